Context: an optimization exercise on an open-source flow, tuned for small area. The choices shown serve that exercise and are no tape-out recipe. Where RTL was checked, it was by simulation tests only, not by an equivalence proof against the original. Runs are listed by start time; runs that overlapped did not see each other's results, and the first one shown may already differ from the original design. Some runs may be left out. An edit can pass the tests and still lose a function that they never use. The RTL of runs 2, 3 and 6 was laid out without a check of its function. The clock input has no modelled driver; a real chip could not lean on it and would need a root buffer or a full tree. Power is estimated from default activity; no workload was simulated.

[design/flow/run.sh]
#!/bin/bash
# synth_recipe.tcl (not shown) runs the flow's synth.tcl, then flattens the netlist and writes it again
# the make line also repeats each setting of config.mk as NAME=value (left out here)
make -C /OpenROAD-flow-scripts/flow DESIGN_CONFIG=/design/flow/config.mk WORK_HOME=/design/flow/orfs CLKGATE_MAP_FILE= SYNTH_SCRIPT=/design/flow/synth_recipe.tcl finish
[design/flow/config.mk]
export PLATFORM = sky130hd
export DESIGN_NAME = em4102_tag
export DESIGN_NICKNAME = em4102_tag
export VERILOG_FILES = /design/flow/design.v
export SDC_FILE = /design/flow/constraint.sdc
export NUM_CORES = 4
export LEC_CHECK = 0
export CAP_MARGIN = 20
export CORE_MARGIN = 2
export CORE_UTILIZATION = 40
export SLEW_MARGIN = 20
[design/flow/constraint.sdc]
create_clock -name core_clock -period 10.0 [get_ports {clk}]
set_input_delay 2.0000 -clock core_clock [delete_from_list [all_inputs] [get_ports {clk}]]
set_output_delay 2.0000 -clock core_clock [all_outputs]
set_load 0.01 [all_outputs]
[design/flow/design.v]
module em4102_tag #(
    parameter [7:0]  MFR0 = 8'h12,
    parameter [31:0] UID0 = 32'h3456789A,
    parameter [7:0]  MFR1 = 8'hAB,
    parameter [31:0] UID1 = 32'hCDEF0123,
    parameter [7:0]  MFR2 = 8'hFF,
    parameter [31:0] UID2 = 32'hFFFFFFFF
) (
    input  wire       clk,
    input  wire       por,      
    input  wire [2:0] sel_n,    
    output wire       drive     
);
    localparam integer N = 32;
    localparam [3:0] F_HEADER = 4'd0;
    localparam [3:0] F_COLPAR = 4'd11;
    localparam [3:0] F_STOP   = 4'd12;
    reg       mode;    
    reg [1:0] slot;    
    reg [3:0] fld;     
    reg [3:0] bitn;    
    reg       half;    
    reg [4:0] cyc;     
    function [3:0] width_m1(input [3:0] f);
        begin
            case (f)
                F_HEADER: width_m1 = 4'd8;
                F_COLPAR: width_m1 = 4'd3;
                F_STOP:   width_m1 = 4'd0;
                default:  width_m1 = 4'd4;
            endcase
        end
    endfunction
    reg [39:0] idword;
    always @(*) begin
        case (slot)
            2'd0:    idword = {MFR0, UID0};
            2'd1:    idword = {MFR1, UID1};
            default: idword = {MFR2, UID2};
        endcase
    end
    reg [3:0] nibble;
    reg [3:0] colpar;
    integer i;
    always @(*) begin
        nibble = 4'd0;
        colpar = 4'd0;
        for (i = 0; i < 10; i = i + 1) begin
            colpar = colpar ^ idword[39-4*i -: 4];
            if (fld == i + 1)
                nibble = idword[39-4*i -: 4];
        end
    end
    reg [8:0] fvalue;
    always @(*) begin
        case (fld)
            F_HEADER: fvalue = 9'h1FF;
            F_COLPAR: fvalue = {5'd0, colpar};
            F_STOP:   fvalue = 9'd0;
            default:  fvalue = {4'd0, nibble, ^nibble};
        endcase
    end
    wire lbit     = fvalue[bitn];
    wire halfbit  = half ? lbit : ~lbit;
    assign drive  = mode & ~halfbit;
    always @(posedge clk) begin
        if (por) begin
            mode <= 1'b0;
            slot <= 2'd0;
            fld  <= F_HEADER;
            bitn <= 4'd8;
            half <= 1'b0;
            cyc  <= 5'd0;
        end else if (!mode) begin
            if (sel_n != 3'b111) begin
                mode <= 1'b1;
                slot <= !sel_n[0] ? 2'd0 : !sel_n[1] ? 2'd1 : 2'd2;
                fld  <= F_HEADER;
                bitn <= 4'd8;
                half <= 1'b0;
                cyc  <= 5'd0;
            end
        end else begin
            if (cyc != N - 1) begin
                cyc <= cyc + 5'd1;
            end else begin
                cyc <= 5'd0;
                if (!half) begin
                    half <= 1'b1;
                end else begin
                    half <= 1'b0;
                    if (bitn != 4'd0) begin
                        bitn <= bitn - 4'd1;
                    end else if (fld == F_STOP) begin
                        fld  <= F_HEADER;
                        bitn <= width_m1(F_HEADER);
                    end else begin
                        fld  <= fld + 4'd1;
                        bitn <= width_m1(fld + 4'd1);
                    end
                end
            end
        end
    end
endmodule
==> impl_summary.txt, run 1 <==
----------------------------------------------------
[Outcome]
  Result of the run ... timing/DRC/antenna clean

[Die]
  Core outline area ... around 0.0036 mm2
  Height of the die ... 64.9 um
  Starting Density ... 41.1%
  Site Rows ... 22
  Die Width ... between 60 and 70 um
  Overall die area ... between 0.004 and 0.005 mm2
  Top-level I/O count ... 6

[Final layout]
  Proportion of layout cells with a drive suffix above 1 ... ~4.4%
  Multi-input gate area ... a little over 0.001 mm2
  Area added between synthesis and finish ... 5.91%
  Fin util ... between 40% and 50%
  Number of nets in the layout ... about 220
  Total area of sequential cells ... roughly 340 um2
  Total inserted antenna cells ... 0
  Layout filler cell count ... approximately 400

[Yosys]
  Cell type contributing the most total cell area after synthesis ... dfxtp_1
  Share of synthesized registers carrying an async set or reset ... 0%
  Synthesized instance count ... ~210
  Number of different library cells in the post-synthesis netlist ... 49
  Post-synth EDFFs ... 0
  Area fraction of the dominant cell type after synthesis ... 23.0%
  Post-synthesis instance area ... around 0.0015 mm2
  Main combinational cell family by area after synthesis ... simple AND/OR/NAND/NOR gates
  Synthesized netlist net count ... 224
  Area share of fa/ha/maj cells after synthesis ... between 5 and 6%
  Fraction of synthesized cell area in xor and xnor cells ... approximately 1.2%
  Proportion of synthesized area in mux cells ... under 10%
  Synthesized-area fraction occupied by and/or/nand/nor cells ... 33.9%
  Proportion of synthesized chip area in sequential cells ... 23.0%
  Cell types occupying the most area after synthesis ... dfxtp_1 (23%), nor2_1 (8.4%), ha_1 (5.9%), a21oi_1 (5.4%), nand2_1 (3.8%)
  Mean Syn Cell Area ... between 6 and 7 um2
  Count of synthesis-stage warnings from yosys ... 1
  Commonest cells in the synthesized netlist ... nor2_1 (33), dfxtp_1 (17), a21oi_1 (16)
  Most frequently used cell type in the post-synthesis netlist ... nor2_1
  FF+latch count, synth ... 17
  Compound-Gate Fraction of Synth Area ... between 20% and 30%
  Main flop type after synthesis ... dfxtp_1

[Clocking]
  # H-tree levels ... 1
  Buffers from clock root to sink, at most ... 2
  Number of clock buffers inserted by TritonCTS ... 3
  Gates resized, CTS repair ... 0
  Cell at the root of the clock tree ... clkbuf_8
  Worst-path clk slew ... around 70 ps
  Sink count of the clock tree ... 17
  Post-CTS setup buffer count ... 0
  Clock tree from TritonCTS ... done
  Post-CTS Hold Fix Bufs ... 0
  Worst skew pair latency ... around 250 ps

[Timing]
  Final min period ... approximately 5700 ps
  Fin. max-slew vios ... 0
  Remaining max-slew budget at the tightest pin ... between 50% and 60%
  Number of setup violations in the final report ... 0
  Number of hold-slack violations in the final timing report ... 0
  Setup TNS ... 0 ps
  Worst hold slack after final layout ... approximately 500 ps
  RSZ-0062 raised after global routing ... no
  Final setup skew ... 6.00 ps
  Worst slew pin tran ... a little under 700 ps
  Period utilisation layout ... 56.5%
  Achievable Freq ... between 150 and 200 MHz

[Power and ir drop]
  Leak Pwr ... 0.577 nW
  Power per Cell Area ... between 90 and 100 mW/mm2
  Worst voltage drop across the vdd grid ... about 0.00012 V

[Routing]
  Detailed Route WL ... approximately 3.3 mm
  First drt pass iteration count ... 4
  DRC violation count after routing ... 0
  Number of routed nets with antenna violations ... 0
  Average wire length per cell after detail routing ... roughly 13 um
  Number of DRC violations after detailed-routing iteration 0 ... between 150 and 200
  Routed via count divided by cell count ... between 5 and 6
  Routed via count ... around 1500

[GRT]
  Vias in the first global route ... approximately 1300
  Global-route wire length before repair ... between 5 and 6 mm
  Maximum number of pins on one net before global-route repair ... 23
  Initial antenna violation count ... 0
  GRT Residual Overflow ... 0
  Total GRT Usage ... 17.4%

[Place]
  Total of buffers placed on input and output ports ... 5
  HPWL after detailed placement ... between 2 and 2.5 mm
  Final weighted congestion in routability-driven placement ... 0.872

[Critical path]
  Crit path capture type ... output port
  Kind of critical path ... reg -> out
  Highest fanout seen on the critical path ... 22
  Worst EP required ... ~8000 ps
  Signal arrival time at the worst endpoint ... 3650 ps
  Startpoint type of the worst setup path ... flop

[Min path]
  Hold crit path type ... reg -> reg

[Run]
  Number of max-cap violations ... 0

----------------------------------------------------
==> state kept, by name, summed over array words and instances (netlist names) <==
name  cells
mode      1
fld       4
cyc       5
bitn      4
half      1
slot      2
==> layout make-up <==
type | instances | share of cell area (%)
Clock buffer | 4 | 2.87
Tap cell | 48 | 3.83
Timing Repair Buffer | 5 | 3.19
Inverter | 9 | 2.15
Sequential cell | 17 | 21.7
Multi-Input combinational cell | 171 | 66.3
==> layout by cell type, fill, tap and decap left out, types with 4 or more instances in the layout <==
master           count
nor2_1              33
dfxtp_1             17
a21oi_1             16
nand2_1             15
o21ai_0             11
inv_1                9
nand2b_1             9
nor3_1               9
ha_1                 7
o31ai_1              6
nor2b_1              5
nor4_1               5
a31oi_1              5
nand3_1              5
clkdlybuf4s50_1      5
a211oi_1             4
==> power by group <==
| part | internal (W) | switching [W] | total [W] |
|---|---|---|---|
| Combinational | 0.0000112 | 0.0000144 | 0.0000256 |
| Clock | 0.0000282 | 0.0000222 | 0.0000504 |
| Sequential | 0.0000692 | 0.00000314 | 0.0000723 |
==> path summary, 6_finish.rpt <==
path | from | endpoint | slack (ps) | cells after the start
worst max-delay path | fld[0] | drive | 4350 | 11
worst min-delay path | cyc[3] | cyc[3] | 490 | 2
worst max register to register | fld[0] | bitn[2] | 8030 | 5
worst min register to register | cyc[3] | cyc[3] | 490 | 2
==> through the flow <==
stage / cell area (um2) / total power, W / cells / setup WS [ps]
after CTS: 1570 / 0.000150 / 254 / 4300
after floorplan: 1480 / 0.0000922 / 212 / 5380
after global placement: 1520 / 0.0000995 / 250 / 4600
final: 1570 / 0.000148 / 254 / 4350
after global routing: 1570 / 0.000158 / 254 / 3990
after detailed placement: 1520 / 0.0000996 / 250 / 4570
==> critical path: stages (launching register included) <==
cell and delay (ps):
dfxtp_1 360, ha_1 450, or3b_1 470, a2111oi_2 390
o31ai_1 100, mux2_4 270, o21a_1 120, o31ai_1 190
o31ai_1 100, a31oi_1 200, mux2i_1 210, clkdlybuf4s50_1 550
==> routing by layer <==
layer,up-vias,track usage (%),share of wire (%)
li1,757,-,-
met4,0,8.24,2.5
met1,669,22.6,48
met2,26,28.5,47
met5,-,0,0
met3,8,2.08,2.4
==> cells by family (layout without fill, tap and decap cells) <==
logic type               after synthesis  in the layout
adder cells (fa/ha/maj)                7              7
XOR/XNOR                               2              2
AO/OA/AOI/OAI                         62             62
buffers and inverters                 24             18
flip-flops                            17             17
multiplexers                           2              2
AND/OR/NAND/NOR                       98             98
==> run 2: changes to the inputs <==
==> design/flow/design.v (replaced) <==
module em4102_tag #(
    parameter [7:0]  MFR0 = 8'h12,
    parameter [31:0] UID0 = 32'h3456789A,
    parameter [7:0]  MFR1 = 8'hAB,
    parameter [31:0] UID1 = 32'hCDEF0123,
    parameter [7:0]  MFR2 = 8'hFF,
    parameter [31:0] UID2 = 32'hFFFFFFFF
) (
    input  wire       clk,
    input  wire       por,      
    input  wire [2:0] sel_n,    
    output wire       drive     
);
    function [63:0] frame(input [39:0] w);
        integer i, j;
        reg [3:0] nib, col;
        reg [63:0] f;
        begin
            f   = 64'd0;
            col = 4'd0;
            for (j = 0; j < 9; j = j + 1)
                f[j] = 1'b1;
            for (i = 0; i < 10; i = i + 1) begin
                nib = w[39-4*i -: 4];
                col = col ^ nib;
                f[9+5*i]   = nib[3];
                f[9+5*i+1] = nib[2];
                f[9+5*i+2] = nib[1];
                f[9+5*i+3] = nib[0];
                f[9+5*i+4] = ^nib;
            end
            f[59] = col[3];
            f[60] = col[2];
            f[61] = col[1];
            f[62] = col[0];
            f[63] = 1'b0;
            frame = f;
        end
    endfunction
    localparam [63:0] FR0 = frame({MFR0, UID0});
    localparam [63:0] FR1 = frame({MFR1, UID1});
    localparam [63:0] FR2 = frame({MFR2, UID2});
    reg  [1:0] sel;    
    reg  [4:0] cyc;    
    reg        half;   
    reg  [5:0] bitn;   
    wire       act  = |sel;
    wire       z4   = ~|cyc[3:0];
    wire       last = cyc[4] & z4;        
    always @(posedge clk) begin
        if (por)
            sel <= 2'd0;
        else if (!act)
            sel <= !sel_n[0] ? 2'd1 : !sel_n[1] ? 2'd2 : !sel_n[2] ? 2'd3 : 2'd0;
        if (!act) begin
            cyc  <= 5'd0;
            half <= 1'b0;
            bitn <= 6'd0;
        end else begin
            cyc  <= {cyc[3:0], cyc[4] ^ cyc[2] ^ z4};
            half <= half ^ last;
            bitn <= bitn + {5'd0, last & half};
        end
    end
    wire [5:0] ph_bit = bitn;
    wire       ph_half = half;
    reg lbit;
    always @(*) begin
        case (sel)
            2'd1:    lbit = FR0[ph_bit];
            2'd2:    lbit = FR1[ph_bit];
            default: lbit = FR2[ph_bit];
        endcase
    end
    assign drive = act & (lbit ^ ph_half);
endmodule
==> design/flow/flow/run.sh (new file) <==
#!/bin/bash
set -eo pipefail
cp standard.sh standard.sh.txt 2>/dev/null || true
bash standard.sh > standard.log 2>&1
==> design/flow/standard.sh (new file) <==
#!/bin/bash
# synth_recipe.tcl (not shown) runs the flow's synth.tcl, then flattens the netlist and writes it again
# the make line also repeats each setting of config.mk as NAME=value (left out here)
make -C /OpenROAD-flow-scripts/flow DESIGN_CONFIG=/design/flow/config.mk WORK_HOME=/design/flow/orfs CLKGATE_MAP_FILE= SYNTH_SCRIPT=/design/flow/synth_recipe.tcl "${@:-finish}"
--- a/design/flow/config.mk
+++ b/design/flow/config.mk
@@ -7,5 +7,5 @@
 export LEC_CHECK = 0
 export CAP_MARGIN = 20
-export CORE_MARGIN = 2
-export CORE_UTILIZATION = 40
+export CORE_AREA = 2.3 2.72 62.7 62.56
+export DIE_AREA = 0 0 65 65
 export SLEW_MARGIN = 20
removed: design/flow/run.sh
==> run 2 against run 1 <==
Still clean on timing, DRC and antenna. Via count fell by 44%. Fmax rose by 8.9%. Power fell by 7.8%. Sequential cell count fell by 3. Clock power fell by 12%. Critical path depth fell by 4. Wire length fell by 41%. Combinational power rose by 23%. Count of clock-buffer cells in the layout fell by 1. Register-to-register slack improved by 270 ps. Largest power group unchanged.
==> impl_summary.txt, run 2 <==
----------------------------------------------------
[Clocking]
  Worst-path clk slew ... 50 ps (-20 ps)
  # H-tree levels ... 1 (unchanged)
  Post-CTS setup buffer count ... 0 (unchanged)
  Cell at the root of the clock tree ... clkbuf_8
  Buffers from clock root to sink, at most ... 2 (unchanged)
  Worst skew pair latency ... 240 ps (about the same)
  Post-CTS Hold Fix Bufs ... 0 (unchanged)
  Number of clock buffers inserted by TritonCTS ... 3 (unchanged)
  Clock tree from TritonCTS ... done
  Gates resized, CTS repair ... 0 (unchanged)
  Sink count of the clock tree ... 14 (-3)

[GRT]
  GRT Residual Overflow ... 0 (unchanged)
  Maximum number of pins on one net before global-route repair ... 25 (+8.7%)
  Total GRT Usage ... 10.4% (-7.0 points)
  Initial antenna violation count ... 0 (unchanged)
  Vias in the first global route ... 752 (-44%)
  Global-route wire length before repair ... 3.48 mm (-41%)

[Critical path]
  Crit path capture type ... output port
  Highest fanout seen on the critical path ... 24 (+9.1%)
  Slack of the worst reg-to-reg path ... 8300 ps (+270 ps)
  Number of buffer and inverter instances along the worst setup path ... 1 (unchanged)
  Top cell family by delay on the critical path ... flip-flops
  Worst EP required ... 8000 ps (about the same)
  Worst path slowest cell ... dfxtp_1
  Startpoint type of the worst setup path ... flop
  Delay of the slowest critical-path stage ... 900 ps (+350 ps)
  Kind of critical path ... reg -> out
  CP Cell Sequence ... nand2b_1, nand2_1, mux4_2, a211oi_1, a311oi_1, mux2_1, clkdlybuf4s50_1
  Signal arrival time at the worst endpoint ... 3190 ps (-460 ps)

[Final layout]
  Area added between synthesis and finish ... 10.1%
  Top library cells by usage in the layout, fill and taps aside ... dfxtp_1 (14), nor2b_1 (9), nor2_1 (8), ha_1 (8)
  Layout filler cell count ... 374 (-5.8%)
  Final instance count without filler cells ... 165 (-35%)
  Total inserted antenna cells ... 0 (unchanged)
  Flip-flop count of the largest register, all copies and words added ... 6 (+1)
  Register with the most flip-flops ... bitn
  Most common cell after layout, fill and taps aside ... dfxtp_1
  Largest registers ... bitn: 6 flops, cyc: 5 flops, sel: 2 flops
  Fin util ... 31.1% (-12 points)
  Number of nets in the layout ... 132 (-40%)
  Proportion of layout cells with a drive suffix above 1 ... 5.98% (+1.6 points)

[Yosys]
  FF+latch count, synth ... 14 (-3)
  Synthesized instance count ... 117 (-45%)
  Main flop type after synthesis ... dfxtp_1
  Area fraction of the dominant cell type after synthesis ... 27.5% (+4.5 points)
  Cell type contributing the most total cell area after synthesis ... dfxtp_1
  Commonest cells in the synthesized netlist ... dfxtp_1 (14), nor2b_1 (9), ha_1 (8), nor2_1 (8)
  Post-synthesis instance area ... 0.00102 mm2 (-31%)
  Most frequently used cell type in the post-synthesis netlist ... dfxtp_1
  Post-synth EDFFs ... 0 (unchanged)
  Proportion of synthesized chip area in sequential cells ... 27.5% (+4.5 points)
  Mean Syn Cell Area ... 8.72 um2 (+25%)
  Cell types occupying the most area after synthesis ... dfxtp_1 (27%), ha_1 (9.8%), nor2b_1 (5.5%), xnor2_1 (4.3%), mux2i_1 (3.9%)
  Synthesized netlist net count ... 130 (-42%)
  Count of synthesis-stage warnings from yosys ... 1 (unchanged)
  Share of synthesized registers carrying an async set or reset ... 0% (unchanged)
  Number of different library cells in the post-synthesis netlist ... 40 (-18%)

[Timing]
  RSZ-0062 raised after global routing ... no
  Setup TNS ... 0 ps (unchanged)
  Number of hold-slack violations in the final timing report ... 0 (unchanged)
  Final worst-path setup slack ... 4810 ps (+464 ps)
  Fin. max-slew vios ... 0 (unchanged)
  Final setup skew ... 4.13 ps (-1.87 ps)
  Number of setup violations in the final report ... 0 (unchanged)
  Remaining max-slew budget at the tightest pin ... 40.5% (-14 points)
  Final min period ... 5190 ps (-464 ps)
  Period utilisation layout ... 51.9% (-4.6 points)
  Worst slew pin tran ... 892 ps (+214 ps)
  Achievable Freq ... 193 MHz (+8.9%)

[Routing]
  DRC violation count after routing ... 0 (unchanged)
  Number of DRC violations after detailed-routing iteration 0 ... 20 (-88%)
  Routed via count ... 824 (-44%)
  Routed via count divided by cell count ... 4.99 (-13%)
  Average wire length per cell after detail routing ... 11.8 um (-8.7%)
  Number of routed nets with antenna violations ... 0 (unchanged)
  Detailed Route WL ... 1.95 mm (-41%)
  First drt pass iteration count ... 4 (unchanged)

[Outcome]
  Result of the run ... timing/DRC/antenna clean

[Place]
  Worst setup timing slack at the placement stage ... 5130 ps (+558 ps)
  Final weighted congestion in routability-driven placement ... 0.965 (+11%)
  HPWL after detailed placement ... 1.45 mm (-40%)
  Placed instance count ... 162 (-35%)
  Total of buffers placed on input and output ports ... 5 (unchanged)

[Die]
  Site Rows ... 22 (unchanged)
  Core outline area ... 0.00361 mm2 (unchanged)
  Starting Density ... 28.3% (-13 points)
  Die Width ... 65 um (+0.22%)
  Height of the die ... 65 um (+0.22%)
  Top-level I/O count ... 6 (unchanged)
  Overall die area ... 0.00423 mm2 (+0.45%)

[Power and ir drop]
  Switching part of the total power ... 26.7% (-0.066 points)
  Leak Pwr ... 0.415 nW (-28%)
  Power per Cell Area ... 122 mW/mm2 (+29%)
  Worst voltage drop across the vdd grid ... 0.0000737 V (-40%)
  Clock power frac ... 32.3% (-1.7 points)
  Share of total power in sequential cells ... 44.7% (-4.1 points)
  Combinational Power Share ... 23.0% (+5.7 points)
  Internal cell power ... 0.000100 W (-7.7%)
  Switch Pwr ... 0.0000365 W (-8.0%)

[Min path]
  Hold crit path type ... reg -> reg

[Run]
  Number of max-cap violations ... 0 (unchanged)

----------------------------------------------------
[run 2: cell count changes in the layout (fill, tap and decap cells not counted), sizes merged, moves of 5 or more]
cell,change
nor2,-25
a21oi,-13
o21ai,-10
nand2,-8
nor3,-7
nand2b,-6
a31oi,-5
[run 2: cells by family after synthesis]
group / share of synthesized area, %
compound gates: 15.3
xor+xnor: 6.01
fa+ha+maj: 9.82
buf+inv: 6.99
flops: 27.5
mux: 8.71
simple gates: 25.6
[run 2: layer usage]
layer  vias to the layer above  share of wire, %  wire [um]  track usage, %
met3                         2               3.1         61            1.56
met4                         0              0.72         14            3.19
met2                        17                47        927            18.0
met1                       386                49        950            13.2
li1                        419                 -          -               -
met5                         -                 0          0               0
[run 2: final cells by class]
cell class | count | area, um2 | area share (%)
Clock buffer | 3 | 41.3 | 3.68
Sequential cell | 14 | 280 | 25.0
Tap cell | 48 | 60.1 | 5.35
Multi-Input combinational cell | 89 | 668 | 59.5
Inverter | 6 | 22.5 | 2.01
Timing Repair Buffer | 5 | 50.0 | 4.46
[run 2: path summary, 6_finish.rpt]
path,from,endpoint,cells after the start
worst max-delay path,bitn[1],drive,7
worst min-delay path,cyc[1],cyc[2],1
worst max register to register,cyc[1],bitn[5],7
worst min register to register,cyc[1],cyc[2],1
[run 2: power groups by stage]
stage	Sequential, W	Clock, W	Combinational (W)
6_report	0.0000611	0.0000442	0.0000315
4_1_cts	0.0000611	0.0000461	0.0000317
3_3_place_gp	0.0000621	0	0.0000310
5_1_grt	0.0000616	0.0000482	0.0000355
3_5_place_dp	0.0000623	0	0.0000315
2_1_floorplan	0.0000617	0	0.0000237
[run 2: metrics by stage]
| step | total power, W | hold WS, ps | area (um2) |
|---|---|---|---|
| after global routing | 0.000145 | 495 | 1120 |
| after global placement | 0.0000931 | 460 | 1080 |
| after detailed placement | 0.0000938 | 461 | 1080 |
| after floorplan | 0.0000854 | 439 | 1020 |
| after CTS | 0.000139 | 473 | 1120 |
| final | 0.000137 | 467 | 1120 |
==> run 3: changes to the inputs <==
==> design/flow/flow/run.sh (replaced) <==
#!/bin/bash
# Layout flow: the standard flow with
#  - synthesis mapped by an area-oriented ABC script (same registers, same yosys passes),
#  - port buffers of the smallest buffer cell.
set -euo pipefail
W=$(pwd)
export FLOW_ABC_SCRIPT=$W/flow/abc_area_deep.script
cat flow/synth_prefix.tcl synth_recipe.tcl > my_synth.tcl
sed -e "s#SYNTH_SCRIPT=[^ ]*#SYNTH_SCRIPT=$W/my_synth.tcl 'BUFFER_PORTS_ARGS=-buffer_cell sky130_fd_sc_hd__buf_1'#" standard.sh > my_standard.sh
bash my_standard.sh > flow.log 2>&1
==> design/flow/flow/abc_area_deep.script (new file) <==
strash
&get -n
&deepsyn -T 40
&put
&get -n
&dch
&nf -R 1000
&put
topo
==> design/flow/flow/synth_prefix.tcl (new file) <==
# Map with an area-oriented ABC script (flow/abc_area_deep.script) in place of ORFS's.
proc abc {args} {
  set i [lsearch -exact $args -script]
  if { $i >= 0 } {
    lset args [expr { $i + 1 }] $::env(FLOW_ABC_SCRIPT)
  }
  yosys abc {*}$args
}
==> run 3 against run 2 <==
Power up 2.9%. Critical path depth increased by 7. Final area down 13%. Area after synthesis fell by 18%. Largest cell class unchanged. Core utilization decreased by 4.1 points. Clock power up 23%. Die area did not move. Count of clock-buffer cells in the layout is 1 higher. Synthesized cell count fell by 4.3%. Fmax is 12% higher. Setup slack improved by 560 ps.
==> impl_summary.txt, run 3 <==
----------------------------------------------------
[Power and ir drop]
  Worst voltage drop across the vdd grid ... 0.000101 V (+37%)
  Power per Cell Area ... 144 mW/mm2 (+18%)
  Leak Pwr ... 0.375 nW (-9.6%)

[GRT]
  Maximum number of pins on one net before global-route repair ... 14 (-44%)
  Global-route wire length before repair ... 2.89 mm (-17%)
  GRT Residual Overflow ... 0 (unchanged)
  Vias in the first global route ... 683 (-9.2%)
  Initial antenna violation count ... 0 (unchanged)
  Total GRT Usage ... 8.41% (-2.0 points)

[Critical path]
  Worst EP required ... 8000 ps (about the same)
  Startpoint type of the worst setup path ... flop
  Launch point of the worst reg-to-reg path ... cyc[1]
  Termination of the worst setup path ... drive
  Worst flop-to-flop path endpoint ... bitn[5]
  Highest fanout seen on the critical path ... 7 (-71%)
  Signal arrival time at the worst endpoint ... 2630 ps (-560 ps)
  Crit path capture type ... output port
  Worst reg2reg path depth ... 8 (+1)
  Slack of the worst reg-to-reg path ... 8280 ps (-20 ps)
  Kind of critical path ... reg -> out
  Launching instance or port of the critical path ... sel[1]

[Place]
  Worst setup timing slack at the placement stage ... 5620 ps (+490 ps)
  HPWL after detailed placement ... 1.31 mm (-9.9%)
  Total of buffers placed on input and output ports ... 5 (unchanged)
  Final weighted congestion in routability-driven placement ... 0.933 (-3.3%)

[Die]
  Overall die area ... 0.00423 mm2 (unchanged)
  Height of the die ... 65 um (unchanged)
  Site Rows ... 22 (unchanged)
  Core outline area ... 0.00361 mm2 (unchanged)
  Starting Density ... 23.3% (-5.0 points)
  Die Width ... 65 um (unchanged)
  Top-level I/O count ... 6 (unchanged)

[Yosys]
  Cell types occupying the most area after synthesis ... dfxtp_1 (33%), ha_1 (12%), a21oi_1 (7.7%), nand2_1 (6.7%), nor2_1 (5.8%)
  Most frequently used cell type in the post-synthesis netlist ... nand2_1
  Mean Syn Cell Area ... 7.51 um2 (-14%)
  Main flop type after synthesis ... dfxtp_1
  Cell type contributing the most total cell area after synthesis ... dfxtp_1
  Post-synthesis instance area ... 841 um2 (-18%)
  FF+latch count, synth ... 14 (unchanged)
  Area fraction of the dominant cell type after synthesis ... 33.3% (+5.8 points)
  Proportion of synthesized chip area in sequential cells ... 33.3% (+5.8 points)
  Share of synthesized registers carrying an async set or reset ... 0% (unchanged)
  Commonest cells in the synthesized netlist ... nand2_1 (15), dfxtp_1 (14), a21oi_1 (13), nor2_1 (13)
  Synthesized netlist net count ... 125 (-3.8%)
  Synthesized instance count ... 112 (-4.3%)
  Count of synthesis-stage warnings from yosys ... 1 (unchanged)
  Post-synth EDFFs ... 0 (unchanged)
  Number of different library cells in the post-synthesis netlist ... 23 (-43%)

[Routing]
  Routed via count divided by cell count ... 4.85 (-3.0%)
  Routed via count ... 819 (-0.61%)
  Average wire length per cell after detail routing ... 10.4 um (-12%)
  First drt pass iteration count ... 4 (unchanged)
  Number of routed nets with antenna violations ... 0 (unchanged)
  Number of DRC violations after detailed-routing iteration 0 ... 20 (unchanged)
  Detailed Route WL ... 1.76 mm (-9.8%)
  DRC violation count after routing ... 0 (unchanged)

[Clocking]
  Number of clock buffers inserted by TritonCTS ... 3 (unchanged)
  # H-tree levels ... 1 (unchanged)
  Sink count of the clock tree ... 14 (unchanged)
  Gates resized, CTS repair ... 0 (unchanged)
  Buffers from clock root to sink, at most ... 2 (unchanged)
  Clock tree from TritonCTS ... done
  Post-CTS setup buffer count ... 0 (unchanged)
  Worst-path clk slew ... 60 ps (about the same)
  Worst skew pair latency ... 240 ps (about the same)
  Post-CTS Hold Fix Bufs ... 0 (unchanged)
  Cell at the root of the clock tree ... clkbuf_8

[Final layout]
  Register with the most flip-flops ... bitn
  Largest registers ... bitn: 6 flops, cyc: 5 flops, sel: 2 flops
  Most common cell after layout, fill and taps aside ... nand2_1
  Area added between synthesis and finish ... 15.9%
  Flip-flop count of the largest register, all copies and words added ... 6 (unchanged)
  Proportion of layout cells with a drive suffix above 1 ... 3.31% (-2.7 points)
  Top library cells by usage in the layout, fill and taps aside ... nand2_1 (15), dfxtp_1 (14), nor2_1 (13), a21oi_1 (13)
  Number of nets in the layout ... 135 (+2.3%)
  Total inserted antenna cells ... 0 (unchanged)

[Timing]
  Final min period ... 4630 ps (-558 ps)
  Remaining max-slew budget at the tightest pin ... 67.8% (+27 points)
  Period utilisation layout ... 46.3% (-5.6 points)
  Final setup skew ... 3.58 ps (-0.545 ps)
  Achievable Freq ... 216 MHz (+12%)
  Fin. max-slew vios ... 0 (unchanged)
  Number of setup violations in the final report ... 0 (unchanged)
  Worst slew pin tran ... 483 ps (-408 ps)
  Final worst-path setup slack ... 5370 ps (+558 ps)
  Number of hold-slack violations in the final timing report ... 0 (unchanged)
  RSZ-0062 raised after global routing ... no
  Setup TNS ... 0 ps (unchanged)

[Min path]
  Hold crit path type ... reg -> reg

[Run]
  Number of max-cap violations ... 0 (unchanged)

[Outcome]
  Result of the run ... timing/DRC/antenna clean

----------------------------------------------------
## run 3: cell count changes in the layout (fill, tap and decap cells not counted), sizes merged, moves of 6 or more
cell	before	now
o21ai	1	7
inv	6	0
nand2	7	15
clkinv	0	6
a21oi	3	13
## run 3: how the worst min path moves through the flow
stage                start  endpoint  slack, ps  cells after the start
detailed placement  cyc[3]    cyc[4]        460                      1
global placement    cyc[1]    cyc[2]        450                      1
finish              cyc[0]    cyc[1]        470                      1
global route        cyc[3]    cyc[4]        480                      1
CTS                 cyc[3]    cyc[4]        460                      1
floorplan           cyc[3]    cyc[4]        440                      1
## run 3: layout make-up
type | count | area [um2]
Clock buffer | 4 | 55.1
Fill cell | 393 | 2630
Inverter | 6 | 22.5
Multi-Input combinational cell | 92 | 538
Sequential cell | 14 | 280
Tap cell | 48 | 60.1
Timing Repair Buffer | 5 | 18.8
## run 3: critical path, cell delays in order (launching register included)
cell and delay [ps]:
dfxtp_1 390, clkinv_1 140, ha_1 410, nand2_1 100
o21a_1 120, o22ai_1 150, a21oi_1 90, o221ai_1 200
o31ai_1 90, o21ai_0 80, nor2_1 50, a31oi_1 170
o21ai_0 100, a21oi_1 140, buf_1 170
## run 3: cells by family after synthesis
logic type	Yosys count	share of synthesized area, %
buffers and inverters	6	2.68
AO/OA/AOI/OAI	34	24.7
AND/OR/NAND/NOR	50	27.4
flip-flops	14	33.3
adder cells (fa/ha/maj)	8	11.9
## run 3: metal layers
layer	up-vias	share of wire (%)	track usage, %	routed length (um)
li1	423	-	-	-
met1	364	46	10.5	805
met2	30	48	15.1	850
met3	2	5.5	1.56	96
met4	0	0.51	1.60	9
met5	-	0	0	0
## run 3: per-stage QoR
stage                     area [um2]  hold slack (ps)  cells  utilization (%)   power, W
final                            975              465    169             27.0   0.000141
after global routing             975              481    169             27.0   0.000148
after CTS                        975              465    169             27.0   0.000142
after detailed placement         920              455    165             25.5  0.0000877
after global placement           920              449    165             25.5  0.0000874
after floorplan                  841              439    112                -  0.0000811
## run 3: where the power goes
part           internal (W)  leakage, nW  switching, W  total [W]
registers         0.0000590        0.114    0.00000191  0.0000609
logic            0.00000974        0.233     0.0000157  0.0000254
clock network     0.0000348       0.0288     0.0000196  0.0000544
total              0.000104        0.375     0.0000372   0.000141
==> run 4: changes to the inputs <==
--- a/design/flow/design.v
+++ b/design/flow/design.v
@@ -56,5 +56,5 @@
             cyc  <= 5'd0;
             half <= 1'b0;
-            bitn <= 6'd0;
+            bitn <= 6'd36;
         end else begin
             cyc  <= {cyc[3:0], cyc[4] ^ cyc[2] ^ z4};
@@ -63,14 +63,26 @@
         end
     end
-    wire [5:0] ph_bit = bitn;
-    wire       ph_half = half;
-    reg lbit;
+    wire lbit;
+    em4102_frame_rom #(.FR0(FR0), .FR1(FR1), .FR2(FR2), .BASE(6'd36)) rom (
+        .sel(sel), .bitn(bitn), .lbit(lbit));
+    assign drive = act & (lbit ^ half);
+endmodule
+module em4102_frame_rom #(
+    parameter [63:0] FR0  = 64'd0,
+    parameter [63:0] FR1  = 64'd0,
+    parameter [63:0] FR2  = 64'd0,
+    parameter [5:0]  BASE = 6'd0
+) (
+    input  wire [1:0] sel,
+    input  wire [5:0] bitn,
+    output reg        lbit
+);
+    wire [5:0] idx = bitn - BASE;
     always @(*) begin
         case (sel)
-            2'd1:    lbit = FR0[ph_bit];
-            2'd2:    lbit = FR1[ph_bit];
-            default: lbit = FR2[ph_bit];
+            2'd1:    lbit = FR0[idx];
+            2'd2:    lbit = FR1[idx];
+            default: lbit = FR2[idx];
         endcase
     end
-    assign drive = act & (lbit ^ ph_half);
 endmodule
==> design/flow/flow/run.sh (replaced) <==
#!/bin/bash
# Layout flow: the standard flow (standard.sh) with these changes:
#  - synthesis: the standard flow's own script (synth_recipe.tcl), with each module kept apart through
#    technology mapping (SYNTH_HIERARCHICAL=1, SYNTH_MINIMUM_KEEP_SIZE=0; flattened after)
#    and mapped by an area-oriented ABC script over a few seeds (flow/synth_prefix.tcl,
#    flow/abc_deep.script); no adder cells (ADDER_MAP_FILE empty), so ABC sees every gate;
#  - port buffers of the smallest buffer cell (sky130_fd_sc_hd__buf_1).
# Every tool's output goes to flow.log here and to ORFS's logs under orfs/logs.
set -euo pipefail
W=$(pwd)
export FLOW_ABC_SCRIPT=$W/flow/abc_deep.script
export FLOW_ABC_SEEDS="400,7"
cat flow/synth_prefix.tcl synth_recipe.tcl > my_synth.tcl
sed -e "s#SYNTH_SCRIPT=[^ ]*#SYNTH_SCRIPT=$W/my_synth.tcl ADDER_MAP_FILE= SYNTH_HIERARCHICAL=1 SYNTH_MINIMUM_KEEP_SIZE=0 'BUFFER_PORTS_ARGS=-buffer_cell sky130_fd_sc_hd__buf_1'#" standard.sh > my_standard.sh
bash my_standard.sh > flow.log 2>&1
==> design/flow/flow/abc_deep.script (new file) <==
collapse
sop
fx
strash
&get -n
&deepsyn -J @J@ -S @S@
&put
&get -n
&dch
&nf -R 1000
&put
topo
==> design/flow/flow/synth_prefix.tcl (replaced) <==
# Technology mapping for area: each module is mapped by ABC once per entry "J,S" of
# FLOW_ABC_SEEDS with the script FLOW_ABC_SCRIPT (its J and S replaced: &deepsyn's number of
# steps without improvement and its random seed), and the entry that gives the module the least
# cell area is kept. The rest of the synthesis is the standard flow's own.
proc my_module_areas { } {
  set areas [dict create]
  foreach line [split [tee -q -s result.string stat {*}$::my_lib_args] "\n"] {
    if { [regexp {Chip area for module '\\?(.*)':\s*([0-9.]+)} $line -> m a] } {
      dict set areas $m $a
    }
  }
  return $areas
}
proc my_abc_script { seed } {
  set fin [open $::env(FLOW_ABC_SCRIPT) r]
  lassign [split $seed ,] j s
  set text [string map [list @J@ $j @S@ $s] [read $fin]]
  close $fin
  set script $::env(RESULTS_DIR)/abc_J[string map {, _S} $seed].script
  set fout [open $script w]
  puts $fout $text
  close $fout
  return $script
}
proc abc {args} {
  set i [lsearch -exact $args -script]
  set ::my_lib_args {}
  foreach {k v} $args { if { $k eq "-liberty" } { lappend ::my_lib_args -liberty $v } }
  set libcells [split [string trim [tee -q -s result.string select -list-mod =A:liberty_cell]] "\n"]
  set mods {}
  foreach m [split [string trim [tee -q -s result.string select -list-mod =*]] "\n"] {
    if { [lsearch -exact $libcells $m] < 0 } { lappend mods $m }
  }
  puts "ABC: modules to map: $mods"
  yosys design -save my_pre_abc
  set best [dict create]
  foreach seed $::env(FLOW_ABC_SEEDS) {
    yosys design -load my_pre_abc
    set a $args
    lset a [expr { $i + 1 }] [my_abc_script $seed]
    yosys abc {*}$a
    set areas [my_module_areas]
    foreach m $mods {
      set ar [dict get $areas $m]
      puts "ABC seed $seed: module $m cell area $ar"
      if { ![dict exists $best $m] || $ar < [lindex [dict get $best $m] 1] } {
        dict set best $m [list $seed $ar]
      }
    }
  }
  yosys design -load my_pre_abc
  foreach m $mods {
    lassign [dict get $best $m] seed ar
    puts "ABC: module $m keeps seed $seed (cell area $ar)"
    set a $args
    lset a [expr { $i + 1 }] [my_abc_script $seed]
    yosys abc {*}$a $m
  }
  set areas [my_module_areas]
  puts "ABC: final areas $areas"
}
--- a/design/flow/config.mk
+++ b/design/flow/config.mk
@@ -8,4 +8,6 @@
 export CAP_MARGIN = 20
 export CORE_AREA = 2.3 2.72 62.7 62.56
+export CTS_BUF_LIST = sky130_fd_sc_hd__clkbuf_2
+export CTS_CLUSTER_SIZE = 5
 export DIE_AREA = 0 0 65 65
 export SLEW_MARGIN = 20
removed: design/flow/flow/abc_area_deep.script
==> run 4 against run 3 <==
Fmax up 0.12%. Cell count down 10%. Sequential share of layout area up 5.2 points. Core utilization down 4.2 points. Via count down 12%. Clock skew down 2.0 ps. Area after synthesis down 13%. Count of clock-buffer cells in the layout down 1. Sequential cell count unchanged. Setup slack better by 5.4 ps. Non-clock buffer count unchanged. Critical path depth down 6.
==> impl_summary.txt, run 4 <==
----------------------------------------------------
[Outcome]
  Result of the run ... timing/DRC/antenna clean

[Die]
  Site Rows ... 22 (unchanged)
  Die Width ... 65 um (unchanged)
  Height of the die ... 65 um (unchanged)
  Starting Density ... 20.3% (-3.1 points)
  Overall die area ... 0.00423 mm2 (unchanged)
  Core outline area ... 0.00361 mm2 (unchanged)
  Top-level I/O count ... 6 (unchanged)

[Timing]
  Final setup skew ... 1.54 ps (-2.04 ps)
  RSZ-0062 raised after global routing ... no
  Final min period ... 4630 ps (-5.37 ps)
  Worst slew pin tran ... 621 ps (+138 ps)
  Number of setup violations in the final report ... 0 (unchanged)
  Setup TNS ... 0 ps (unchanged)
  Achievable Freq ... 216 MHz (+0.12%)
  Remaining max-slew budget at the tightest pin ... 58.4% (-9.3 points)
  Fin. max-slew vios ... 0 (unchanged)
  Number of hold-slack violations in the final timing report ... 0 (unchanged)
  Period utilisation layout ... 46.3% (-0.054 points)

[Final layout]
  Proportion of layout cells with a drive suffix above 1 ... 2.88% (-0.42 points)
  Largest registers ... bitn: 6 flops, cyc: 5 flops, sel: 2 flops
  Flip-flop count of the largest register, all copies and words added ... 6 (unchanged)
  Area added between synthesis and finish ... 12.8%
  Most common cell after layout, fill and taps aside ... nor2_1
  Total inserted antenna cells ... 0 (unchanged)
  Register with the most flip-flops ... bitn
  Top library cells by usage in the layout, fill and taps aside ... nor2_1 (16), dfxtp_1 (14), a21oi_1 (8)
  Final instance count without filler cells ... 152 (-10%)
  Number of nets in the layout ... 111 (-18%)

[Routing]
  Average wire length per cell after detail routing ... 10.4 um (-0.43%)
  First drt pass iteration count ... 4 (unchanged)
  Number of routed nets with antenna violations ... 0 (unchanged)
  DRC violation count after routing ... 0 (unchanged)
  Routed via count divided by cell count ... 4.73 (-2.4%)
  Number of DRC violations after detailed-routing iteration 0 ... 19 (-5.0%)
  Detailed Route WL ... 1.58 mm (-10%)
  Routed via count ... 719 (-12%)

[GRT]
  Routing usage on met3 ... 1.56% (unchanged)
  Maximum number of pins on one net before global-route repair ... 14 (unchanged)
  Met1 usage ... 9.18% (-1.3 points)
  Total GRT Usage ... 8.04% (-0.37 points)
  Global-route wire length before repair ... 2.75 mm (-5.0%)
  Vias in the first global route ... 651 (-4.7%)
  Layer with the highest usage ... met2
  GRT Residual Overflow ... 0 (unchanged)
  Initial antenna violation count ... 0 (unchanged)
  GR Util met2 ... 14.6% (-0.52 points)

[Power and ir drop]
  Leak Pwr ... 0.285 nW (-24%)
  Power per Cell Area ... 119 mW/mm2 (-17%)
  Worst voltage drop across the vdd grid ... 0.0000639 V (-36%)

[Place]
  HPWL after detailed placement ... 1.18 mm (-9.6%)
  Final weighted congestion in routability-driven placement ... 0.842 (-9.8%)
  Total of buffers placed on input and output ports ... 5 (unchanged)
  Placed instance count ... 149 (-9.7%)

[Yosys]
  Area fraction of the dominant cell type after synthesis ... 38.4% (+5.0 points)
  Share of synthesized registers carrying an async set or reset ... 0% (unchanged)
  Synthesized netlist net count ... 101 (-19%)
  Post-synth EDFFs ... 0 (unchanged)
  Proportion of synthesized chip area in sequential cells ... 38.4% (+5.0 points)
  Post-synthesis instance area ... 731 um2 (-13%)
  Synthesized instance count ... 96 (-14%)
  Number of different library cells in the post-synthesis netlist ... 27 (+17%)
  Cell types occupying the most area after synthesis ... dfxtp_1 (38%), nor2_1 (8.2%), a21oi_1 (5.5%), nor2b_1 (5.1%), nor3_1 (4.8%)
  FF+latch count, synth ... 14 (unchanged)
  Commonest cells in the synthesized netlist ... nor2_1 (16), dfxtp_1 (14), a21oi_1 (8)
  Mean Syn Cell Area ... 7.61 um2 (+1.4%)
  Cell type contributing the most total cell area after synthesis ... dfxtp_1
  Most frequently used cell type in the post-synthesis netlist ... nor2_1
  Count of synthesis-stage warnings from yosys ... 8 (+7)
  Main flop type after synthesis ... dfxtp_1

[Clocking]
  Worst-path clk slew ... 120 ps (+60 ps)
  Clock tree from TritonCTS ... done
  Sink count of the clock tree ... 14 (unchanged)
  Gates resized, CTS repair ... 0 (unchanged)
  Post-CTS setup buffer count ... 0 (unchanged)
  Post-CTS Hold Fix Bufs ... 0 (unchanged)
  Cell at the root of the clock tree ... clkbuf_2
  Worst skew pair latency ... 260 ps (+20 ps)
  Buffers from clock root to sink, at most ... 2 (unchanged)
  Number of clock buffers inserted by TritonCTS ... 3 (unchanged)
  # H-tree levels ... 1 (unchanged)

[Critical path]
  Delay of the slowest critical-path stage ... 550 ps (+140 ps)
  Startpoint type of the worst setup path ... flop
  Top cell family by delay on the critical path ... compound AO/OA/AOI/OAI gates
  Highest fanout seen on the critical path ... 12 (+5)
  CP Cell Sequence ... nand2_1, a21boi_0, o311ai_0, nor4b_1, a2111oi_0, xnor2_1, nor2_1, buf_1
  Kind of critical path ... reg -> out
  Crit path capture type ... output port
  Number of buffer and inverter instances along the worst setup path ... 1 (-1)
  Path length in cells of the critical path ... 8 (-6)
  Worst EP required ... 8000 ps (about the same)
  Worst path slowest cell ... dfxtp_1
  Signal arrival time at the worst endpoint ... 2630 ps (about the same)
  Worst reg2reg path depth ... 7 (-1)

[Min path]
  Number of cells on the worst hold path ... 1 (unchanged)
  Hold crit path type ... reg -> reg

[Run]
  Number of max-cap violations ... 0 (unchanged)

----------------------------------------------------
[run 4: final timing paths]
check        startpoint       to  slack, ps
max reg2reg      cyc[1]  bitn[5]       8010
min reg2reg      cyc[1]   cyc[2]        480
max             bitn[1]    drive       5370
min              cyc[1]   cyc[2]        480
[run 4: metrics by stage]
stage | utilization (%) | hold WS, ps | instance area [um2] | worst slack (ps) | power (W)
floorplan | - | 439 | 731 | 6070 | 0.0000713
global route | 22.9 | 490 | 825 | 5060 | 0.000104
global placement | 22.4 | 457 | 810 | 5740 | 0.0000743
CTS | 22.9 | 482 | 825 | 5350 | 0.0000995
finish | 22.9 | 480 | 825 | 5370 | 0.0000982
detailed placement | 22.4 | 462 | 810 | 5670 | 0.0000749
[run 4: report_power, final]
group / leakage (nW) / total, W / internal (W) / switching [W]
logic: 0.158 / 0.0000121 / 0.00000480 / 0.00000725
clock network: 0.0125 / 0.0000246 / 0.00000818 / 0.0000164
registers: 0.114 / 0.0000616 / 0.0000589 / 0.00000265
[run 4: per-layer routing]
metal,vias to the layer above,share of wire [%]
met4,0,0
li1,370,-
met1,324,44
met2,25,51
met3,0,5.1
met5,-,0
[run 4: cell type report]
cell class	instances	area, um2
clock buffers	3	15.0
well taps	48	60.1
repair buffers	5	18.8
fillers	401	2780
multi-input cells	78	435
inverters	4	15.0
flip-flops and latches	14	280
[run 4: logic make-up after synthesis]
| family | count (synthesis) | share of synthesized area [%] |
|---|---|---|
| buf+inv | 4 | 2.05 |
| flops | 14 | 38.4 |
| simple gates | 45 | 30.3 |
| xor+xnor | 3 | 3.60 |
| compound gates | 30 | 25.7 |
==> run 5: changes to the inputs <==
--- a/design/flow/config.mk
+++ b/design/flow/config.mk
@@ -8,6 +8,5 @@
 export CAP_MARGIN = 20
 export CORE_AREA = 2.3 2.72 62.7 62.56
-export CTS_BUF_LIST = sky130_fd_sc_hd__clkbuf_2
-export CTS_CLUSTER_SIZE = 5
+export CTS_BUF_LIST = sky130_fd_sc_hd__clkbuf_4
 export DIE_AREA = 0 0 65 65
 export SLEW_MARGIN = 20
==> run 5 against run 4 <==
Wire length fell by 1.1%. Core utilization rose by 0.21 points. Clock skew fell by 0.50 ps. Largest cell class unchanged. Combinational power barely moved. Setup slack improved by 5.3 ps. Power rose by 5.5%.
==> impl_summary.txt, run 5 <==
----------------------------------------------------
[Outcome]
  Result of the run ... timing/DRC/antenna clean

[Timing]
  Worst slew pin tran ... 619 ps (-1.99 ps)
  Final setup skew ... 1.04 ps (-0.504 ps)
  Setup TNS ... 0 ps (unchanged)
  Fin. max-slew vios ... 0 (unchanged)
  Worst hold slack after final layout ... 473 ps (-6.47 ps)
  Number of setup violations in the final report ... 0 (unchanged)
  Period utilisation layout ... 46.2% (-0.053 points)
  Number of hold-slack violations in the final timing report ... 0 (unchanged)
  RSZ-0062 raised after global routing ... no
  Remaining max-slew budget at the tightest pin ... 58.6% (+0.13 points)
  Achievable Freq ... 216 MHz (+0.11%)
  Final min period ... 4620 ps (-5.28 ps)

[Final layout]
  Total area of sequential cells ... 280 um2 (unchanged)
  Proportion of layout cells with a drive suffix above 1 ... 2.88% (unchanged)
  Number of nets in the layout ... 111 (unchanged)
  Final instance count without filler cells ... 152 (unchanged)
  Area added between synthesis and finish ... 13.9%
  Multi-input gate area ... 435 um2 (unchanged)
  Register with the most flip-flops ... bitn
  Layout filler cell count ... 401 (unchanged)
  Total inserted antenna cells ... 0 (unchanged)
  Flip-flop count of the largest register, all copies and words added ... 6 (unchanged)
  Most common cell after layout, fill and taps aside ... nor2_1
  Final design instance area without fill ... 832 um2 (+0.91%)
  Largest registers ... bitn: 6 flops, cyc: 5 flops, sel: 2 flops
  Top library cells by usage in the layout, fill and taps aside ... nor2_1 (16), dfxtp_1 (14), a21oi_1 (8)

[Place]
  Final weighted congestion in routability-driven placement ... 0.842 (unchanged)
  Placed instance count ... 149 (unchanged)
  Cell area reported after detailed placement ... 810 um2 (unchanged)
  HPWL after detailed placement ... 1.18 mm (unchanged)
  Total of buffers placed on input and output ports ... 5 (unchanged)

[GRT]
  Initial antenna violation count ... 0 (unchanged)
  Global-route wire length before repair ... 2.75 mm (unchanged)
  Maximum number of pins on one net before global-route repair ... 14 (unchanged)
  Vias in the first global route ... 651 (unchanged)
  GRT Residual Overflow ... 0 (unchanged)
  Total GRT Usage ... 8.04% (unchanged)

[Yosys]
  FF+latch count, synth ... 14 (unchanged)
  Area share of fa/ha/maj cells after synthesis ... 0% (unchanged)
  Compound-Gate Fraction of Synth Area ... 25.7% (unchanged)
  Synthesized-area fraction occupied by and/or/nand/nor cells ... 30.3% (unchanged)
  Main flop type after synthesis ... dfxtp_1
  Proportion of synthesized chip area in sequential cells ... 38.4% (unchanged)
  Cell types occupying the most area after synthesis ... dfxtp_1 (38%), nor2_1 (8.2%), a21oi_1 (5.5%), nor2b_1 (5.1%), nor3_1 (4.8%)
  Fraction of synthesized cell area in xor and xnor cells ... 3.60% (unchanged)
  Proportion of synthesized area in mux cells ... 0% (unchanged)
  Share of synthesized registers carrying an async set or reset ... 0% (unchanged)
  Most frequently used cell type in the post-synthesis netlist ... nor2_1
  Synthesized instance count ... 96 (unchanged)
  Synthesized netlist net count ... 101 (unchanged)
  Cell type contributing the most total cell area after synthesis ... dfxtp_1
  Area fraction of the dominant cell type after synthesis ... 38.4% (unchanged)
  Count of synthesis-stage warnings from yosys ... 8 (unchanged)
  Number of different library cells in the post-synthesis netlist ... 27 (unchanged)
  Mean Syn Cell Area ... 7.61 um2 (unchanged)
  Post-synthesis instance area ... 731 um2 (unchanged)
  Post-synth EDFFs ... 0 (unchanged)
  Commonest cells in the synthesized netlist ... nor2_1 (16), dfxtp_1 (14), a21oi_1 (8)
  Main combinational cell family by area after synthesis ... simple AND/OR/NAND/NOR gates

[Power and ir drop]
  Total chip power ... 0.000104 W (+5.5%)
  Leak Pwr ... 0.286 nW (+0.47%)
  Worst voltage drop across the vdd grid ... 0.0000720 V (+13%)
  Power per Cell Area ... 125 mW/mm2 (+4.6%)

[Clocking]
  Number of clock buffers inserted by TritonCTS ... 3 (unchanged)
  Sink count of the clock tree ... 14 (unchanged)
  Worst skew pair latency ... 270 ps (about the same)
  Buffers from clock root to sink, at most ... 2 (unchanged)
  Clock tree from TritonCTS ... done
  Worst-path clk slew ... 70 ps (-50 ps)
  Post-CTS Hold Fix Bufs ... 0 (unchanged)
  # H-tree levels ... 1 (unchanged)
  Gates resized, CTS repair ... 0 (unchanged)
  Post-CTS setup buffer count ... 0 (unchanged)
  Cell at the root of the clock tree ... clkbuf_4

[Routing]
  Routed via count divided by cell count ... 4.69 (-0.83%)
  DRC violation count after routing ... 0 (unchanged)
  Detailed Route WL ... 1.56 mm (-1.1%)
  First drt pass iteration count ... 4 (unchanged)
  Routed via count ... 713 (-0.83%)
  Number of routed nets with antenna violations ... 0 (unchanged)
  Average wire length per cell after detail routing ... 10.3 um (-1.1%)
  Number of DRC violations after detailed-routing iteration 0 ... 18 (-1)

[Critical path]
  CP Cell Sequence ... nand2_1, a21boi_0, o311ai_0, nor4b_1, a2111oi_0, xnor2_1, nor2_1, buf_1
  Slack of the worst reg-to-reg path ... 8020 ps (about the same)
  Launching instance or port of the critical path ... bitn[1]
  Crit path capture type ... output port
  Highest fanout seen on the critical path ... 12 (unchanged)
  Startpoint type of the worst setup path ... flop
  Launch point of the worst reg-to-reg path ... cyc[1]
  Worst flop-to-flop path endpoint ... bitn[5]
  Signal arrival time at the worst endpoint ... 2620 ps (about the same)
  Termination of the worst setup path ... drive
  Worst reg2reg path depth ... 7 (unchanged)
  Kind of critical path ... reg -> out
  Number of buffer and inverter instances along the worst setup path ... 1 (unchanged)
  Worst EP required ... 8000 ps (about the same)
  Top cell family by delay on the critical path ... compound AO/OA/AOI/OAI gates
  Path length in cells of the critical path ... 8 (unchanged)
  Delay of the slowest critical-path stage ... 540 ps (about the same)
  Worst path slowest cell ... dfxtp_1

[Run]
  Number of max-cap violations ... 0 (unchanged)

[Die]
  Core outline area ... 0.00361 mm2 (unchanged)
  Height of the die ... 65 um (unchanged)
  Starting Density ... 20.3% (unchanged)
  Overall die area ... 0.00423 mm2 (unchanged)
  Site Rows ... 22 (unchanged)
  Die Width ... 65 um (unchanged)
  Top-level I/O count ... 6 (unchanged)

[Min path]
  Hold crit path type ... reg -> reg

----------------------------------------------------
==> run 5: changes by cell type in the layout (fill, tap and decap cells not counted) <==
cell | previous run | this run
clkbuf_2 | 3 | 0
clkbuf_4 | 0 | 3
==> run 5: how the worst min path moves through the flow <==
stage / startpoint / end / cells past startpoint
2_1_floorplan: cyc[3] / cyc[4] / 1
3_3_place_gp: cyc[1] / cyc[2] / 1
3_5_place_dp: cyc[1] / cyc[2] / 1
4_1_cts: cyc[0] / cyc[1] / 1
5_1_grt: cyc[3] / cyc[4] / 1
6_report: cyc[1] / cyc[2] / 1
==> run 5: kinds of logic (layout without fill, tap and decap cells) <==
family | after synthesis | count (layout)
flops | 14 | 14
xor+xnor | 3 | 3
buf+inv | 4 | 12
simple gates | 45 | 45
compound gates | 30 | 30
==> run 5: layout make-up <==
class                   count  share of cell area [%]
well taps                  48                    7.22
inverters                   4                    1.80
clock buffers               3                    2.71
repair buffers              5                    2.26
flip-flops and latches     14                    33.7
multi-input cells          78                    52.3
==> run 5: routing by layer <==
layer	vias up	part of all wire, %	global-route usage (%)
li1	371	-	-
met1	319	44	9.18
met2	23	51	14.6
met3	0	5.1	1.56
met4	0	0	3.19
met5	-	0	0
==> run 5: power breakdown <==
group	switching [W]	internal [W]
clock	0.0000162	0.0000139
combinational	0.00000722	0.00000480
sequential	0.00000265	0.0000589
==> run 5: stage by stage <==
step                      worst slack (ps)  utilization (%)
final                                 5380             23.1
after global routing                  5080             23.1
after CTS                             5370             23.1
after detailed placement              5670             22.4
after global placement                5740             22.4
after floorplan                       6070                -
==> run 6: changes to the inputs <==
--- a/design/flow/design.v
+++ b/design/flow/design.v
@@ -41,11 +41,14 @@
     localparam [63:0] FR1 = frame({MFR1, UID1});
     localparam [63:0] FR2 = frame({MFR2, UID2});
-    reg  [1:0] sel;    
-    reg  [4:0] cyc;    
-    reg        half;   
-    reg  [5:0] bitn;   
+    reg  [1:0] sel;     
+    reg  [4:0] cyc_q;   
+    reg        half;    
+    reg  [5:0] bitn;    
     wire       act  = |sel;
+    localparam [4:0] CYC_INV = 5'b01010;
+    wire [4:0] cyc  = cyc_q ^ CYC_INV;
     wire       z4   = ~|cyc[3:0];
-    wire       last = cyc[4] & z4;        
+    wire       last = cyc[4] & z4;
+    wire [4:0] cyc_next = act ? {cyc[3:0], cyc[4] ^ cyc[2] ^ z4} : 5'd0;
     always @(posedge clk) begin
         if (por)
@@ -53,10 +56,9 @@
         else if (!act)
             sel <= !sel_n[0] ? 2'd1 : !sel_n[1] ? 2'd2 : !sel_n[2] ? 2'd3 : 2'd0;
+        cyc_q <= cyc_next ^ CYC_INV;
         if (!act) begin
-            cyc  <= 5'd0;
             half <= 1'b0;
             bitn <= 6'd36;
         end else begin
-            cyc  <= {cyc[3:0], cyc[4] ^ cyc[2] ^ z4};
             half <= half ^ last;
             bitn <= bitn + {5'd0, last & half};
==> design/flow/flow/run.sh (replaced) <==
#!/bin/bash
# Layout flow: the standard flow (standard.sh) with these changes:
#  - synthesis: the standard flow's own script (synth_recipe.tcl), with each module kept apart through
#    technology mapping (SYNTH_HIERARCHICAL=1, SYNTH_MINIMUM_KEEP_SIZE=0; flattened after)
#    and mapped by an area-oriented ABC script over a few seeds (flow/synth_prefix.tcl,
#    flow/abc_deep.script); no adder cells (ADDER_MAP_FILE empty), so ABC sees every gate;
#  - port buffers of the smallest buffer cell (sky130_fd_sc_hd__buf_1);
#  - clock tree: one sky130_fd_sc_hd__clkbuf_4 from the clock port to the registers (no sink clustering).
# Every tool's output goes to flow.log here and to ORFS's logs under orfs/logs.
set -euo pipefail
W=$(pwd)
export FLOW_ABC_SCRIPT=$W/flow/abc_deep.script
export FLOW_ABC_SEEDS="400,7"
cat flow/synth_prefix.tcl synth_recipe.tcl > my_synth.tcl
sed -e "s#SYNTH_SCRIPT=[^ ]*#SYNTH_SCRIPT=$W/my_synth.tcl ADDER_MAP_FILE= SYNTH_HIERARCHICAL=1 SYNTH_MINIMUM_KEEP_SIZE=0 'BUFFER_PORTS_ARGS=-buffer_cell sky130_fd_sc_hd__buf_1' 'CTS_ARGS=-repair_clock_nets -buf_list sky130_fd_sc_hd__clkbuf_4 -root_buf sky130_fd_sc_hd__clkbuf_4'#" standard.sh > my_standard.sh
bash my_standard.sh > flow.log 2>&1
--- a/design/flow/config.mk
+++ b/design/flow/config.mk
@@ -8,5 +8,4 @@
 export CAP_MARGIN = 20
 export CORE_AREA = 2.3 2.72 62.7 62.56
-export CTS_BUF_LIST = sky130_fd_sc_hd__clkbuf_4
 export DIE_AREA = 0 0 65 65
 export SLEW_MARGIN = 20
==> run 6 against run 5 <==
Still clean. Via count is 0.70% lower. Critical endpoint unchanged. Largest power group unchanged. Count of clock-buffer cells in the layout stayed put. First-iteration DRC count is 11% higher. Sequential power is 0.8% lower.
==> impl_summary.txt, run 6 <==
----------------------------------------------------
[Final layout]
  Area added between synthesis and finish ... 14.5%
  Total inserted antenna cells ... 0 (unchanged)
  Most common cell after layout, fill and taps aside ... nor2_1
  Register with the most flip-flops ... bitn
  Largest registers ... bitn: 6 flops, cyc_q: 5 flops, sel: 2 flops
  Top library cells by usage in the layout, fill and taps aside ... nor2_1 (19), dfxtp_1 (14), nand2_1 (10)
  Final design instance area without fill ... 832 um2 (unchanged)
  Flip-flop count of the largest register, all copies and words added ... 6 (unchanged)
  Number of nets in the layout ... 112 (+0.90%)
  Proportion of layout cells with a drive suffix above 1 ... 2.83% (-0.054 points)

[Timing]
  Number of hold-slack violations in the final timing report ... 0 (unchanged)
  Final setup skew ... 6.12 ps (+5.08 ps)
  Final min period ... 4610 ps (-16.4 ps)
  Remaining max-slew budget at the tightest pin ... 65.8% (+7.3 points)
  Setup TNS ... 0 ps (unchanged)
  RSZ-0062 raised after global routing ... no
  Number of setup violations in the final report ... 0 (unchanged)
  Period utilisation layout ... 46.1% (-0.16 points)
  Fin. max-slew vios ... 0 (unchanged)
  Achievable Freq ... 217 MHz (+0.36%)
  Worst slew pin tran ... 499 ps (-120 ps)

[GRT]
  Vias in the first global route ... 578 (-11%)
  Initial antenna violation count ... 0 (unchanged)
  GRT Residual Overflow ... 0 (unchanged)
  Global-route wire length before repair ... 2.42 mm (-12%)
  Total GRT Usage ... 7.36% (-0.69 points)
  Maximum number of pins on one net before global-route repair ... 14 (unchanged)

[Place]
  HPWL after detailed placement ... 1.08 mm (-8.7%)
  Total of buffers placed on input and output ports ... 5 (unchanged)
  Cell area reported after detailed placement ... 806 um2 (-0.46%)
  Final weighted congestion in routability-driven placement ... 0.826 (-1.9%)

[Yosys]
  Share of synthesized registers carrying an async set or reset ... 0% (unchanged)
  Most frequently used cell type in the post-synthesis netlist ... nor2_1
  Synthesized instance count ... 97 (+1.0%)
  Count of synthesis-stage warnings from yosys ... 8 (unchanged)
  Cell types occupying the most area after synthesis ... dfxtp_1 (39%), nor2_1 (9.8%), o21ai_0 (6.2%), a21oi_1 (5.5%), nand2_1 (5.2%)
  Main flop type after synthesis ... dfxtp_1
  Post-synthesis instance area ... 727 um2 (-0.51%)
  Mean Syn Cell Area ... 7.49 um2 (-1.5%)
  Commonest cells in the synthesized netlist ... nor2_1 (19), dfxtp_1 (14), nand2_1 (10)
  FF+latch count, synth ... 14 (unchanged)
  Cell type contributing the most total cell area after synthesis ... dfxtp_1
  Post-synth EDFFs ... 0 (unchanged)
  Area fraction of the dominant cell type after synthesis ... 38.6% (+0.20 points)
  Synthesized netlist net count ... 102 (+0.99%)
  Proportion of synthesized chip area in sequential cells ... 38.6% (+0.20 points)
  Number of different library cells in the post-synthesis netlist ... 27 (unchanged)

[Clocking]
  Sink count of the clock tree ... 14 (unchanged)
  Buffers from clock root to sink, at most ... 2 (unchanged)
  Gates resized, CTS repair ... 0 (unchanged)
  Post-CTS setup buffer count ... 0 (unchanged)
  Post-CTS Hold Fix Bufs ... 0 (unchanged)
  # H-tree levels ... 1 (unchanged)
  Worst skew pair latency ... 280 ps (about the same)
  Worst-path clk slew ... 80 ps (about the same)
  Number of clock buffers inserted by TritonCTS ... 3 (unchanged)
  Cell at the root of the clock tree ... clkbuf_4
  Clock tree from TritonCTS ... done

[Min path]
  Hold crit path type ... reg -> reg
  Startpoint of the lowest-slack hold path ... cyc_q[0]

[Die]
  Starting Density ... 20.2% (-0.10 points)
  Top-level I/O count ... 6 (unchanged)
  Overall die area ... 0.00423 mm2 (unchanged)
  Die Width ... 65 um (unchanged)
  Core outline area ... 0.00361 mm2 (unchanged)
  Height of the die ... 65 um (unchanged)
  Site Rows ... 22 (unchanged)

[Critical path]
  Kind of critical path ... reg -> out
  Startpoint type of the worst setup path ... flop
  Launching instance or port of the critical path ... bitn[1]
  Launch point of the worst reg-to-reg path ... cyc_q[0]
  Highest fanout seen on the critical path ... 12 (unchanged)
  Worst EP required ... 8000 ps (about the same)
  Signal arrival time at the worst endpoint ... 2610 ps (about the same)
  Crit path capture type ... output port

[Power and ir drop]
  Worst voltage drop across the vdd grid ... 0.000100 V (+39%)
  Power per Cell Area ... 127 mW/mm2 (+1.5%)
  Leak Pwr ... 0.289 nW (+1.0%)
  Total chip power ... 0.000105 W (+1.5%)

[Routing]
  Number of DRC violations after detailed-routing iteration 0 ... 20 (+2)
  Average wire length per cell after detail routing ... 9.23 um (-10%)
  First drt pass iteration count ... 4 (unchanged)
  Routed via count divided by cell count ... 4.60 (-2.0%)
  Number of routed nets with antenna violations ... 0 (unchanged)
  Routed via count ... 708 (-0.70%)
  DRC violation count after routing ... 0 (unchanged)
  Detailed Route WL ... 1.42 mm (-8.8%)

[Outcome]
  Result of the run ... timing/DRC/antenna clean

[Run]
  Number of max-cap violations ... 0 (unchanged)

----------------------------------------------------
-- run 6: cell types whose count changed after synthesis, sizes merged, moves of 2 or more --
| cell | change |
|---|---|
| nor3 | -4 |
| nand2 | +3 |
| o22ai | -2 |
| nor2 | +3 |
| nor3b | +2 |
| o21ai | +2 |
| nor2b | -3 |
-- run 6: kinds of logic (layout without fill, tap and decap cells) --
group / after synthesis / after routing / synth area share [%]
xor gates and xnor gates: 3 / 3 / 3.62
buffers and inverters: 3 / 12 / 1.55
AOI/OAI and AO/OA: 28 / 28 / 23.6
and+or+nand+nor: 49 / 49 / 32.7
DFF: 14 / 14 / 38.6
-- run 6: layer usage --
layer	global-route usage [%]	up-vias	routed length [um]
met1	8.99	319	680
met3	1.56	3	65
met4	4.79	0	30
li1	-	368	-
met5	0	-	0
met2	11.6	18	645
-- run 6: area by class of cell --
| class | count | area [um2] |
|---|---|---|
| inverter | 3 | 11.3 |
| clock buffer | 3 | 22.5 |
| tap | 48 | 60.1 |
| multi-input combinational | 80 | 435 |
| clock inverter | 1 | 3.75 |
| timing repair buffer | 5 | 18.8 |
| fill | 406 | 2770 |
| sequential | 14 | 280 |
-- run 6: through the flow --
step	setup WS, ps	cells	util (%)	hold WS [ps]
after global placement	5710	150	22.3	366
final	5390	154	23.1	385
after floorplan	6070	97	-	353
after CTS	5370	154	23.1	390
after detailed placement	5690	150	22.3	373
after global routing	5070	154	23.1	411
-- run 6: where the power goes --
part / internal (W) / switching [W] / total (W)
Combinational: 0.00000483 / 0.00000721 / 0.0000120
Sequential: 0.0000589 / 0.00000214 / 0.0000610
Clock: 0.0000145 / 0.0000177 / 0.0000322
Total: 0.0000782 / 0.0000271 / 0.000105
-- run 6: path summary, 6_finish.rpt --
check	end	slack [ps]	depth (start not counted)
max reg2reg	bitn[5]	8040	8
min	cyc_q[1]	380	1
max	drive	5390	8
min reg2reg	cyc_q[1]	380	1
-- run 6: critical path: stages, from the launching register on --
cell and delay, ps:
dfxtp_1 540, nand2_1 180, a21boi_0 160, o311ai_0 470, nor4b_1 100, a2111oi_0 510
xnor2_1 180, nor2_1 50, buf_1 150
==> run 7: changes to the inputs <==
--- a/design/flow/design.v
+++ b/design/flow/design.v
@@ -55,5 +55,5 @@
             sel <= 2'd0;
         else if (!act)
-            sel <= !sel_n[0] ? 2'd1 : !sel_n[1] ? 2'd2 : !sel_n[2] ? 2'd3 : 2'd0;
+            sel <= !sel_n[0] ? 2'd1 : !sel_n[1] ? 2'd3 : !sel_n[2] ? 2'd2 : 2'd0;
         cyc_q <= cyc_next ^ CYC_INV;
         if (!act) begin
@@ -84,5 +84,5 @@
         case (sel)
             2'd1:    lbit = FR0[idx];
-            2'd2:    lbit = FR1[idx];
+            2'd3:    lbit = FR1[idx];
             default: lbit = FR2[idx];
         endcase
==> design/flow/flow/run.sh (replaced) <==
#!/bin/bash
# Layout flow: the standard flow (standard.sh) with these changes:
#  - synthesis: the standard flow's own script (synth_recipe.tcl), with each module kept apart through
#    technology mapping (SYNTH_HIERARCHICAL=1, SYNTH_MINIMUM_KEEP_SIZE=0; flattened after)
#    and mapped by an area-oriented ABC script over a few seeds (flow/synth_prefix.tcl,
#    flow/abc_deep.script); no adder cells (ADDER_MAP_FILE empty), so ABC sees every gate;
#  - port buffers of the smallest buffer cell (sky130_fd_sc_hd__buf_1);
# Every tool's output goes to flow.log here and to ORFS's logs under orfs/logs.
set -euo pipefail
W=$(pwd)
export FLOW_ABC_SCRIPT=$W/flow/abc_deep.script
export FLOW_ABC_SEEDS="400,7,em4102_tag 1500,3,*rom 1500,12,*rom"
cat flow/synth_prefix.tcl synth_recipe.tcl > my_synth.tcl
sed -e "s#SYNTH_SCRIPT=[^ ]*#SYNTH_SCRIPT=$W/my_synth.tcl ADDER_MAP_FILE= SYNTH_HIERARCHICAL=1 SYNTH_MINIMUM_KEEP_SIZE=0 'BUFFER_PORTS_ARGS=-buffer_cell sky130_fd_sc_hd__buf_1'#" standard.sh > my_standard.sh
bash my_standard.sh > flow.log 2>&1
--- a/design/flow/flow/synth_prefix.tcl
+++ b/design/flow/flow/synth_prefix.tcl
@@ -1,6 +1,7 @@
-# Technology mapping for area: each module is mapped by ABC once per entry "J,S" of
+# Technology mapping for area: each module is mapped by ABC once per entry "J,S[,PATTERN]" of
 # FLOW_ABC_SEEDS with the script FLOW_ABC_SCRIPT (its J and S replaced: &deepsyn's number of
-# steps without improvement and its random seed), and the entry that gives the module the least
-# cell area is kept. The rest of the synthesis is the standard flow's own.
+# steps without improvement and its random seed; PATTERN, if given, limits the entry to the
+# modules whose names match it), and the entry that gives the module the least cell area is
+# kept. The rest of the synthesis is the standard flow's own.
 proc my_module_areas { } {
   set areas [dict create]
@@ -17,5 +18,5 @@
   set text [string map [list @J@ $j @S@ $s] [read $fin]]
   close $fin
-  set script $::env(RESULTS_DIR)/abc_J[string map {, _S} $seed].script
+  set script $::env(RESULTS_DIR)/abc_J${j}_S${s}.script
   set fout [open $script w]
   puts $fout $text
@@ -36,10 +37,16 @@
   set best [dict create]
   foreach seed $::env(FLOW_ABC_SEEDS) {
+    set pattern [lindex [split $seed ,] 2]
+    set these {}
+    foreach m $mods {
+      if { $pattern eq "" || [string match $pattern $m] } { lappend these $m }
+    }
+    if { $these eq {} } { continue }
     yosys design -load my_pre_abc
     set a $args
     lset a [expr { $i + 1 }] [my_abc_script $seed]
-    yosys abc {*}$a
+    yosys abc {*}$a {*}$these
     set areas [my_module_areas]
-    foreach m $mods {
+    foreach m $these {
       set ar [dict get $areas $m]
       puts "ABC seed $seed: module $m cell area $ar"
@@ -51,4 +58,7 @@
   yosys design -load my_pre_abc
   foreach m $mods {
+    if { ![dict exists $best $m] } {
+      dict set best $m [list [lindex $::env(FLOW_ABC_SEEDS) 0] -]
+    }
     lassign [dict get $best $m] seed ar
     puts "ABC: module $m keeps seed $seed (cell area $ar)"
--- a/design/flow/config.mk
+++ b/design/flow/config.mk
@@ -8,4 +8,6 @@
 export CAP_MARGIN = 20
 export CORE_AREA = 2.3 2.72 62.7 62.56
+export CTS_BUF_LIST = sky130_fd_sc_hd__clkbuf_4
 export DIE_AREA = 0 0 65 65
+export PLACE_DENSITY = 0.9
 export SLEW_MARGIN = 20
==> run 7 against run 6 <==
Still clean on timing, DRC and antenna. Core utilization decreased by 1.7 points. Worst hold slack got worse by 3.4 ps. Setup slack improved by 260 ps. Register-to-register slack improved by 80 ps. Clock skew increased by 1.7 ps. Critical endpoint unchanged. Largest power group unchanged.
==> impl_summary.txt, run 7 <==
----------------------------------------------------
[Outcome]
  Result of the run ... timing/DRC/antenna clean

[Final layout]
  Layout filler cell count ... 399 (-1.7%)
  Number of nets in the layout ... 102 (-8.9%)
  Multi-input gate area ... 379 um2 (-13%)
  Flip-flop count of the largest register, all copies and words added ... 6 (unchanged)
  Total inserted antenna cells ... 0 (unchanged)
  Top library cells by usage in the layout, fill and taps aside ... dfxtp_1 (14), nor2_1 (13), a21oi_1 (12)
  Fin util ... 21.4% (-1.7 points)
  Total area of sequential cells ... 280 um2 (unchanged)
  Register with the most flip-flops ... bitn
  Proportion of layout cells with a drive suffix above 1 ... 3.16% (+0.33 points)
  Area added between synthesis and finish ... 15.1%
  Most common cell after layout, fill and taps aside ... dfxtp_1
  Largest registers ... bitn: 6 flops, cyc_q: 5 flops, sel: 2 flops
  Final instance count without filler cells ... 143 (-7.1%)

[Clocking]
  Clock tree from TritonCTS ... done
  # H-tree levels ... 1 (unchanged)
  Number of clock buffers inserted by TritonCTS ... 3 (unchanged)
  Worst-path clk slew ... 80 ps (about the same)
  Sink count of the clock tree ... 14 (unchanged)
  Buffers from clock root to sink, at most ... 2 (unchanged)
  Cell at the root of the clock tree ... clkbuf_4
  Gates resized, CTS repair ... 0 (unchanged)
  Post-CTS Hold Fix Bufs ... 0 (unchanged)
  Worst skew pair latency ... 280 ps (about the same)
  Post-CTS setup buffer count ... 0 (unchanged)

[Place]
  HPWL after detailed placement ... 952 um (-12%)
  Worst setup timing slack at the placement stage ... 6000 ps (+305 ps)
  Placed instance count ... 140 (-6.7%)
  Total of buffers placed on input and output ports ... 5 (unchanged)
  Final weighted congestion in routability-driven placement ... 0.880 (+6.5%)

[Yosys]
  Commonest cells in the synthesized netlist ... dfxtp_1 (14), nor2_1 (13), a21oi_1 (12)
  Count of synthesis-stage warnings from yosys ... 8 (unchanged)
  Synthesized-area fraction occupied by and/or/nand/nor cells ... 26.5% (-6.2 points)
  Post-synthesis instance area ... 671 um2 (-7.7%)
  Area share of fa/ha/maj cells after synthesis ... 0% (unchanged)
  Main combinational cell family by area after synthesis ... simple AND/OR/NAND/NOR gates
  Main flop type after synthesis ... dfxtp_1
  Most frequently used cell type in the post-synthesis netlist ... dfxtp_1
  FF+latch count, synth ... 14 (unchanged)
  Synthesized instance count ... 87 (-10%)
  Proportion of synthesized area in mux cells ... 0% (unchanged)
  Cell type contributing the most total cell area after synthesis ... dfxtp_1
  Post-synth EDFFs ... 0 (unchanged)
  Proportion of synthesized chip area in sequential cells ... 41.8% (+3.2 points)
  Share of synthesized registers carrying an async set or reset ... 0% (unchanged)
  Number of different library cells in the post-synthesis netlist ... 25 (-7.4%)
  Cell types occupying the most area after synthesis ... dfxtp_1 (42%), a21oi_1 (9.0%), nor2_1 (7.3%), nand2_1 (5.6%), o21ai_0 (3.7%)
  Synthesized netlist net count ... 92 (-9.8%)
  Mean Syn Cell Area ... 7.71 um2 (+2.9%)
  Compound-Gate Fraction of Synth Area ... 24.8% (+1.2 points)
  Area fraction of the dominant cell type after synthesis ... 41.8% (+3.2 points)
  Fraction of synthesized cell area in xor and xnor cells ... 5.22% (+1.6 points)

[Power and ir drop]
  Leak Pwr ... 0.287 nW (-0.66%)
  Worst voltage drop across the vdd grid ... 0.0000838 V (-16%)
  Power per Cell Area ... 136 mW/mm2 (+7.4%)

[Timing]
  Final worst-path setup slack ... 5650 ps (+256 ps)
  Number of setup violations in the final report ... 0 (unchanged)
  Fin. max-slew vios ... 0 (unchanged)
  RSZ-0062 raised after global routing ... no
  Period utilisation layout ... 43.5% (-2.6 points)
  Remaining max-slew budget at the tightest pin ... 67.6% (+1.8 points)
  Number of hold-slack violations in the final timing report ... 0 (unchanged)
  Achievable Freq ... 230 MHz (+5.9%)
  Setup TNS ... 0 ps (unchanged)
  Worst slew pin tran ... 484 ps (-15.6 ps)
  Worst hold slack after final layout ... 382 ps (-3.44 ps)
  Final setup skew ... 7.80 ps (+1.68 ps)
  Final min period ... 4350 ps (-256 ps)

[GRT]
  Routing usage on met3 ... 1.56% (unchanged)
  Maximum number of pins on one net before global-route repair ... 13 (-1)
  GR Util met2 ... 10.6% (-1.0 points)
  Initial antenna violation count ... 0 (unchanged)
  GRT Residual Overflow ... 0 (unchanged)
  Layer with the highest usage ... met2
  Met1 usage ... 6.90% (-2.1 points)
  Total GRT Usage ... 6.42% (-0.94 points)
  Global-route wire length before repair ... 2.07 mm (-14%)
  Vias in the first global route ... 523 (-9.5%)

[Critical path]
  Worst reg2reg path depth ... 8 (unchanged)
  Delay of the slowest critical-path stage ... 450 ps (-90 ps)
  Kind of critical path ... reg -> out
  Worst flop-to-flop path endpoint ... bitn[5]
  CP Cell Sequence ... xor2_1, nand3_1, a21boi_0, nand2b_1, nand2_1, o22ai_1, o211ai_1, o21ai_0, xnor2_1, nor2_1, buf_1
  Worst path slowest cell ... dfxtp_1
  Launching instance or port of the critical path ... bitn[1]
  Crit path capture type ... output port
  Signal arrival time at the worst endpoint ... 2350 ps (-260 ps)
  Slack of the worst reg-to-reg path ... 8120 ps (+80 ps)
  Termination of the worst setup path ... drive
  Number of buffer and inverter instances along the worst setup path ... 1 (unchanged)
  Path length in cells of the critical path ... 11 (+3)
  Startpoint type of the worst setup path ... flop
  Top cell family by delay on the critical path ... simple AND/OR/NAND/NOR gates
  Worst EP required ... 8000 ps (about the same)
  Highest fanout seen on the critical path ... 7 (-5)
  Launch point of the worst reg-to-reg path ... cyc_q[0]

[Min path]
  Hold crit path type ... reg -> reg
  Number of cells on the worst hold path ... 1 (unchanged)

[Die]
  Site Rows ... 22 (unchanged)
  Overall die area ... 0.00423 mm2 (unchanged)
  Height of the die ... 65 um (unchanged)
  Die Width ... 65 um (unchanged)
  Starting Density ... 18.6% (-1.6 points)
  Top-level I/O count ... 6 (unchanged)
  Core outline area ... 0.00361 mm2 (unchanged)

[Routing]
  Routed via count ... 629 (-11%)
  First drt pass iteration count ... 4 (unchanged)
  Number of routed nets with antenna violations ... 0 (unchanged)
  Routed via count divided by cell count ... 4.40 (-4.3%)
  DRC violation count after routing ... 0 (unchanged)
  Average wire length per cell after detail routing ... 8.98 um (-2.8%)
  Number of DRC violations after detailed-routing iteration 0 ... 17 (-15%)
  Detailed Route WL ... 1.28 mm (-9.7%)

[Run]
  Number of max-cap violations ... 0 (unchanged)

----------------------------------------------------
==> run 7: metrics by stage <==
stage	power [W]	instance area, um2
after detailed placement	0.0000743	749
final	0.000105	772
after floorplan	0.0000708	671
after CTS	0.000106	772
after global routing	0.000112	772
after global placement	0.0000737	749
==> run 7: cells by family after synthesis <==
group | after synthesis
AND/OR/NAND/NOR | 38
AO/OA/AOI/OAI | 28
flip-flops | 14
XOR/XNOR | 4
buffers and inverters | 3
==> run 7: worst min-delay path by stage <==
stage,slack (ps),startpoint,end
final,380,cyc_q[0],cyc_q[1]
after global routing,410,cyc_q[0],cyc_q[1]
after CTS,390,cyc_q[0],cyc_q[1]
after detailed placement,370,cyc_q[0],cyc_q[1]
after global placement,360,cyc_q[0],cyc_q[1]
after floorplan,350,cyc_q[0],cyc_q[1]
==> run 7: worst register-to-register path, cell delays in order (launching register included) <==
cell and delay (ps):
dfxtp_1 310, nand3b_1 170, nor3b_1 240, and2_0 260
and3_1 260, and3_1 210, nand2_1 90, a21oi_1 150
o21ai_0 80
==> run 7: metal layers <==
metal	share of wire, %	routed length [um]	up-vias
li1	-	-	325
met1	46	585	280
met2	46	595	20
met3	4.4	57	4
met4	3.4	44	0
met5	0	0	-
==> run 7: final cells by class <==
type                            count  share of cell area [%]
Multi-Input combinational cell     70                    49.1
Timing Repair Buffer                5                    2.43
Inverter                            3                    1.46
Tap cell                           48                    7.78
Sequential cell                    14                    36.3
Clock buffer                        3                    2.92
==> run 7: report_power, final <==
group / total (W) / switching (W) / internal (W)
Clock: 0.0000321 / 0.0000181 / 0.0000140
Combinational: 0.0000112 / 0.00000681 / 0.00000440
Sequential: 0.0000616 / 0.00000244 / 0.0000592
Total: 0.000105 / 0.0000274 / 0.0000775
==> run 8: changes to the inputs <==
==> design/flow/flow/run.sh (replaced) <==
#!/bin/bash
# Layout flow: the standard flow (standard.sh) with these changes:
#  - synthesis: the standard flow's own script (synth_recipe.tcl), with each module kept apart through
#    technology mapping (SYNTH_HIERARCHICAL=1, SYNTH_MINIMUM_KEEP_SIZE=0; flattened after)
#    and mapped by an area-oriented ABC script over a few seeds (flow/synth_prefix.tcl,
#    flow/abc_deep.script); no adder cells (ADDER_MAP_FILE empty), so ABC sees every gate;
#  - port buffers of the smallest buffer cell (sky130_fd_sc_hd__buf_1);
#  - clock tree: CTS's two-level tree replaced by one clkbuf_8 (flow/post_cts.tcl);
# Every tool's output goes to flow.log here and to ORFS's logs under orfs/logs.
set -euo pipefail
W=$(pwd)
export FLOW_ABC_SCRIPT=$W/flow/abc_deep.script
export FLOW_ABC_SEEDS="400,7,em4102_tag 1500,3,*rom"
cat flow/synth_prefix.tcl synth_recipe.tcl > my_synth.tcl
sed -e "s#SYNTH_SCRIPT=[^ ]*#SYNTH_SCRIPT=$W/my_synth.tcl ADDER_MAP_FILE= SYNTH_HIERARCHICAL=1 SYNTH_MINIMUM_KEEP_SIZE=0 'BUFFER_PORTS_ARGS=-buffer_cell sky130_fd_sc_hd__buf_1' POST_CTS_TCL=$W/flow/post_cts.tcl#" standard.sh > my_standard.sh
bash my_standard.sh > flow.log 2>&1
==> design/flow/flow/post_cts.tcl (new file) <==
# After CTS: CTS builds a root clock buffer feeding two leaf buffers for these few registers.
# Replace that two-level tree by its root alone, resized to sky130_fd_sc_hd__clkbuf_8, driving
# every register clock pin directly (all registers stay at the same level of the tree).
set block [ord::get_db_block]
set root [$block findInst clkbuf_0_clk]
if { $root ne "NULL" } {
  set rootnet [[$root findITerm X] getNet]
  set leaves {}
  foreach it [$rootnet getITerms] {
    set inst [$it getInst]
    if { [$inst getName] ne [$root getName] && [string match "sky130_fd_sc_hd__clkbuf_*" [[$inst getMaster] getName]] } {
      lappend leaves $inst
    }
  }
  foreach leaf $leaves {
    set leafnet [[$leaf findITerm X] getNet]
    foreach it [$leafnet getITerms] {
      if { [[$it getInst] getName] ne [$leaf getName] } {
        $it disconnect
        $it connect $rootnet
      }
    }
    puts "post_cts: removing clock buffer [$leaf getName] ([[$leaf getMaster] getName])"
    odb::dbInst_destroy $leaf
    odb::dbNet_destroy $leafnet
  }
  $root swapMaster [[ord::get_db] findMaster sky130_fd_sc_hd__clkbuf_8]
  puts "post_cts: [$root getName] is now sky130_fd_sc_hd__clkbuf_8 driving [llength [$rootnet getITerms]] pins"
  detailed_placement
  check_placement -verbose
  estimate_parasitics -placement
  report_clock_min_period
}
==> run 8 against run 7 <==
Still clean on timing, DRC and antenna. Die area unchanged. Combinational power about the same. Via count down 0.95%. Clock skew down 6.2 ps. Clock power down about 30%. Count of clock-buffer cells in the layout down 2. Core utilization down 0.24 points. Register-to-register slack about the same. Area after synthesis unchanged. Global-route usage up 0.40 points. Critical path type unchanged. Largest power group unchanged.
==> impl_summary.txt, run 8 <==
----------------------------------------------------
[Outcome]
  Result of the run ... timing/DRC/antenna clean

[GRT]
  Total GRT Usage ... 6.82% (+0.40 points)
  Initial antenna violation count ... 0 (unchanged)
  Global-route wire length before repair ... 1.98 mm (-4.3%)
  GRT Residual Overflow ... 0 (unchanged)
  Maximum number of pins on one net before global-route repair ... 15 (+2)
  Vias in the first global route ... 501 (-4.2%)

[Timing]
  Number of hold-slack violations in the final timing report ... 0 (unchanged)
  Final setup skew ... 1.63 ps (-6.17 ps)
  Remaining max-slew budget at the tightest pin ... 67.9% (+0.31 points)
  Period utilisation layout ... 42.4% (-1.1 points)
  Setup TNS ... 0 ps (unchanged)
  Worst hold slack after final layout ... 384 ps (+2.30 ps)
  Fin. max-slew vios ... 0 (unchanged)
  Worst slew pin tran ... 479 ps (-4.69 ps)
  Number of setup violations in the final report ... 0 (unchanged)
  Achievable Freq ... 236 MHz (+2.5%)
  RSZ-0062 raised after global routing ... no
  Final min period ... 4240 ps (-107 ps)

[Yosys]
  Post-synth EDFFs ... 0 (unchanged)
  Commonest cells in the synthesized netlist ... dfxtp_1 (14), nor2_1 (13), a21oi_1 (12)
  Most frequently used cell type in the post-synthesis netlist ... dfxtp_1
  Mean Syn Cell Area ... 7.71 um2 (unchanged)
  Number of different library cells in the post-synthesis netlist ... 25 (unchanged)
  Main flop type after synthesis ... dfxtp_1
  Cell types occupying the most area after synthesis ... dfxtp_1 (42%), a21oi_1 (9.0%), nor2_1 (7.3%), nand2_1 (5.6%), o21ai_0 (3.7%)
  Share of synthesized registers carrying an async set or reset ... 0% (unchanged)
  Proportion of synthesized chip area in sequential cells ... 41.8% (unchanged)
  Synthesized netlist net count ... 92 (unchanged)
  Post-synthesis instance area ... 671 um2 (unchanged)
  Cell type contributing the most total cell area after synthesis ... dfxtp_1
  Synthesized instance count ... 87 (unchanged)
  FF+latch count, synth ... 14 (unchanged)
  Area fraction of the dominant cell type after synthesis ... 41.8% (unchanged)
  Count of synthesis-stage warnings from yosys ... 8 (unchanged)

[Die]
  Core outline area ... 0.00361 mm2 (unchanged)
  Top-level I/O count ... 6 (unchanged)
  Die Width ... 65 um (unchanged)
  Height of the die ... 65 um (unchanged)
  Overall die area ... 0.00423 mm2 (unchanged)
  Starting Density ... 18.6% (unchanged)
  Site Rows ... 22 (unchanged)

[Clocking]
  Worst-path clk slew ... 80 ps (about the same)
  Worst skew pair latency ... 140 ps (-140 ps)
  Sink count of the clock tree ... 14 (unchanged)

[Final layout]
  Total inserted antenna cells ... 0 (unchanged)
  Largest registers ... bitn: 6 flops, cyc_q: 5 flops, sel: 2 flops
  Number of nets in the layout ... 100 (-2.0%)
  Layout filler cell count ... 400 (+0.25%)
  Area added between synthesis and finish ... 13.8%
  Flip-flop count of the largest register, all copies and words added ... 6 (unchanged)
  Proportion of layout cells with a drive suffix above 1 ... 1.08% (-2.1 points)
  Top library cells by usage in the layout, fill and taps aside ... dfxtp_1 (14), nor2_1 (13), a21oi_1 (12)
  Most common cell after layout, fill and taps aside ... dfxtp_1
  Register with the most flip-flops ... bitn

[Routing]
  Average wire length per cell after detail routing ... 9.07 um (+1.0%)
  Number of DRC violations after detailed-routing iteration 0 ... 27 (+10)
  First drt pass iteration count ... 6 (+2)
  Routed via count divided by cell count ... 4.42 (+0.45%)
  Detailed Route WL ... 1.28 mm (-0.39%)
  Routed via count ... 623 (-0.95%)
  DRC violation count after routing ... 0 (unchanged)
  Number of routed nets with antenna violations ... 0 (unchanged)

[Critical path]
  Delay of the slowest critical-path stage ... 460 ps (about the same)
  Kind of critical path ... reg -> out
  Worst reg2reg path depth ... 8 (unchanged)
  Worst flop-to-flop path endpoint ... bitn[5]
  Startpoint type of the worst setup path ... flop
  Crit path capture type ... output port
  Highest fanout seen on the critical path ... 7 (unchanged)
  Signal arrival time at the worst endpoint ... 2240 ps (-110 ps)
  Worst path slowest cell ... dfxtp_1
  CP Cell Sequence ... xor2_1, nand3_1, a21boi_0, nand2b_1, nand2_1, o22ai_1, o211ai_1, o21ai_0, xnor2_1, nor2_1, buf_1
  Launching instance or port of the critical path ... bitn[3]
  Launch point of the worst reg-to-reg path ... cyc_q[0]
  Slack of the worst reg-to-reg path ... 8110 ps (about the same)
  Worst EP required ... 8000 ps (about the same)

[Min path]
  Endpoint of the worst hold path ... cyc_q[1]
  Hold crit path type ... reg -> reg
  Startpoint of the lowest-slack hold path ... cyc_q[0]
  Number of cells on the worst hold path ... 1 (unchanged)

[Place]
  Final weighted congestion in routability-driven placement ... 0.880 (unchanged)
  Total of buffers placed on input and output ports ... 5 (unchanged)
  HPWL after detailed placement ... 952 um (unchanged)

[Power and ir drop]
  Worst voltage drop across the vdd grid ... 0.0000818 V (-2.4%)
  Switching part of the total power ... 23.7% (-2.4 points)
  Switch Pwr ... 0.0000226 W (-17%)
  Combinational Power Share ... 11.8% (+1.1 points)
  Leak Pwr ... 0.280 nW (-2.3%)
  Power per Cell Area ... 125 mW/mm2 (-8.0%)
  Clock power frac ... 23.7% (-6.9 points)
  Total chip power ... 0.0000954 W (-9.1%)
  Internal cell power ... 0.0000728 W (-6.2%)
  Share of total power in sequential cells ... 64.6% (+5.9 points)

[Run]
  Number of max-cap violations ... 0 (unchanged)

----------------------------------------------------
==> run 8: cell types whose count changed in the layout (fill, tap and decap cells not counted) <==
| cell | change |
|---|---|
| clkbuf_4 | -3 |
| clkbuf_8 | +1 |
==> run 8: power groups by stage <==
stage	clock [W]	combinational [W]	sequential, W
floorplan	0	0.00000847	0.0000624
global placement	0	0.0000109	0.0000628
detailed placement	0	0.0000114	0.0000629
global route	0.0000257	0.0000129	0.0000621
finish	0.0000226	0.0000112	0.0000616
==> run 8: worst max-delay path: cells and delay by family (launching register included) <==
| family | cells | cell delay [ps] |
|---|---|---|
| xor+xnor | 2 | 460 |
| compound gates | 4 | 450 |
| flops | 1 | 460 |
| simple gates | 4 | 560 |
| buf+inv | 1 | 160 |
==> run 8: cell families (layout without fill, tap and decap cells) <==
group                  Yosys count  count (layout)  share of synthesized area [%]
XOR/XNOR                         4               4                           5.22
AO/OA/AOI/OAI                   28              28                           24.8
AND/OR/NAND/NOR                 38              38                           26.5
buffers and inverters            3               9                           1.68
flip-flops                      14              14                           41.8
==> run 8: cell type report <==
cell class | count | area [um2] | area share, %
multi-input cells | 70 | 379 | 49.7
repair buffers | 5 | 18.8 | 2.46
well taps | 48 | 60.1 | 7.87
inverters | 3 | 11.3 | 1.48
flip-flops and latches | 14 | 280 | 36.7
clock buffers | 1 | 13.8 | 1.80
==> run 8: routing by layer <==
metal / part of all wire [%] / routed length (um) / vias to the layer above / track usage (%)
met3: 5.6 / 72 / 2 / 1.04
met1: 44 / 559 / 275 / 7.75
met5: 0 / 0 / - / 0
met4: 1.3 / 17 / 0 / 1.60
met2: 49 / 629 / 25 / 13.1
li1: - / - / 321 / -
==> run 8: worst max path at each step <==
stage / endpoint / slack, ps / depth (start not counted)
2_1_floorplan: drive / 6280 / 10
3_3_place_gp: drive / 6060 / 11
3_5_place_dp: drive / 6000 / 11
5_1_grt: drive / 5600 / 11
6_report: drive / 5760 / 11
==> run 8: stage by stage <==
stage          std cells  worst slack (ps)  util (%)  area [um2]
2_1_floorplan         87              6280         -         671
5_1_grt              141              5600      21.2         763
6_report             141              5760      21.2         763
3_5_place_dp         140              6000      20.8         749
3_3_place_gp         140              6060      20.8         749
==> run 9: changes to the inputs <==
--- a/design/flow/design.v
+++ b/design/flow/design.v
@@ -65,8 +65,6 @@
         end
     end
-    wire lbit;
     em4102_frame_rom #(.FR0(FR0), .FR1(FR1), .FR2(FR2), .BASE(6'd36)) rom (
-        .sel(sel), .bitn(bitn), .lbit(lbit));
-    assign drive = act & (lbit ^ half);
+        .sel(sel), .bitn(bitn), .act(act), .half(half), .drive(drive));
 endmodule
 module em4102_frame_rom #(
@@ -78,6 +76,9 @@
     input  wire [1:0] sel,
     input  wire [5:0] bitn,
-    output reg        lbit
+    input  wire       act,
+    input  wire       half,
+    output wire       drive
 );
+    reg lbit;
     wire [5:0] idx = bitn - BASE;
     always @(*) begin
@@ -88,3 +89,4 @@
         endcase
     end
+    assign drive = act & (lbit ^ half);
 endmodule
--- a/design/flow/flow/run.sh
+++ b/design/flow/flow/run.sh
@@ -11,5 +11,5 @@
 W=$(pwd)
 export FLOW_ABC_SCRIPT=$W/flow/abc_deep.script
-export FLOW_ABC_SEEDS="400,7,em4102_tag 1500,3,*rom"
+export FLOW_ABC_SEEDS="20,1,em4102_tag 400,7,em4102_tag 1500,8,*rom"
 cat flow/synth_prefix.tcl synth_recipe.tcl > my_synth.tcl
 sed -e "s#SYNTH_SCRIPT=[^ ]*#SYNTH_SCRIPT=$W/my_synth.tcl ADDER_MAP_FILE= SYNTH_HIERARCHICAL=1 SYNTH_MINIMUM_KEEP_SIZE=0 'BUFFER_PORTS_ARGS=-buffer_cell sky130_fd_sc_hd__buf_1' POST_CTS_TCL=$W/flow/post_cts.tcl#" standard.sh > my_standard.sh
==> run 9 against run 8 <==
Critical path type unchanged. Die area unchanged. Setup slack worse by 11 ps. Power up 1.7%. Still clean. Critical endpoint unchanged. Core utilization unchanged. Sequential cell count unchanged.
==> impl_summary.txt, run 9 <==
----------------------------------------------------
[Critical path]
  Signal arrival time at the worst endpoint ... 2250 ps (about the same)
  Top cell family by delay on the critical path ... compound AO/OA/AOI/OAI gates
  Top cell by count, worst path ... o21ai_0
  Crit path capture type ... output port
  Highest fanout seen on the critical path ... 9 (+2)
  CP Cell Sequence ... nand2_1, o21ai_0, clkinv_1, o211ai_1, o221ai_1, a211oi_1, o21ai_0, a21oi_1, buf_1
  Worst path slowest cell ... dfxtp_1
  Number of buffer and inverter instances along the worst setup path ... 2 (+1)
  Kind of critical path ... reg -> out
  Delay of the slowest critical-path stage ... 500 ps (+40 ps)
  Startpoint type of the worst setup path ... flop
  Worst EP required ... 8000 ps (about the same)

[Die]
  Top-level I/O count ... 6 (unchanged)
  Overall die area ... 0.00423 mm2 (unchanged)
  Core outline area ... 0.00361 mm2 (unchanged)
  Site Rows ... 22 (unchanged)
  Height of the die ... 65 um (unchanged)
  Die Width ... 65 um (unchanged)
  Starting Density ... 18.5% (-0.10 points)

[Final layout]
  Largest registers ... bitn: 6 flops, cyc_q: 5 flops, sel: 2 flops
  Top library cells by usage in the layout, fill and taps aside ... dfxtp_1 (14), a21oi_1 (13), nand2_1 (11)
  Proportion of layout cells with a drive suffix above 1 ... 1.06% (-0.011 points)
  Most common cell after layout, fill and taps aside ... dfxtp_1
  Flip-flop count of the largest register, all copies and words added ... 6 (unchanged)
  Number of nets in the layout ... 100 (unchanged)
  Area added between synthesis and finish ... 14.4%
  Total inserted antenna cells ... 0 (unchanged)
  Register with the most flip-flops ... bitn
  Final design instance area without fill ... 763 um2 (unchanged)

[Yosys]
  Main flop type after synthesis ... dfxtp_1
  Synthesized instance count ... 87 (unchanged)
  Cell types occupying the most area after synthesis ... dfxtp_1 (42%), a21oi_1 (9.8%), o21ai_0 (7.5%), nand2_1 (6.2%), nand2b_1 (4.7%)
  Post-synthesis instance area ... 667 um2 (-0.56%)
  Commonest cells in the synthesized netlist ... dfxtp_1 (14), a21oi_1 (13), nand2_1 (11)
  Number of different library cells in the post-synthesis netlist ... 21 (-16%)
  Count of synthesis-stage warnings from yosys ... 8 (unchanged)
  Mean Syn Cell Area ... 7.67 um2 (-0.56%)
  Proportion of synthesized chip area in sequential cells ... 42.0% (+0.24 points)
  Share of synthesized registers carrying an async set or reset ... 0% (unchanged)
  Most frequently used cell type in the post-synthesis netlist ... dfxtp_1
  FF+latch count, synth ... 14 (unchanged)
  Cell type contributing the most total cell area after synthesis ... dfxtp_1
  Area fraction of the dominant cell type after synthesis ... 42.0% (+0.24 points)
  Post-synth EDFFs ... 0 (unchanged)
  Synthesized netlist net count ... 92 (unchanged)

[Place]
  Total of buffers placed on input and output ports ... 5 (unchanged)
  HPWL after detailed placement ... 957 um (+0.48%)
  Final weighted congestion in routability-driven placement ... 0.815 (-7.4%)
  Cell area reported after detailed placement ... 746 um2 (-0.50%)

[Timing]
  Number of hold-slack violations in the final timing report ... 0 (unchanged)
  Final setup skew ... 1.44 ps (-0.185 ps)
  Achievable Freq ... 235 MHz (-0.25%)
  RSZ-0062 raised after global routing ... no
  Setup TNS ... 0 ps (unchanged)
  Worst slew pin tran ... 363 ps (-116 ps)
  Worst hold slack after final layout ... 386 ps (+2.51 ps)
  Fin. max-slew vios ... 0 (unchanged)
  Remaining max-slew budget at the tightest pin ... 75.2% (+7.3 points)
  Number of setup violations in the final report ... 0 (unchanged)
  Final min period ... 4250 ps (+10.8 ps)
  Period utilisation layout ... 42.5% (+0.11 points)

[Outcome]
  Result of the run ... timing/DRC/antenna clean

[Clocking]
  Sink count of the clock tree ... 14 (unchanged)
  Worst-path clk slew ... 90 ps (about the same)
  Worst skew pair latency ... 150 ps (about the same)

[Routing]
  Number of routed nets with antenna violations ... 0 (unchanged)
  Average wire length per cell after detail routing ... 8.83 um (-2.6%)
  Routed via count ... 615 (-1.3%)
  First drt pass iteration count ... 4 (-2)
  Detailed Route WL ... 1.25 mm (-2.0%)
  Number of DRC violations after detailed-routing iteration 0 ... 21 (-22%)
  DRC violation count after routing ... 0 (unchanged)
  Routed via count divided by cell count ... 4.33 (-2.0%)

[Power and ir drop]
  Switching part of the total power ... 24.6% (+0.87 points)
  Power per Cell Area ... 127 mW/mm2 (+1.7%)
  Leak Pwr ... 0.246 nW (-12%)
  Clock power frac ... 25.2% (+1.5 points)
  Total chip power ... 0.0000970 W (+1.7%)
  Combinational Power Share ... 11.2% (-0.6 points)
  Internal cell power ... 0.0000731 W (+0.53%)
  Switch Pwr ... 0.0000238 W (+5.4%)
  Share of total power in sequential cells ... 63.6% (-1.0 points)
  Worst voltage drop across the vdd grid ... 0.0000587 V (-28%)

[GRT]
  Maximum number of pins on one net before global-route repair ... 16 (+1)
  Global-route wire length before repair ... 2.47 mm (+25%)
  Vias in the first global route ... 589 (+18%)
  Initial antenna violation count ... 0 (unchanged)
  GRT Residual Overflow ... 0 (unchanged)
  Total GRT Usage ... 8.05% (+1.2 points)

[Run]
  Number of max-cap violations ... 0 (unchanged)

[Min path]
  Hold crit path type ... reg -> reg

----------------------------------------------------
[run 9: changes by cell type after synthesis, sizes merged, moves of 2 or more]
| cell | change |
|---|---|
| a21o | -2 |
| nand2b | +3 |
| nor2 | -5 |
| o21ai | +5 |
| xor2 | -2 |
[run 9: kinds of logic (layout without fill, tap and decap cells)]
| group | count (synthesis) | count (layout) | synth area share [%] |
|---|---|---|---|
| AO/OA/AOI/OAI | 31 | 31 | 26.3 |
| AND/OR/NAND/NOR | 35 | 35 | 25.5 |
| buffers and inverters | 4 | 11 | 2.25 |
| flip-flops | 14 | 14 | 42.0 |
| XOR/XNOR | 3 | 3 | 3.94 |
[run 9: path summary, 6_finish.rpt]
| check | startpoint | end | slack (ps) | cells past startpoint |
|---|---|---|---|---|
| setup / recovery | sel[0] | drive | 5750 | 9 |
| setup reg to reg | cyc_q[0] | bitn[5] | 8110 | 8 |
| hold / removal | cyc_q[0] | cyc_q[1] | 390 | 1 |
| hold reg to reg | cyc_q[0] | cyc_q[1] | 390 | 1 |
[run 9: layer usage]
layer	vias to the layer above	GRT usage, %	wire (um)
li1	322	-	-
met1	279	11.5	575
met2	14	13.7	620
met3	0	1.04	59
met4	0	0	0
met5	-	0	0
[run 9: through the flow]
| step | utilization (%) | instances | setup WS, ps |
|---|---|---|---|
| final | 21.2 | 142 | 5750 |
| after global routing | 21.2 | 142 | 5360 |
| after detailed placement | 20.7 | 140 | 5910 |
| after global placement | 20.7 | 140 | 5970 |
| after floorplan | - | 87 | 6250 |
[run 9: power groups by stage]
stage          Combinational, W  Sequential, W  Clock (W)
2_1_floorplan        0.00000820      0.0000624          0
6_report              0.0000109      0.0000617  0.0000245
3_5_place_dp          0.0000109      0.0000630          0
3_3_place_gp          0.0000106      0.0000629          0
5_1_grt               0.0000126      0.0000623  0.0000280
[run 9: final cells by class]
| type | count | area [um2] |
|---|---|---|
| sequential | 14 | 280 |
| timing repair buffer | 5 | 18.8 |
| inverter | 4 | 15.0 |
| clock inverter | 1 | 3.75 |
| fill | 390 | 2840 |
| multi-input combinational | 69 | 372 |
| tap | 48 | 60.1 |
| clock buffer | 1 | 13.8 |
==> run 10: changes to the inputs <==
--- a/design/flow/flow/run.sh
+++ b/design/flow/flow/run.sh
@@ -11,5 +11,5 @@
 W=$(pwd)
 export FLOW_ABC_SCRIPT=$W/flow/abc_deep.script
-export FLOW_ABC_SEEDS="20,1,em4102_tag 400,7,em4102_tag 1500,8,*rom"
+export FLOW_ABC_SEEDS="20,1,em4102_tag 400,7,em4102_tag 1500,35,*rom 1500,8,*rom"
 cat flow/synth_prefix.tcl synth_recipe.tcl > my_synth.tcl
 sed -e "s#SYNTH_SCRIPT=[^ ]*#SYNTH_SCRIPT=$W/my_synth.tcl ADDER_MAP_FILE= SYNTH_HIERARCHICAL=1 SYNTH_MINIMUM_KEEP_SIZE=0 'BUFFER_PORTS_ARGS=-buffer_cell sky130_fd_sc_hd__buf_1' POST_CTS_TCL=$W/flow/post_cts.tcl#" standard.sh > my_standard.sh
--- a/design/flow/flow/post_cts.tcl
+++ b/design/flow/flow/post_cts.tcl
@@ -2,4 +2,6 @@
 # Replace that two-level tree by its root alone, resized to sky130_fd_sc_hd__clkbuf_8, driving
 # every register clock pin directly (all registers stay at the same level of the tree).
+# CTS's dummy loads (clkload*: clock cells with no output, added only to balance the leaf
+# loads) are removed with the leaves.
 set block [ord::get_db_block]
 set root [$block findInst clkbuf_0_clk]
@@ -16,12 +18,24 @@
     set leafnet [[$leaf findITerm X] getNet]
     foreach it [$leafnet getITerms] {
-      if { [[$it getInst] getName] ne [$leaf getName] } {
-        $it disconnect
-        $it connect $rootnet
+      set inst [$it getInst]
+      if { [$inst getName] eq [$leaf getName] } { continue }
+      if { [string match "clkload*" [$inst getName]] } {
+        puts "post_cts: removing dummy clock load [$inst getName] ([[$inst getMaster] getName])"
+        odb::dbInst_destroy $inst
+        continue
       }
+      $it disconnect
+      $it connect $rootnet
     }
     puts "post_cts: removing clock buffer [$leaf getName] ([[$leaf getMaster] getName])"
     odb::dbInst_destroy $leaf
     odb::dbNet_destroy $leafnet
+  }
+  foreach it [$rootnet getITerms] {
+    set inst [$it getInst]
+    if { [string match "clkload*" [$inst getName]] } {
+      puts "post_cts: removing dummy clock load [$inst getName] ([[$inst getMaster] getName])"
+      odb::dbInst_destroy $inst
+    }
   }
   $root swapMaster [[ord::get_db] findMaster sky130_fd_sc_hd__clkbuf_8]
==> run 10 against run 9 <==
Still clean on timing, DRC and antenna. Area after synthesis decreased by 0.38%. Clock skew about the same. Fmax decreased by 2.3%. Register-to-register slack got worse by 110 ps. Power decreased by 1.5%. Die area unchanged. Wire length increased by 0.80%. Non-clock buffer count unchanged. Cell count increased by 0.70%. Worst hold slack improved by 1.6 ps.
==> impl_summary.txt, run 10 <==
----------------------------------------------------
[Die]
  Top-level I/O count ... 6 (unchanged)
  Die Width ... 65 um (unchanged)
  Height of the die ... 65 um (unchanged)
  Starting Density ... 18.4% (-0.069 points)
  Core outline area ... 0.00361 mm2 (unchanged)
  Overall die area ... 0.00423 mm2 (unchanged)
  Site Rows ... 22 (unchanged)

[Run]
  Number of max-cap violations ... 0 (unchanged)

[Clocking]
  Sink count of the clock tree ... 14 (unchanged)
  Worst-path clk slew ... 80 ps (about the same)
  Worst skew pair latency ... 140 ps (about the same)

[Timing]
  Setup TNS ... 0 ps (unchanged)
  Remaining max-slew budget at the tightest pin ... 70.1% (-5.1 points)
  Number of hold-slack violations in the final timing report ... 0 (unchanged)
  Number of setup violations in the final report ... 0 (unchanged)
  Worst hold slack after final layout ... 388 ps (+1.59 ps)
  Final setup skew ... 0.958 ps (-0.487 ps)
  Worst slew pin tran ... 447 ps (+84.2 ps)
  Achievable Freq ... 230 MHz (-2.3%)
  Final min period ... 4350 ps (+99.2 ps)
  RSZ-0062 raised after global routing ... no
  Period utilisation layout ... 43.5% (+0.99 points)
  Fin. max-slew vios ... 0 (unchanged)

[Place]
  Final weighted congestion in routability-driven placement ... 0.932 (+14%)
  HPWL after detailed placement ... 945 um (-1.2%)
  Total of buffers placed on input and output ports ... 5 (unchanged)

[Critical path]
  Crit path capture type ... output port
  Delay of the slowest critical-path stage ... 430 ps (-70 ps)
  Startpoint type of the worst setup path ... flop
  Kind of critical path ... reg -> out
  CP Cell Sequence ... clkinv_1, nor2_1, nor2_1, a21o_1, o21ai_0, nand3_1, a32oi_1, nor2_1, o22ai_1, o21ai_0, o21ai_0, a21oi_1, buf_1
  Worst path slowest cell ... dfxtp_1
  Worst EP required ... 8000 ps (about the same)
  Signal arrival time at the worst endpoint ... 2350 ps (+100 ps)
  Highest fanout seen on the critical path ... 7 (-2)

[Yosys]
  Post-synthesis instance area ... 664 um2 (-0.38%)
  Main flop type after synthesis ... dfxtp_1
  Number of different library cells in the post-synthesis netlist ... 21 (unchanged)
  Share of synthesized registers carrying an async set or reset ... 0% (unchanged)
  Most frequently used cell type in the post-synthesis netlist ... dfxtp_1
  Cell type contributing the most total cell area after synthesis ... dfxtp_1
  Synthesized netlist net count ... 94 (+2.2%)
  Area fraction of the dominant cell type after synthesis ... 42.2% (+0.16 points)
  FF+latch count, synth ... 14 (unchanged)
  Commonest cells in the synthesized netlist ... dfxtp_1 (14), nor2_1 (12), o21ai_0 (12)
  Mean Syn Cell Area ... 7.47 um2 (-2.6%)
  Proportion of synthesized chip area in sequential cells ... 42.2% (+0.16 points)
  Synthesized instance count ... 89 (+2.3%)
  Cell types occupying the most area after synthesis ... dfxtp_1 (42%), o21ai_0 (9.0%), a21oi_1 (6.8%), nor2_1 (6.8%), nand2_1 (6.2%)
  Count of synthesis-stage warnings from yosys ... 8 (unchanged)
  Post-synth EDFFs ... 0 (unchanged)

[Power and ir drop]
  Total chip power ... 0.0000956 W (-1.5%)
  Power per Cell Area ... 126 mW/mm2 (-0.66%)
  Leak Pwr ... 0.247 nW (+0.30%)
  Worst voltage drop across the vdd grid ... 0.0000713 V (+22%)

[Outcome]
  Result of the run ... timing/DRC/antenna clean

[GRT]
  Initial antenna violation count ... 0 (unchanged)
  Global-route wire length before repair ... 2.27 mm (-8.1%)
  GRT Residual Overflow ... 0 (unchanged)
  Total GRT Usage ... 7.28% (-0.76 points)
  Vias in the first global route ... 562 (-4.6%)
  Maximum number of pins on one net before global-route repair ... 15 (-1)

[Routing]
  Number of DRC violations after detailed-routing iteration 0 ... 47 (+120%)
  Average wire length per cell after detail routing ... 8.84 um (about the same)
  DRC violation count after routing ... 0 (unchanged)
  Routed via count divided by cell count ... 4.47 (+3.2%)
  Detailed Route WL ... 1.26 mm (+0.80%)
  First drt pass iteration count ... 4 (unchanged)
  Number of routed nets with antenna violations ... 0 (unchanged)
  Routed via count ... 639 (+3.9%)

[Final layout]
  Register with the most flip-flops ... bitn
  Top library cells by usage in the layout, fill and taps aside ... dfxtp_1 (14), nor2_1 (12), o21ai_0 (12)
  Total inserted antenna cells ... 0 (unchanged)
  Number of nets in the layout ... 102 (+2.0%)
  Largest registers ... bitn: 6 flops, cyc_q: 5 flops, sel: 2 flops
  Most common cell after layout, fill and taps aside ... dfxtp_1
  Area added between synthesis and finish ... 13.9%
  Layout filler cell count ... 395 (+1.3%)
  Flip-flop count of the largest register, all copies and words added ... 6 (unchanged)
  Proportion of layout cells with a drive suffix above 1 ... 1.05% (-0.011 points)

[Min path]
  Hold crit path type ... reg -> reg

----------------------------------------------------
==> run 10: power breakdown <==
group | switching (W) | internal, W | total, W
clock | 0.0000130 | 0.00000919 | 0.0000222
sequential | 0.00000294 | 0.0000592 | 0.0000621
combinational | 0.00000667 | 0.00000457 | 0.0000112
total | 0.0000226 | 0.0000729 | 0.0000956
==> run 10: layout make-up <==
cell class | count | area (um2) | share of cell area [%]
Tap cell | 48 | 60.1 | 7.93
Sequential cell | 14 | 280 | 37.0
Timing Repair Buffer | 5 | 18.8 | 2.48
Clock buffer | 1 | 13.8 | 1.82
Multi-Input combinational cell | 70 | 365 | 48.3
Inverter | 5 | 18.8 | 2.48
==> run 10: worst paths after layout <==
kind	from	end	slack [ps]	depth (start not counted)
worst max-delay path	bitn[1]	drive	5650	13
worst min-delay path	cyc_q[0]	cyc_q[1]	390	1
worst max register to register	cyc_q[0]	bitn[5]	8000	8
worst min register to register	cyc_q[0]	cyc_q[1]	390	1
==> run 10: per-layer routing <==
layer	global-route usage, %	part of all wire, %	vias to the layer above
met4	1.60	0	0
met3	0	6.8	0
met5	0	0	-
met1	10.6	44	284
li1	-	-	325
met2	12.1	49	30
==> run 10: critical path, delay by kind of cell, from the launching register on <==
family / cells / cell delay, ps
AOI/OAI and AO/OA: 7 / 1020
and+or+nand+nor: 4 / 490
DFF: 1 / 430
buffers and inverters: 2 / 280
==> run 10: kinds of logic (layout without fill, tap and decap cells) <==
group / after synthesis / count (layout) / synth area share [%]
xor gates and xnor gates: 3 / 3 / 3.96
AOI/OAI and AO/OA: 30 / 30 / 25.2
and+or+nand+nor: 37 / 37 / 25.8
buffers and inverters: 5 / 11 / 2.83
DFF: 14 / 14 / 42.2
==> run 10: per-stage QoR <==
step	utilization, %	cells	worst slack, ps	instance area (um2)
3_3_place_gp	20.6	142	5890	743
6_report	21.0	143	5650	757
2_1_floorplan	-	89	6190	664
5_1_grt	21.0	143	5270	757
3_5_place_dp	20.6	142	5820	743

[port drivers added, routing unchanged]
The results above use ideal ports. As a check the final layouts listed here were re-extracted and re-timed, cells and wires unchanged.
Step 1 sets driving cells, clkbuf_16 on the clock port and buf_2 on the other inputs (assumed; they add their load-dependent delay and slew).
Step 2 moves the port delays by t, midway between the first and last clock arrival at a register: inputs arrive t later, outputs are due t later. That takes back most of the time a late clock gives input paths.
Slacks: ideal / step 1 / step 2; pairs: ideal / step 1.
run | t, ns | slack for setup (ns) | worst setup path at the end | clock arrival spread, ns | worst slew at a driven data input, ns
run 1 | 0.270 | 4.346 / 4.323 / 4.593 | register to output | 0.006 / 0.006 | 0.03
run 2 | 0.257 | 4.809 / 4.791 / 5.048 | register to output | 0.005 / 0.004 | 0.03
run 3 | 0.260 | 5.368 / 5.348 / 5.608 | register to output | 0.004 / 0.004 | 0.03
run 4 | 0.278 | 5.373 / 5.356 / 5.634 | register to output | 0.001 / 0.002 | 0.03
run 5 | 0.284 | 5.378 / 5.361 / 5.646 | register to output | 0.001 / 0.001 | 0.03
run 6 | 0.294 | 5.395 / 5.377 / 5.671 | register to output | 0.006 / 0.006 | 0.03
run 7 | 0.301 | 5.650 / 5.630 / 5.931 | register to output | 0.008 / 0.008 | 0.03
run 8 | 0.166 | 5.757 / 5.735 / 5.901 | register to output | 0.002 / 0.002 | 0.03
run 9 | 0.168 | 5.747 / 5.727 / 5.895 | register to output | 0.001 / 0.002 | 0.03
run 10 | 0.160 | 5.647 / 5.629 / 5.789 | register to output | 0.001 / 0.000 | 0.03
After both steps setup and hold are still met in every run listed.
